What follows belongs to an exercise in optimizing a design on an open flow for small area; a production flow would make more cautious choices.
The RTL was checked by simulation tests, not by an equivalence proof against the original design.
The runs stand in the order in which they began. Some may have run side by side, so a run need not build on the results above it, and the first need not be the original design.
Not every run is shown, and edits may drop behaviour that the tests do not exercise.
Power and IR drop assume default switching activity.

<file path="design/flow/design.v">
module bacman_crc8_step (
    input  wire [7:0] d,
    input  wire [7:0] c,
    output reg  [7:0] q
);
    integer k;
    always @* begin
        q = c ^ d;
        for (k = 0; k < 8; k = k + 1)
            q = q[0] ? ((q >> 1) ^ 8'h81) : (q >> 1);
    end
endmodule
module bacman_crc16_step (
    input  wire [7:0]  d,
    input  wire [15:0] c,
    output reg  [15:0] q
);
    integer k;
    always @* begin
        q = c ^ {8'h00, d};
        for (k = 0; k < 8; k = k + 1)
            q = q[0] ? ((q >> 1) ^ 16'h8408) : (q >> 1);
    end
endmodule
module bacman_rx #(
    parameter MAX_PAYLOAD = 501
) (
    input  wire        clk,
    input  wire        rst,
    input  wire [31:0] cfg_abort_us,      
    input  wire        ev_valid,
    input  wire        ev_octet,          
    input  wire [31:0] ev_time,           
    input  wire [7:0]  ev_data,
    output reg         frm_valid,
    output reg  [7:0]  frm_type,
    output reg  [7:0]  frm_dest,
    output reg  [7:0]  frm_src,
    output reg  [15:0] frm_len,
    output reg         frm_payload_ok,
    output reg         frm_abort,
    output reg         pay_valid,
    output reg  [7:0]  pay_data,
    output reg  [31:0] cnt_frames_rx,
    output reg  [31:0] cnt_hdr_crc,
    output reg  [31:0] cnt_payload_crc,
    output reg  [31:0] cnt_oversize,
    output reg  [31:0] cnt_frame_abort
);
    localparam [1:0] HUNT = 2'd0, PREAMBLE = 2'd1, HEADER = 2'd2, DATA = 2'd3;
    reg [1:0]  rx_state;
    reg [16:0] rx_index;
    reg [7:0]  rx_hdr0, rx_hdr1, rx_hdr2, rx_hdr3, rx_hdr4;
    reg [7:0]  rx_hcrc;
    reg [15:0] rx_len;
    reg [15:0] rx_dcrc;
    reg [7:0]  rx_crc_lo;
    reg        rx_keep;
    reg [31:0] rx_last;
    wire [7:0]  hcrc_next;
    wire [15:0] dcrc_next;
    bacman_crc8_step  u_crc8  (.d(ev_data), .c(rx_hcrc), .q(hcrc_next));
    bacman_crc16_step u_crc16 (.d(ev_data), .c(rx_dcrc), .q(dcrc_next));
    wire [31:0] silence   = ev_time - rx_last;
    wire        timed_out = silence >= cfg_abort_us;
    wire [15:0] hdr_len   = {rx_hdr3, rx_hdr4};
    wire [15:0] rx_crc_rx = {ev_data, rx_crc_lo};
    wire       mid_frame = (rx_state == HEADER) || (rx_state == DATA);
    wire       abort_cnt = mid_frame && timed_out;
    wire [1:0] st = (rx_state != HUNT && timed_out) ? HUNT : rx_state;
    always @(posedge clk) begin
        if (rst) begin
            rx_state        <= HUNT;
            rx_index        <= 17'd0;
            rx_hcrc         <= 8'hFF;
            rx_dcrc         <= 16'hFFFF;
            rx_keep         <= 1'b0;
            frm_valid       <= 1'b0;
            frm_abort       <= 1'b0;
            pay_valid       <= 1'b0;
            cnt_frames_rx   <= 32'd0;
            cnt_hdr_crc     <= 32'd0;
            cnt_payload_crc <= 32'd0;
            cnt_oversize    <= 32'd0;
            cnt_frame_abort <= 32'd0;
        end else begin
            frm_valid <= 1'b0;
            frm_abort <= 1'b0;
            pay_valid <= 1'b0;
            if (ev_valid) begin
                rx_state <= st;
                if (abort_cnt) begin
                    frm_abort       <= 1'b1;
                    cnt_frame_abort <= cnt_frame_abort + 32'd1;
                end
                if (ev_octet) begin
                    rx_last <= ev_time;
                    case (st)
                        HUNT: begin
                            if (ev_data == 8'h55)
                                rx_state <= PREAMBLE;
                        end
                        PREAMBLE: begin
                            if (ev_data == 8'hFF) begin
                                rx_state <= HEADER;
                                rx_index <= 17'd0;
                                rx_hcrc  <= 8'hFF;
                            end else if (ev_data != 8'h55) begin
                                rx_state <= HUNT;
                            end
                        end
                        HEADER: begin
                            case (rx_index[2:0])
                                3'd0: rx_hdr0 <= ev_data;
                                3'd1: rx_hdr1 <= ev_data;
                                3'd2: rx_hdr2 <= ev_data;
                                3'd3: rx_hdr3 <= ev_data;
                                3'd4: rx_hdr4 <= ev_data;
                                default: ;
                            endcase
                            if (rx_index < 17'd5) begin
                                rx_hcrc  <= hcrc_next;
                                rx_index <= rx_index + 17'd1;
                            end else if (ev_data != ~rx_hcrc) begin
                                cnt_hdr_crc <= cnt_hdr_crc + 32'd1;
                                rx_state    <= HUNT;
                            end else if (hdr_len == 16'd0) begin
                                rx_state       <= HUNT;
                                frm_valid      <= 1'b1;
                                frm_type       <= rx_hdr0;
                                frm_dest       <= rx_hdr1;
                                frm_src        <= rx_hdr2;
                                frm_len        <= 16'd0;
                                frm_payload_ok <= 1'b1;
                                cnt_frames_rx  <= cnt_frames_rx + 32'd1;
                            end else begin
                                rx_state <= DATA;
                                rx_index <= 17'd0;
                                rx_dcrc  <= 16'hFFFF;
                                rx_len   <= hdr_len;
                                rx_keep  <= (hdr_len <= MAX_PAYLOAD);
                            end
                        end
                        DATA: begin
                            rx_index <= rx_index + 17'd1;
                            if (rx_index < {1'b0, rx_len}) begin
                                if (rx_keep) begin
                                    pay_valid <= 1'b1;
                                    pay_data  <= ev_data;
                                end
                                rx_dcrc <= dcrc_next;
                            end else if (rx_index == {1'b0, rx_len}) begin
                                rx_crc_lo <= ev_data;
                            end else begin
                                rx_state       <= HUNT;
                                frm_valid      <= 1'b1;
                                frm_type       <= rx_hdr0;
                                frm_dest       <= rx_hdr1;
                                frm_src        <= rx_hdr2;
                                frm_len        <= rx_len;
                                frm_payload_ok <= rx_keep && (rx_crc_rx == ~rx_dcrc);
                                cnt_frames_rx  <= cnt_frames_rx + 32'd1;
                                if (!rx_keep)
                                    cnt_oversize <= cnt_oversize + 32'd1;
                                else if (rx_crc_rx != ~rx_dcrc)
                                    cnt_payload_crc <= cnt_payload_crc + 32'd1;
                            end
                        end
                    endcase
                end
            end
        end
    end
endmodule
module bacman_tx (
    input  wire        clk,
    input  wire        rst,
    input  wire [7:0]  cfg_station,       
    input  wire        tx_start,
    input  wire [7:0]  tx_type,
    input  wire [7:0]  tx_dest,
    input  wire [15:0] tx_len,
    output wire        tx_busy,
    input  wire        txp_valid,
    input  wire [7:0]  txp_data,
    output wire        txp_ready,
    output reg         txo_valid,
    output reg  [7:0]  txo_data,
    input  wire        txo_ready,
    output reg  [31:0] cnt_frames_tx
);
    localparam [3:0] S_IDLE  = 4'd0,
                     S_SYNC1 = 4'd1,
                     S_SYNC2 = 4'd2,
                     S_TYPE  = 4'd3,
                     S_DEST  = 4'd4,
                     S_SRC   = 4'd5,
                     S_LENHI = 4'd6,
                     S_LENLO = 4'd7,
                     S_HCRC  = 4'd8,
                     S_DATA  = 4'd9,
                     S_DCRCL = 4'd10,
                     S_DCRCH = 4'd11;
    reg [3:0]  state;
    reg [7:0]  f_type, f_dest, f_src;
    reg [15:0] f_len;
    reg [15:0] count;
    reg [7:0]  hcrc;
    reg [15:0] dcrc;
    wire [7:0]  hcrc_next;
    wire [15:0] dcrc_next;
    bacman_crc8_step  u_crc8  (.d(txo_data), .c(hcrc), .q(hcrc_next));
    bacman_crc16_step u_crc16 (.d(txp_data), .c(dcrc), .q(dcrc_next));
    assign tx_busy   = (state != S_IDLE);
    assign txp_ready = (state == S_DATA) && txo_ready;
    always @* begin
        txo_valid = 1'b1;
        txo_data  = 8'h00;
        case (state)
            S_IDLE:  txo_valid = 1'b0;
            S_SYNC1: txo_data  = 8'h55;
            S_SYNC2: txo_data  = 8'hFF;
            S_TYPE:  txo_data  = f_type;
            S_DEST:  txo_data  = f_dest;
            S_SRC:   txo_data  = f_src;
            S_LENHI: txo_data  = f_len[15:8];
            S_LENLO: txo_data  = f_len[7:0];
            S_HCRC:  txo_data  = ~hcrc;
            S_DATA: begin
                txo_valid = txp_valid;
                txo_data  = txp_data;
            end
            S_DCRCL: txo_data  = ~dcrc[7:0];
            S_DCRCH: txo_data  = ~dcrc[15:8];
            default: txo_valid = 1'b0;
        endcase
    end
    wire fire = txo_valid && txo_ready;
    always @(posedge clk) begin
        if (rst) begin
            state         <= S_IDLE;
            cnt_frames_tx <= 32'd0;
        end else begin
            case (state)
                S_IDLE: begin
                    if (tx_start) begin
                        state         <= S_SYNC1;
                        f_type        <= tx_type;
                        f_dest        <= tx_dest;
                        f_src         <= cfg_station;
                        f_len         <= tx_len;
                        hcrc          <= 8'hFF;
                        dcrc          <= 16'hFFFF;
                        count         <= 16'd0;
                        cnt_frames_tx <= cnt_frames_tx + 32'd1;
                    end
                end
                S_SYNC1: if (fire) state <= S_SYNC2;
                S_SYNC2: if (fire) state <= S_TYPE;
                S_TYPE, S_DEST, S_SRC, S_LENHI: if (fire) begin
                    hcrc  <= hcrc_next;
                    state <= state + 4'd1;
                end
                S_LENLO: if (fire) begin
                    hcrc  <= hcrc_next;
                    state <= S_HCRC;
                end
                S_HCRC: if (fire) state <= (f_len == 16'd0) ? S_IDLE : S_DATA;
                S_DATA: if (fire) begin
                    dcrc  <= dcrc_next;
                    count <= count + 16'd1;
                    if (count == f_len - 16'd1)
                        state <= S_DCRCL;
                end
                S_DCRCL: if (fire) state <= S_DCRCH;
                S_DCRCH: if (fire) state <= S_IDLE;
                default: state <= S_IDLE;
            endcase
        end
    end
endmodule
module bacman_codec (
    input  wire        clk,
    input  wire        rst,
    input  wire [7:0]  cfg_station,
    input  wire [31:0] cfg_abort_us,
    input  wire        ev_valid,
    input  wire        ev_octet,
    input  wire [31:0] ev_time,
    input  wire [7:0]  ev_data,
    output wire        frm_valid,
    output wire [7:0]  frm_type,
    output wire [7:0]  frm_dest,
    output wire [7:0]  frm_src,
    output wire [15:0] frm_len,
    output wire        frm_payload_ok,
    output wire        frm_abort,
    output wire        pay_valid,
    output wire [7:0]  pay_data,
    output wire [31:0] cnt_frames_rx,
    output wire [31:0] cnt_hdr_crc,
    output wire [31:0] cnt_payload_crc,
    output wire [31:0] cnt_oversize,
    output wire [31:0] cnt_frame_abort,
    input  wire        tx_start,
    input  wire [7:0]  tx_type,
    input  wire [7:0]  tx_dest,
    input  wire [15:0] tx_len,
    output wire        tx_busy,
    input  wire        txp_valid,
    input  wire [7:0]  txp_data,
    output wire        txp_ready,
    output wire        txo_valid,
    output wire [7:0]  txo_data,
    input  wire        txo_ready,
    output wire [31:0] cnt_frames_tx
);
    bacman_rx u_rx (
        .clk(clk), .rst(rst), .cfg_abort_us(cfg_abort_us),
        .ev_valid(ev_valid), .ev_octet(ev_octet), .ev_time(ev_time), .ev_data(ev_data),
        .frm_valid(frm_valid), .frm_type(frm_type), .frm_dest(frm_dest), .frm_src(frm_src),
        .frm_len(frm_len), .frm_payload_ok(frm_payload_ok), .frm_abort(frm_abort),
        .pay_valid(pay_valid), .pay_data(pay_data),
        .cnt_frames_rx(cnt_frames_rx), .cnt_hdr_crc(cnt_hdr_crc),
        .cnt_payload_crc(cnt_payload_crc), .cnt_oversize(cnt_oversize),
        .cnt_frame_abort(cnt_frame_abort)
    );
    bacman_tx u_tx (
        .clk(clk), .rst(rst), .cfg_station(cfg_station),
        .tx_start(tx_start), .tx_type(tx_type), .tx_dest(tx_dest), .tx_len(tx_len),
        .tx_busy(tx_busy),
        .txp_valid(txp_valid), .txp_data(txp_data), .txp_ready(txp_ready),
        .txo_valid(txo_valid), .txo_data(txo_data), .txo_ready(txo_ready),
        .cnt_frames_tx(cnt_frames_tx)
    );
endmodule
</file>
<file path="design/flow/run.sh">
#!/bin/bash
# synth_recipe.tcl (not shown) runs the flow's synth.tcl, then flattens the netlist and writes it again
# the make line also repeats each setting of config.mk as NAME=value (left out here)
make -C /OpenROAD-flow-scripts/flow DESIGN_CONFIG=/design/flow/config.mk WORK_HOME=/design/flow/orfs CLKGATE_MAP_FILE= SYNTH_SCRIPT=/design/flow/synth_recipe.tcl finish
</file>
<file path="design/flow/config.mk">
export PLATFORM = sky130hd
export DESIGN_NAME = bacman_codec
export DESIGN_NICKNAME = bacman_codec
export VERILOG_FILES = /design/flow/design.v
export SDC_FILE = /design/flow/constraint.sdc
export NUM_CORES = 4
export LEC_CHECK = 0
export CAP_MARGIN = 20
export CORE_MARGIN = 2
export CORE_UTILIZATION = 40
export PLACE_DENSITY = 0.6
export SLEW_MARGIN = 20
</file>
<file path="design/flow/constraint.sdc">
create_clock -name core_clock -period 10.0 [get_ports {clk}]
set_input_delay 2.0000 -clock core_clock [delete_from_list [all_inputs] [get_ports {clk}]]
set_output_delay 2.0000 -clock core_clock [all_outputs]
set_load 0.01 [all_outputs]
</file>
==> results of run 1 <==
-- cells in the mapped netlist, types with 7 or more instances --
master    number
ha_1         103
o31ai_1        7
and4_1        19
nand4_1       53
o21ai_1        9
xor2_1       141
or2_2         10
clkbuf_1      69
inv_1        134
and3_1        63
nor2_1       258
nor3_1        39
or4_1          8
nor3b_1       11
o21bai_1      14
edfxtp_1     225
nand2_1      170
nand3_1       97
nor2b_1       27
nor4_1        19
or3_1         38
a21o_1        46
buf_2         10
o21a_1        10
and2_1        26
xnor2_1      176
a211oi_1      10
mux2i_1       16
dfxtp_1      243
a21oi_1       95
a31oi_1       11
nand2b_1      42
o21ai_0       86
-- final timing paths --
check / from / to / slack (ps) / depth (start not counted)
min: u_rx.rx_hdr1[7]$_DFFE_PP_ / u_rx.frm_dest[7]$_DFFE_PP_ / 420 / 0
max reg2reg: u_rx.rx_last[0]$_DFFE_PP_ / u_rx.cnt_frames_rx[22]$_SDFFE_PP0P_ / 2730 / 32
max: ev_time[0] / u_rx.cnt_frames_rx[22]$_SDFFE_PP0P_ / 1190 / 34
min reg2reg: u_rx.rx_hdr1[7]$_DFFE_PP_ / u_rx.frm_dest[7]$_DFFE_PP_ / 420 / 0
-- power by group through the flow --
stage               clock [mW]  combinational [mW]  sequential [mW]
finish                    2.09               0.994             2.15
global route              2.22                1.09             2.16
CTS                       2.15               0.990             2.15
detailed placement           0               0.982             2.19
global placement             0               0.964             2.19
floorplan                    0               0.697             2.17
-- routing by layer --
layer / up-vias / routed length (um) / global-route usage (%)
met5: - / 0 / 0
met4: 0 / 1730 / 5.99
met3: 110 / 4280 / 5.02
met2: 461 / 30200 / 33.9
met1: 8907 / 27800 / 26.1
li1: 9153 / - / -
-- kinds of logic after synthesis --
group	share of synthesized area, %
AOI/OAI and AO/OA	9.67
xor gates and xnor gates	12.1
adders and majority gates	5.51
buffers and inverters	3.62
DFF	48.9
muxes	0.674
and+or+nand+nor	19.5
-- metrics by stage --
| step | utilization [%] | setup WS (ps) | cell area (um2) |
|---|---|---|---|
| final | 51.4 | 1190 | 30300 |
| after global routing | 51.4 | 519 | 30300 |
| after CTS | 51.4 | 1270 | 30300 |
| after detailed placement | 48.2 | 640 | 28400 |
| after global placement | 48.2 | 858 | 28400 |
| after floorplan | - | 508 | 23800 |
-- registers in the layout, summed over array words and instances (netlist names), 16 cells and up --
register,flops
u_tx.f_len,16
u_rx.cnt_payload_crc,32
u_tx.dcrc,16
u_rx.rx_len,16
u_rx.cnt_hdr_crc,32
u_rx.cnt_frame_abort,32
u_tx.count,16
u_rx.rx_dcrc,16
u_rx.rx_index,17
u_rx.rx_last,32
u_rx.frm_len,16
u_rx.cnt_oversize,32
u_rx.cnt_frames_rx,32
u_tx.cnt_frames_tx,32
-- area by class of cell --
class | count | area, um2 | share of cell area (%)
sequential | 468 | 11600 | 38.4
multi-input combinational | 1705 | 11300 | 37.3
timing repair buffer | 404 | 4000 | 13.2
clock buffer | 70 | 1460 | 4.82
tap | 773 | 967 | 3.19
inverter | 135 | 507 | 1.67
clock inverter | 30 | 437 | 1.44
antenna | 1 | 2.50 | 0.00826
-- critical path, delay by kind of cell --
family / cells / cell delay [ps]
buffers and inverters: 4 / 790
adders and majority gates: 4 / 740
AOI/OAI and AO/OA: 14 / 3070
xor gates and xnor gates: 2 / 300
and+or+nand+nor: 10 / 2340
==> run summary, run 1 <==
status complete, no violations; crit path DAT 9270 ps; fin nets 2998; clk slew on worst S/H paths 60 ps; period utilisation layout 88.1%; post-synthesis sequential area ratio 48.9%; clock buffer count from CTS 53; # clock sinks 468; Post-route DRC 0; Slew Viols, Final 0; CORE AREA 58900 um2; Yosys reg bits 468; Clock power frac 39.9%; startpoint types input port; Worst VDD drop 123 uV; Via Count 18600; unrepaired setup endpoints after global routing no; Synth Flop Type dfxtp_1; commonest non-fill, non-tap cells in the layout clkdlybuf4s50_1 (380), nor2_1 (257), dfxtp_1 (243), edfxtp_1 (225), xnor2_1 (176); initial antenna violation count 1; Final setup viols 0; Yosys top cell area share 28.4%; Final Hold Fails 0; Power Total 5.24 mW; DP HPWL 46.5 mm; synthesis-to-finish area growth 27.6%; clk_skew 25.1 ps; share of cells above drive strength 1 5.41%; mapped cell area 23800 um2; Sw Ratio 27.5%; HP Class flip-flop to flip-flop; Pwr per Cell Area 173 nW/um2; Seq pwr share 41.1%; routed vias/inst 5.20; final weighted congestion in routability-driven placement 0.874; final hold slack 418 ps; CTS tree built; clock tree buffer depth 3; die area 61300 um2; die width 248 um; DR pass1 iterations 8; cell count after placement 3484; biggest area consumer among synthesized cells edfxtp_1; Leak Pwr 11.1 nW; PortBufs 381; Die H 248 um; post-route ant nets 0; setup TNS 0 ps; cell internal pwr 3.80 mW; first-pass GRT wire length 100 mm; DRT Wirelength 63.9 mm; Max stage delay on crit path 690 ps; syn avg cell area 9.92 um2; Max Cap Viol 0; # resized after CTS 0; CP endpoint kind flip-flop; relative slew slack 32.4%; Gate Count Post-Synth 2395; Post-synth EDFFs 225; I/O pin count 382; Netlist cell types 89; initial drt markers 966; syn nets 2626; worst slew pin tran 1010 ps; synth top area cells edfxtp_1 (28%), dfxtp_1 (20%), xnor2_1 (6.5%); fill count 5307; CTS root buffer clkbuf_16; final cell count without fillers 3586; Psw 1.44 mW; H-tree levels 2; Yosys warning count 4; Async SR Flop Fraction 0%; CP max FO 15; Worst-Skew Late Latency 610 ps; Routed wire per std cell 17.8 um; setup bufs post-CTS 0; hold buffers post-CTS 0; largest net degree at the start of global routing 82; Comb pwr share 19.0%; Crit-path slowest cell o31ai_1; row cnt 89; initial core utilization 40.3%; crit path kind input port to flip-flop; Fmax 0.114 GHz; most common cell after layout, fill and taps aside clkdlybuf4s50_1; vias in the first global route 18600; Min Clock Period, post-route 8810 ps; All-Layer GR Usage 20.4%; total global routing overflow 0; WP data required 10460 ps
==> inputs of run 2 (changes only) <==
==> design/flow/design.v (replaced) <==
module bacman_crc8_step (
    input  wire [7:0] d,
    input  wire [7:0] c,
    output reg  [7:0] q
);
    integer k;
    always @* begin
        q = c ^ d;
        for (k = 0; k < 8; k = k + 1)
            q = q[0] ? ((q >> 1) ^ 8'h81) : (q >> 1);
    end
endmodule
module bacman_crc16_step (
    input  wire [7:0]  d,
    input  wire [15:0] c,
    output reg  [15:0] q
);
    integer k;
    always @* begin
        q = c ^ {8'h00, d};
        for (k = 0; k < 8; k = k + 1)
            q = q[0] ? ((q >> 1) ^ 16'h8408) : (q >> 1);
    end
endmodule
module bacman_cnt32 (
    input  wire        clk,
    input  wire        rst,
    input  wire        inc,
    output reg  [31:0] q
);
    wire [32:0] c;
    assign c[0] = inc;
    genvar i;
    generate
        for (i = 0; i < 32; i = i + 1) begin : g_c
            assign c[i+1] = c[i] & q[i];
        end
    endgenerate
    always @(posedge clk)
        if (rst) q <= 32'd0;
        else     q <= q ^ c[31:0];
endmodule
module bacman_silence_ge (
    input  wire [31:0] a,
    input  wire [31:0] b,
    input  wire [31:0] t,
    output wire        ge
);
    wire [32:0] k, g;
    wire [31:0] s;
    assign k[0] = 1'b0;
    assign g[0] = 1'b0;
    genvar i;
    generate
        for (i = 0; i < 32; i = i + 1) begin : g_b
            assign s[i]   = a[i] ^ b[i] ^ k[i];
            assign k[i+1] = (~a[i] & b[i]) | (~a[i] & k[i]) | (b[i] & k[i]);
            assign g[i+1] = (~s[i] & t[i]) | (~s[i] & g[i]) | (t[i] & g[i]);
        end
    endgenerate
    assign ge = ~g[32];
endmodule
module bacman_rx #(
    parameter MAX_PAYLOAD = 501
) (
    input  wire        clk,
    input  wire        rst,
    input  wire [31:0] cfg_abort_us,      
    input  wire        ev_valid,
    input  wire        ev_octet,          
    input  wire [31:0] ev_time,           
    input  wire [7:0]  ev_data,
    output reg         frm_valid,
    output wire [7:0]  frm_type,
    output wire [7:0]  frm_dest,
    output wire [7:0]  frm_src,
    output wire [15:0] frm_len,
    output reg         frm_payload_ok,
    output reg         frm_abort,
    output reg         pay_valid,
    output reg  [7:0]  pay_data,
    output wire [31:0] cnt_frames_rx,
    output wire [31:0] cnt_hdr_crc,
    output wire [31:0] cnt_payload_crc,
    output wire [31:0] cnt_oversize,
    output wire [31:0] cnt_frame_abort
);
    localparam [2:0] HUNT = 3'b000, PREAMBLE = 3'b001, HEADER = 3'b010, DATA = 3'b011,
                     CRCLO = 3'b110, CRCHI = 3'b111;
    reg [2:0]  rx_state;
    reg [15:0] rx_index;      
    reg [7:0]  h0, h1, h2, h3, h4;
    reg [15:0] rx_crc;
    reg [31:0] rx_last;
    assign frm_type = h0;
    assign frm_dest = h1;
    assign frm_src  = h2;
    assign frm_len  = {h3, h4};
    wire [7:0]  hcrc_next;
    wire [15:0] dcrc_next;
    bacman_crc8_step  u_crc8  (.d(ev_data), .c(rx_crc[7:0]), .q(hcrc_next));
    bacman_crc16_step u_crc16 (.d(ev_data), .c(rx_crc), .q(dcrc_next));
    wire [15:0] len       = {h3, h4};
    wire        keep      = (len <= MAX_PAYLOAD);
    wire        len_zero  = (len == 16'd0);
    wire        hdr_ok    = (hcrc_next == 8'h55);
    wire        pay_ok    = (dcrc_next == 16'hF0B8);
    wire        timed_out;
    bacman_silence_ge u_sil (.a(ev_time), .b(rx_last), .t(cfg_abort_us), .ge(timed_out));
    wire        octet     = ev_valid && ev_octet;
    wire        in_frame  = rx_state[1];
    wire        abort     = ev_valid && in_frame && timed_out;
    wire        live      = !(ev_valid && timed_out);    
    wire        hdr_byte  = rx_index[15];
    wire s_hunt  = (rx_state == HUNT) || !live;
    wire s_pre   = (rx_state == PREAMBLE) && live;
    wire s_hdr   = (rx_state == HEADER)   && live;
    wire s_data  = (rx_state == DATA)     && live;
    wire s_crclo = (rx_state == CRCLO)    && live;
    wire s_crchi = (rx_state == CRCHI)    && live;
    wire [16:0] idx_c;
    assign idx_c[0] = octet;
    genvar gi;
    generate
        for (gi = 0; gi < 16; gi = gi + 1) begin : g_idx
            assign idx_c[gi+1] = idx_c[gi] & rx_index[gi];
        end
    endgenerate
    wire chk_oct   = octet && s_hdr && !hdr_byte;
    wire done_hdr  = chk_oct && hdr_ok && len_zero;
    wire done_data = octet && s_crchi;
    wire frame     = done_hdr || done_data;
    bacman_cnt32 u_cnt_rx  (.clk(clk), .rst(rst), .inc(frame),                    .q(cnt_frames_rx));
    bacman_cnt32 u_cnt_hdr (.clk(clk), .rst(rst), .inc(chk_oct && !hdr_ok),       .q(cnt_hdr_crc));
    bacman_cnt32 u_cnt_pay (.clk(clk), .rst(rst), .inc(done_data && keep && !pay_ok), .q(cnt_payload_crc));
    bacman_cnt32 u_cnt_ovr (.clk(clk), .rst(rst), .inc(done_data && !keep),      .q(cnt_oversize));
    bacman_cnt32 u_cnt_abt (.clk(clk), .rst(rst), .inc(abort),                    .q(cnt_frame_abort));
    always @(posedge clk) begin
        pay_data       <= ev_data;
        frm_payload_ok <= keep && (rx_state == HEADER || pay_ok);
        if (octet)
            rx_last <= ev_time;
        rx_index <= in_frame ? (rx_index ^ idx_c[15:0]) : 16'hFFFB;
        if (octet && rx_state == HEADER && hdr_byte)
            {h0, h1, h2, h3, h4} <= {h1, h2, h3, h4, ev_data};
        if (!in_frame)
            rx_crc[7:0] <= 8'hFF;
        else if (octet && rx_state == HEADER)
            rx_crc <= hdr_byte ? {rx_crc[15:8], hcrc_next} : 16'hFFFF;
        else if (octet)
            rx_crc <= dcrc_next;
        if (rst) begin
            rx_state        <= HUNT;
            frm_valid       <= 1'b0;
            frm_abort       <= 1'b0;
            pay_valid       <= 1'b0;
        end else begin
            frm_valid <= frame;
            frm_abort <= abort;
            pay_valid <= octet && s_data && keep;
            if (ev_valid) begin
                if (!live && rx_state != HUNT)
                    rx_state <= HUNT;
                if (octet) begin
                    if (s_hunt) begin
                        if (ev_data == 8'h55)
                            rx_state <= PREAMBLE;
                    end
                    if (s_pre) begin
                        if (ev_data == 8'hFF)
                            rx_state <= HEADER;
                        else if (ev_data != 8'h55)
                            rx_state <= HUNT;
                    end
                    if (chk_oct)
                        rx_state <= (hdr_ok && !len_zero) ? DATA : HUNT;
                    if (s_data && rx_index == len)
                        rx_state <= CRCLO;
                    if (s_crclo)
                        rx_state <= CRCHI;
                    if (s_crchi)
                        rx_state <= HUNT;
                end
            end
        end
    end
endmodule
module bacman_tx (
    input  wire        clk,
    input  wire        rst,
    input  wire [7:0]  cfg_station,       
    input  wire        tx_start,
    input  wire [7:0]  tx_type,
    input  wire [7:0]  tx_dest,
    input  wire [15:0] tx_len,
    output wire        tx_busy,
    input  wire        txp_valid,
    input  wire [7:0]  txp_data,
    output wire        txp_ready,
    output reg         txo_valid,
    output reg  [7:0]  txo_data,
    input  wire        txo_ready,
    output wire [31:0] cnt_frames_tx
);
    localparam [3:0] S_IDLE  = 4'd0,
                     S_SYNC1 = 4'd1,
                     S_SYNC2 = 4'd2,
                     S_TYPE  = 4'd3,
                     S_DEST  = 4'd4,
                     S_SRC   = 4'd5,
                     S_LENHI = 4'd6,
                     S_LENLO = 4'd7,
                     S_HCRC  = 4'd8,
                     S_DATA  = 4'd9,
                     S_DCRCL = 4'd10,
                     S_DCRCH = 4'd11;
    reg [3:0]  state;
    reg [7:0]  f_type, f_dest, f_src;
    reg [15:0] f_len;
    reg [15:0] crc;
    wire [7:0]  hcrc_next;
    wire [15:0] dcrc_next;
    bacman_crc8_step  u_crc8  (.d(txo_data), .c(crc[7:0]), .q(hcrc_next));
    bacman_crc16_step u_crc16 (.d(txp_data), .c(crc), .q(dcrc_next));
    assign tx_busy   = (state != S_IDLE);
    assign txp_ready = (state == S_DATA) && txo_ready;
    always @* begin
        txo_valid = 1'b1;
        txo_data  = 8'h00;
        case (state)
            S_IDLE:  txo_valid = 1'b0;
            S_SYNC1: txo_data  = 8'h55;
            S_SYNC2: txo_data  = 8'hFF;
            S_TYPE:  txo_data  = f_type;
            S_DEST:  txo_data  = f_dest;
            S_SRC:   txo_data  = f_src;
            S_LENHI: txo_data  = f_len[15:8];
            S_LENLO: txo_data  = f_len[7:0];
            S_HCRC:  txo_data  = ~crc[7:0];
            S_DATA: begin
                txo_valid = txp_valid;
                txo_data  = txp_data;
            end
            S_DCRCL: txo_data  = ~crc[7:0];
            S_DCRCH: txo_data  = ~crc[15:8];
            default: txo_valid = 1'b0;
        endcase
    end
    wire fire = txo_valid && txo_ready;
    wire [16:0] dec_b;
    assign dec_b[0] = (state == S_DATA) && fire;
    genvar gi;
    generate
        for (gi = 0; gi < 16; gi = gi + 1) begin : g_dec
            assign dec_b[gi+1] = dec_b[gi] & ~f_len[gi];
        end
    endgenerate
    bacman_cnt32 u_cnt_tx (.clk(clk), .rst(rst), .inc((state == S_IDLE) && tx_start), .q(cnt_frames_tx));
    always @(posedge clk)
        if (state == S_IDLE && tx_start) f_len <= tx_len;
        else                              f_len <= f_len ^ dec_b[15:0];
    always @(posedge clk) begin
        if (rst) begin
            state         <= S_IDLE;
        end else begin
            case (state)
                S_IDLE: begin
                    crc[7:0] <= 8'hFF;
                    if (tx_start) begin
                        state         <= S_SYNC1;
                        f_type        <= tx_type;
                        f_dest        <= tx_dest;
                        f_src         <= cfg_station;
                    end
                end
                S_SYNC1: if (fire) state <= S_SYNC2;
                S_SYNC2: if (fire) state <= S_TYPE;
                S_TYPE, S_DEST, S_SRC, S_LENHI: if (fire) begin
                    crc[7:0] <= hcrc_next;
                    state    <= state + 4'd1;
                end
                S_LENLO: if (fire) begin
                    crc[7:0] <= hcrc_next;
                    state    <= S_HCRC;
                end
                S_HCRC: if (fire) begin
                    crc   <= 16'hFFFF;
                    state <= (f_len == 16'd0) ? S_IDLE : S_DATA;
                end
                S_DATA: if (fire) begin
                    crc   <= dcrc_next;
                    if (f_len == 16'd1)
                        state <= S_DCRCL;
                end
                S_DCRCL: if (fire) state <= S_DCRCH;
                S_DCRCH: if (fire) state <= S_IDLE;
                default: state <= S_IDLE;
            endcase
        end
    end
endmodule
module bacman_codec (
    input  wire        clk,
    input  wire        rst,
    input  wire [7:0]  cfg_station,
    input  wire [31:0] cfg_abort_us,
    input  wire        ev_valid,
    input  wire        ev_octet,
    input  wire [31:0] ev_time,
    input  wire [7:0]  ev_data,
    output wire        frm_valid,
    output wire [7:0]  frm_type,
    output wire [7:0]  frm_dest,
    output wire [7:0]  frm_src,
    output wire [15:0] frm_len,
    output wire        frm_payload_ok,
    output wire        frm_abort,
    output wire        pay_valid,
    output wire [7:0]  pay_data,
    output wire [31:0] cnt_frames_rx,
    output wire [31:0] cnt_hdr_crc,
    output wire [31:0] cnt_payload_crc,
    output wire [31:0] cnt_oversize,
    output wire [31:0] cnt_frame_abort,
    input  wire        tx_start,
    input  wire [7:0]  tx_type,
    input  wire [7:0]  tx_dest,
    input  wire [15:0] tx_len,
    output wire        tx_busy,
    input  wire        txp_valid,
    input  wire [7:0]  txp_data,
    output wire        txp_ready,
    output wire        txo_valid,
    output wire [7:0]  txo_data,
    input  wire        txo_ready,
    output wire [31:0] cnt_frames_tx
);
    bacman_rx u_rx (
        .clk(clk), .rst(rst), .cfg_abort_us(cfg_abort_us),
        .ev_valid(ev_valid), .ev_octet(ev_octet), .ev_time(ev_time), .ev_data(ev_data),
        .frm_valid(frm_valid), .frm_type(frm_type), .frm_dest(frm_dest), .frm_src(frm_src),
        .frm_len(frm_len), .frm_payload_ok(frm_payload_ok), .frm_abort(frm_abort),
        .pay_valid(pay_valid), .pay_data(pay_data),
        .cnt_frames_rx(cnt_frames_rx), .cnt_hdr_crc(cnt_hdr_crc),
        .cnt_payload_crc(cnt_payload_crc), .cnt_oversize(cnt_oversize),
        .cnt_frame_abort(cnt_frame_abort)
    );
    bacman_tx u_tx (
        .clk(clk), .rst(rst), .cfg_station(cfg_station),
        .tx_start(tx_start), .tx_type(tx_type), .tx_dest(tx_dest), .tx_len(tx_len),
        .tx_busy(tx_busy),
        .txp_valid(txp_valid), .txp_data(txp_data), .txp_ready(txp_ready),
        .txo_valid(txo_valid), .txo_data(txo_data), .txo_ready(txo_ready),
        .cnt_frames_tx(cnt_frames_tx)
    );
endmodule
==> run summary, run 2 <==
status failed layout checks; violated checks negative setup slack; mapped cell area 17000 um2; die width 210 um; reg2reg start u_rx.rx_last[0]$_DFFE_PP_; biggest area consumer among synthesized cells dfxtp_1; initial core utilization 40.5%; Max Cap Viol 0; Yosys top cell area share 29.5%; hold depth 0; top-count cell post-synth dfxtp_1; clock tree buffer depth 3; Die H 210 um; WP data required 10420 ps; Synth Flop Type dfxtp_1; final weighted congestion in routability-driven placement 0.871; DR pass1 iterations 5; total global routing overflow 0; relative slew slack 28.1%; die area 44200 um2; Pwr per Cell Area 174 nW/um2; H-tree levels 2; Netlist cell types 71; All-Layer GR Usage 20.9%; final cell count without fillers 2471; synth top area cells dfxtp_1 (30%), edfxtp_1 (21%), ha_1 (16%); post-route ant nets 0; CTS tree built; Max stage delay on crit path 360 ps; FF-to-FF path depth 70; post-synthesis sequential area ratio 50.7%; Post-synth EDFFs 120; Gate Count Post-Synth 1446; largest net degree at the start of global routing 91; Fmax 0.0550 GHz; Leak Pwr 9.77 nW; clk_skew 18.5 ps; DRT Wirelength 46.6 mm; CTS root buffer clkbuf_16; most frequent cells after synthesis dfxtp_1 (251), ha_1 (224), nor2b_1 (200), edfxtp_1 (120), inv_1 (86); routed vias/inst 4.99; Design Area, Final 26100 um2; Crit-path slowest cell fa_2; R2R setup slack -7010 ps; clk slew on worst S/H paths 60 ps; startpoint types input port; ANT cells 0; # clock sinks 371; HP Class flip-flop to flip-flop; period utilisation layout 182%; cell mode on critical path ha_4; crit path DAT 18610 ps; PortBufs 381; PnR worst setup slack -8190 ps; Worst-Skew Late Latency 570 ps; Power Total 4.54 mW; Yosys reg bits 371; unrepaired setup endpoints after global routing yes; initial antenna violation count 2; CP endpoint kind flip-flop; syn avg cell area 11.8 um2; placement-stage cell area 23200 um2; Hold Startpoint u_rx.h2[4]$_DFFE_PP_; Final setup viols 166; clock buffer count from CTS 45; RR Endpoint u_rx.u_cnt_abt.q[30]$_SDFF_PP0_; fill count 3306; crit path kind input port to flip-flop; Worst VDD drop 153 uV; Yosys warning count 5; Post-route DRC 0; commonest non-fill, non-tap cells in the layout clkdlybuf4s50_1 (377), dfxtp_1 (251), ha_4 (156), nor2b_1 (148), edfxtp_1 (120); Final Hold Fails 0; fin nets 2276; setup TNS -985400 ps; Slew Viols, Final 0; first-pass GRT wire length 71.5 mm; vias in the first global route 12500; CORE AREA 41900 um2; Min Clock Period, post-route 18190 ps; row cnt 75; synthesis-to-finish area growth 53.4%; Hold EP u_rx.h1[4]$_DFFE_PP_; DP HPWL 34.0 mm; Routed wire per std cell 18.9 um; Via Count 12300; syn nets 1827; Async SR Flop Fraction 0%; most common cell after layout, fill and taps aside clkdlybuf4s50_1; CP max FO 4; worst slew pin tran 1080 ps; I/O pin count 382; share of cells above drive strength 1 22.6%; cell count after placement 2372; initial drt markers 739
[run 2: cell types whose count changed after synthesis, sizes merged, moves of 43 or more]
cell	previous run	this run
inv	135	86
xnor2	179	50
a21o	46	3
edfxtp	225	120
nor2	259	48
and3	63	3
nand2	170	50
nand4	53	4
ha	103	224
xor2	141	40
nand3	98	23
nor2b	27	200
o21ai	96	23
[run 2: stage by stage]
stage / hold WS (ps) / utilization (%) / setup slack, ps
2_1_floorplan: 459 / - / -9250
3_3_place_gp: 428 / 55.4 / -10280
3_5_place_dp: 432 / 55.4 / -10450
4_1_cts: 446 / 61.0 / -8150
5_1_grt: 461 / 62.2 / -8590
6_report: 442 / 62.2 / -8190
[run 2: repair_timing]
| action | 4_1_cts | 5_1_grt |
|---|---|---|
| pin swaps | 70 | 18 |
| gates cloned | 0 | 0 |
| setup buffers | 10 | 9 |
| gates resized for setup | 134 | 84 |
| hold buffers | 0 | 0 |
| setup endpoints to repair | 166 | 166 |
[run 2: critical path: cells and delay by family]
kind	cells	cell delay, ps
AO/OA/AOI/OAI	1	330
XOR/XNOR	2	380
adder cells (fa/ha/maj)	62	15080
buffers and inverters	4	340
AND/OR/NAND/NOR	3	390
[run 2: how the worst max path moves through the flow]
| stage | to | slack, ps | from | cells after the start |
|---|---|---|---|---|
| after floorplan | u_rx.u_cnt_rx.q[30]$_SDFF_PP0_ | -9250 | ev_time[0] | 72 |
| after global placement | u_rx.u_cnt_ovr.q[31]$_SDFF_PP0_ | -10280 | ev_time[0] | 74 |
| after CTS | u_rx.u_cnt_rx.q[31]$_SDFF_PP0_ | -8150 | ev_time[0] | 74 |
| final | u_rx.u_cnt_abt.q[30]$_SDFF_PP0_ | -8190 | ev_time[0] | 72 |
| after detailed placement | u_rx.u_cnt_ovr.q[31]$_SDFF_PP0_ | -10450 | ev_time[0] | 74 |
| after global routing | u_rx.u_cnt_ovr.q[31]$_SDFF_PP0_ | -8590 | ev_time[0] | 74 |
[run 2: cells by family (layout without fill, tap and decap cells)]
family / Yosys count / in the layout / share of synthesized area [%]
AND/OR/NAND/NOR: 410 / 410 / 13.6
flip-flops: 371 / 371 / 50.7
adder cells (fa/ha/maj): 258 / 258 / 20.2
AO/OA/AOI/OAI: 174 / 174 / 7.00
buffers and inverters: 137 / 623 / 3.13
XOR/XNOR: 94 / 94 / 5.22
multiplexers: 2 / 2 / 0.118
[run 2: layout make-up]
| class | count | area [um2] | area share [%] |
|---|---|---|---|
| Clock inverter | 24 | 253 | 0.969 |
| Timing Repair Buffer | 452 | 4380 | 16.8 |
| Tap cell | 539 | 674 | 2.59 |
| Sequential cell | 371 | 8630 | 33.1 |
| Clock buffer | 60 | 1310 | 5.01 |
| Multi-Input combinational cell | 938 | 10500 | 40.3 |
| Inverter | 87 | 339 | 1.30 |
[run 2: metal layers]
layer | routed length [um] | GRT usage, % | up-vias | share of wire [%]
met2 | 21800 | 33.9 | 432 | 47
met5 | 27 | 0 | - | 0.058
met3 | 3740 | 5.68 | 76 | 8.0
met4 | 1120 | 6.85 | 4 | 2.4
li1 | - | - | 5942 | -
met1 | 19900 | 27.1 | 5875 | 43
[run 2: power breakdown]
| part | internal [mW] | switching [mW] |
|---|---|---|
| Clock | 1.05 | 0.655 |
| Combinational | 0.559 | 0.590 |
| Sequential | 1.63 | 0.0567 |
==> inputs of run 3 (changes only) <==
--- a/design/flow/design.v
+++ b/design/flow/design.v
@@ -28,6 +28,8 @@
     input  wire        inc,
-    output reg  [31:0] q
+    output wire [31:0] q
 );
+    reg  [31:0] base;
+    reg         pend;
     wire [32:0] c;
-    assign c[0] = inc;
+    assign c[0] = pend;
     genvar i;
@@ -35,8 +37,14 @@
         for (i = 0; i < 32; i = i + 1) begin : g_c
-            assign c[i+1] = c[i] & q[i];
+            assign c[i+1] = c[i] & base[i];
         end
     endgenerate
+    assign q = base ^ c[31:0];
     always @(posedge clk)
-        if (rst) q <= 32'd0;
-        else     q <= q ^ c[31:0];
+        if (rst) begin
+            base <= 32'd0;
+            pend <= 1'b0;
+        end else begin
+            base <= q;
+            pend <= inc;
+        end
 endmodule
@@ -48,6 +56,8 @@
 );
-    wire [32:0] k, g;
-    wire [31:0] s;
+    wire [31:0] na = ~a;
+    wire [31:0] x  = b ^ t ^ na;
+    wire [32:0] y, k, c;
+    assign y[0] = 1'b0;
     assign k[0] = 1'b0;
-    assign g[0] = 1'b0;
+    assign c[0] = 1'b0;
     genvar i;
@@ -55,8 +65,8 @@
         for (i = 0; i < 32; i = i + 1) begin : g_b
-            assign s[i]   = a[i] ^ b[i] ^ k[i];
-            assign k[i+1] = (~a[i] & b[i]) | (~a[i] & k[i]) | (b[i] & k[i]);
-            assign g[i+1] = (~s[i] & t[i]) | (~s[i] & g[i]) | (t[i] & g[i]);
+            assign y[i+1] = (b[i] & t[i]) | (b[i] & na[i]) | (t[i] & na[i]);
+            assign k[i+1] = (b[i] & na[i]) | ((b[i] | na[i]) & k[i]);
+            assign c[i+1] = (x[i] & y[i]) | ((x[i] | y[i]) & c[i]);
         end
     endgenerate
-    assign ge = ~g[32];
+    assign ge = k[32] ? ~(y[32] & c[32]) : ~(y[32] | c[32]);
 endmodule
@@ -219,7 +229,7 @@
     reg [15:0] f_len;
-    reg [15:0] crc;
     wire [7:0]  hcrc_next;
     wire [15:0] dcrc_next;
-    bacman_crc8_step  u_crc8  (.d(txo_data), .c(crc[7:0]), .q(hcrc_next));
-    bacman_crc16_step u_crc16 (.d(txp_data), .c(crc), .q(dcrc_next));
+    wire [7:0]  hcrc_prev = (state == S_TYPE) ? 8'hFF : f_type;
+    bacman_crc8_step  u_crc8  (.d(txo_data), .c(hcrc_prev), .q(hcrc_next));
+    bacman_crc16_step u_crc16 (.d(txp_data), .c({f_dest, f_type}), .q(dcrc_next));
     assign tx_busy   = (state != S_IDLE);
@@ -238,3 +248,3 @@
             S_LENLO: txo_data  = f_len[7:0];
-            S_HCRC:  txo_data  = ~crc[7:0];
+            S_HCRC:  txo_data  = ~f_type;
             S_DATA: begin
@@ -243,4 +253,4 @@
             end
-            S_DCRCL: txo_data  = ~crc[7:0];
-            S_DCRCH: txo_data  = ~crc[15:8];
+            S_DCRCL: txo_data  = ~f_type;
+            S_DCRCH: txo_data  = ~f_dest;
             default: txo_valid = 1'b0;
@@ -267,3 +277,2 @@
                 S_IDLE: begin
-                    crc[7:0] <= 8'hFF;
                     if (tx_start) begin
@@ -278,3 +287,3 @@
                 S_TYPE, S_DEST, S_SRC, S_LENHI: if (fire) begin
-                    crc[7:0] <= hcrc_next;
+                    f_type   <= hcrc_next;
                     state    <= state + 4'd1;
@@ -282,3 +291,3 @@
                 S_LENLO: if (fire) begin
-                    crc[7:0] <= hcrc_next;
+                    f_type   <= hcrc_next;
                     state    <= S_HCRC;
@@ -286,3 +295,3 @@
                 S_HCRC: if (fire) begin
-                    crc   <= 16'hFFFF;
+                    {f_dest, f_type} <= 16'hFFFF;
                     state <= (f_len == 16'd0) ? S_IDLE : S_DATA;
@@ -290,3 +299,3 @@
                 S_DATA: if (fire) begin
-                    crc   <= dcrc_next;
+                    {f_dest, f_type} <= dcrc_next;
                     if (f_len == 16'd1)
==> run summary, run 3 <==
Pwr per Cell Area 190 nW/um2; setup bufs post-CTS 0; mapped cell area 17100 um2; final weighted congestion in routability-driven placement 0.878; total global routing overflow 0; CORE AREA 42100 um2; crit path kind flip-flop to output port; HP Class flip-flop to flip-flop; biggest area consumer among synthesized cells dfxtp_1; clock tree buffer depth 3; Fmax 0.104 GHz; Crit-path slowest cell clkdlybuf4s50_1; synthesis-to-finish area growth 33.1%; CTS tree built; syn nets 1914; Final setup viols 0; crit path DAT 7640 ps; Worst VDD drop 125 uV; most common cell after layout, fill and taps aside clkdlybuf4s50_1; Die H 211 um; DP HPWL 33.1 mm; WP data required 8000 ps; CP delay by family, top adder cells; relative slew slack 37.5%; Min Clock Period, post-route 9640 ps; Yosys reg bits 359; top-count cell post-synth dfxtp_1; unrepaired setup endpoints after global routing no; hold buffers post-CTS 0; clk slew on worst S/H paths 60 ps; Routed wire per std cell 17.4 um; share of cells above drive strength 1 4.01%; commonest non-fill, non-tap cells in the layout clkdlybuf4s50_1 (373), dfxtp_1 (255), ha_1 (223), nor2b_1 (203), edfxtp_1 (104); Yosys warning count 5; Leak Pwr 10.0 nW; clock buffer count from CTS 42; Max Cap Viol 0; Slew Viols, Final 0; Gate Count Post-Synth 1533; row cnt 75; synth top area cells dfxtp_1 (30%), edfxtp_1 (18%), ha_1 (16%); Max stage delay on crit path 550 ps; # clock sinks 359; cell count after placement 2407; All-Layer GR Usage 19.2%; Worst-Skew Late Latency 560 ps; Async SR Flop Fraction 0%; vias in the first global route 12500; H-tree levels 2; cell mode on critical path ha_1; ANT cells 0; clk_skew 10.3 ps; fin nets 2293; initial core utilization 40.6%; post-synthesis sequential area ratio 48.1%; CTS root buffer clkbuf_16; Netlist cell types 75; period utilisation layout 96.4%; CP endpoint kind output port; Synth Flop Type dfxtp_1; Post-synth EDFFs 104; Power Total 4.32 mW; post-route ant nets 0; Yosys top cell area share 29.8%; Post-route DRC 0; Final Util 54.1%; initial antenna violation count 1; CP max FO 2; routed vias/inst 5.00; die area 44500 um2; largest net degree at the start of global routing 93; final hold slack 453 ps; most frequent cells after synthesis dfxtp_1 (255), ha_1 (223), nor2b_1 (203), edfxtp_1 (104), inv_1 (91); DRT Wirelength 43.3 mm; syn avg cell area 11.2 um2; Final Hold Fails 0; I/O pin count 382; initial drt markers 587; DR pass1 iterations 5; CP Buf/Inv Count 1; # resized after CTS 0; setup TNS 0 ps; Via Count 12400; die width 211 um; startpoint types flip-flop; status complete, no violations; final cell count without fillers 2482; worst slew pin tran 937 ps; first-pass GRT wire length 67.3 mm; PortBufs 381
==> run 3: changes by cell type after synthesis, moves of 6 or more <==
cell / delta
nand3_1: -7
edfxtp_1: -16
xnor2_1: +11
xor2_1: -7
nor2_1: +25
a311oi_1: -6
clkbuf_1: +10
nand2b_1: -7
a21oi_1: +17
o22ai_1: +7
a222oi_1: +6
o21ai_0: +15
==> run 3: path summary, 6_finish.rpt <==
path                                          from                                 end  slack, ps  cells past startpoint
setup / recovery  u_tx.u_cnt_tx.base[0]$_SDFF_PP0_                   cnt_frames_tx[30]        360                     32
hold / removal                u_rx.h1[2]$_DFFE_PP_                u_rx.h0[2]$_DFFE_PP_        450                      0
setup reg to reg         u_rx.frm_abort$_SDFF_PP0_  u_rx.u_cnt_abt.base[31]$_SDFF_PP0_       3120                     33
hold reg to reg               u_rx.h1[2]$_DFFE_PP_                u_rx.h0[2]$_DFFE_PP_        450                      0
==> run 3: final cells by class <==
cell class              count  area [um2]
clock inverters            11        75.1
flip-flops and latches    359        8230
multi-input cells        1026        8330
repair buffers            388        3880
well taps                 539         674
clock buffers              64        1250
fillers                  3800       19300
inverters                  95         358
==> run 3: logic make-up (layout without fill, tap and decap cells) <==
group                    Yosys count  count (layout)  share of synthesized area [%]
flip-flops                       359             359                           48.1
buffers and inverters            148             558                           3.30
adder cells (fa/ha/maj)          261             261                           20.3
AO/OA/AOI/OAI                    244             244                           9.46
AND/OR/NAND/NOR                  423             423                           13.6
multiplexers                       1               1                         0.0585
XOR/XNOR                          97              97                           5.22
==> run 3: per-layer routing <==
metal  track usage, %  vias to the layer above  part of all wire, %
met4             5.32                        2                  1.8
met3             5.47                       55                  7.1
met5                0                        -                0.025
li1                 -                     6140                    -
met1             24.7                     5861                   45
met2             31.6                      342                   46
==> run 3: power breakdown <==
group	switching (mW)	internal, mW	total (mW)
Clock	0.604	0.863	1.47
Sequential	0.0792	1.58	1.66
Combinational	0.642	0.554	1.20
Total	1.33	3.00	4.32
==> run 3: metrics by stage <==
stage	worst slack, ps	instance area, um2
6_report	361	22800
5_1_grt	13.3	22800
4_1_cts	109	22800
3_5_place_dp	762	21500
3_3_place_gp	819	21500
2_1_floorplan	1550	17100
==> inputs of run 4 (changes only) <==
==> design/flow/flow/run.sh (new file) <==
#!/bin/bash
# Own layout flow: the standard ORFS flow, with the port buffers made
# from the smallest buffer cell instead of the one buffer_ports picks.
set -euo pipefail
export BUFFER_PORTS_ARGS="-buffer_cell sky130_fd_sc_hd__buf_1"
bash standard.sh finish > standard_finish.log 2>&1
==> design/flow/standard.sh (new file) <==
#!/bin/bash
# synth_recipe.tcl (not shown) runs the flow's synth.tcl, then flattens the netlist and writes it again
# the make line also repeats each setting of config.mk as NAME=value (left out here)
make -C /OpenROAD-flow-scripts/flow DESIGN_CONFIG=/design/flow/config.mk WORK_HOME=/design/flow/orfs CLKGATE_MAP_FILE= SYNTH_SCRIPT=/design/flow/synth_recipe.tcl "${@:-finish}"
removed: design/flow/run.sh
==> run summary, run 4 <==
Crit-path slowest cell dfxtp_1; commonest non-fill, non-tap cells in the layout buf_1 (380), dfxtp_1 (255), ha_1 (223), nor2b_1 (203), edfxtp_1 (104); period utilisation layout 94.0%; Final Util 48.8%; Synth Flop Type dfxtp_1; Netlist cell types 75; fin nets 2294; DRT Wirelength 41.5 mm; WP data required 8000 ps; Routed wire per std cell 16.7 um; pre-CTS WS 1120 ps; Final Hold Fails 0; CTS root buffer clkbuf_16; Gate Count Post-Synth 1533; mapped cell area 17100 um2; All-Layer GR Usage 18.3%; fill count 3852; Yosys warning count 5; syn nets 1914; CTS tree built; Multi-input gate area 8330 um2; post-route ant nets 0; relative slew slack 39.0%; share of cells above drive strength 1 4.41%; Worst VDD drop 180 uV; Yosys top cell area share 29.8%; Die H 211 um; crit path DAT 7400 ps; clk_skew 24.3 ps; CP max FO 2; final cell count without fillers 2488; PnR worst setup slack 604 ps; Pwr per Cell Area 212 nW/um2; Async SR Flop Fraction 0%; total global routing overflow 0; biggest area consumer among synthesized cells dfxtp_1; Fmax 0.106 GHz; startpoint types flip-flop; synthesis-to-finish area growth 20.0%; Final setup viols 0; cell count after placement 2407; CP endpoint kind output port; vias in the first global route 12300; final weighted congestion in routability-driven placement 0.915; Max stage delay on crit path 300 ps; I/O pin count 382; initial core utilization 40.6%; met3 Usage GRT 4.97%; clock buffer count from CTS 43; Post-synth EDFFs 104; most used routing layer met2; first-pass GRT wire length 64.6 mm; largest net degree at the start of global routing 88; Post-route DRC 0; Global Route met2 Usage 29.9%; setup TNS 0 ps; crit path kind flip-flop to output port; die width 211 um; CORE AREA 42100 um2; routed vias/inst 4.98; die area 44500 um2; clk slew on worst S/H paths 60 ps; PortBufs 381; clock tree buffer depth 3; top-count cell post-synth dfxtp_1; # resized after CTS 0; status complete, no violations; Via Count 12400; initial drt markers 584; synth top area cells dfxtp_1 (30%), edfxtp_1 (18%), ha_1 (16%); Worst-Skew Late Latency 570 ps; Seq. cell area 8230 um2; unrepaired setup endpoints after global routing no; syn avg cell area 11.2 um2; Leak Pwr 9.05 nW; post-synthesis sequential area ratio 48.1%; hold buffers post-CTS 0; Global Route met1 Usage 24.2%; most frequent cells after synthesis dfxtp_1 (255), ha_1 (223), nor2b_1 (203), edfxtp_1 (104), inv_1 (91); DP HPWL 31.4 mm; DR pass1 iterations 5; setup bufs post-CTS 0; row cnt 75; worst slew pin tran 910 ps; # clock sinks 359; cell mode on critical path ha_1; Slew Viols, Final 0; final hold slack 445 ps; HP Class flip-flop to flip-flop; H-tree levels 2; initial antenna violation count 0; Max Cap Viol 0; Min Clock Period, post-route 9400 ps; Yosys reg bits 359; most common cell after layout, fill and taps aside buf_1
-- run 4: cell counts after synthesis --
No cell type changed its count.
-- run 4: path summary, 6_finish.rpt --
kind	slack (ps)	depth (start not counted)	endpoint	from
setup / recovery	600	33	cnt_frames_tx[31]	u_tx.u_cnt_tx.base[0]$_SDFF_PP0_
hold reg to reg	450	0	u_rx.h0[6]$_DFFE_PP_	u_rx.h1[6]$_DFFE_PP_
hold / removal	450	0	u_rx.h0[6]$_DFFE_PP_	u_rx.h1[6]$_DFFE_PP_
setup reg to reg	3070	33	u_tx.u_cnt_tx.base[31]$_SDFF_PP0_	u_tx.u_cnt_tx.base[0]$_SDFF_PP0_
-- run 4: worst max-delay path: cells and delay by family, from the launching register on --
family,cells,cell delay [ps]
fa+ha+maj,31,6160
flops,1,300
xor+xnor,1,180
buf+inv,1,170
-- run 4: cell type report --
type	instances	share of cell area, %
Antenna cell	1	0.0122
Clock buffer	58	6.07
Clock inverter	22	1.09
Inverter	95	1.74
Multi-Input combinational cell	1026	40.5
Sequential cell	359	40.0
Tap cell	539	3.28
Timing Repair Buffer	388	7.23
-- run 4: power by group --
part | internal (mW) | switching [mW] | leakage, nW
Sequential | 1.58 | 0.0791 | 3.02
Combinational | 0.479 | 0.628 | 5.31
Clock | 0.960 | 0.626 | 0.721
Total | 3.02 | 1.33 | 9.05
-- run 4: cells by family (layout without fill, tap and decap cells) --
family | count (synthesis) | in the layout | share of synthesized area, %
buffers and inverters | 148 | 563 | 3.30
muxes | 1 | 1 | 0.0585
DFF | 359 | 359 | 48.1
adders and majority gates | 261 | 261 | 20.3
other | 0 | 1 | 0
and+or+nand+nor | 423 | 423 | 13.6
xor gates and xnor gates | 97 | 97 | 5.22
AOI/OAI and AO/OA | 244 | 244 | 9.46
-- run 4: metrics by stage --
step	power (mW)	instance area [um2]
after detailed placement	2.78	19100
after global routing	4.59	20500
after global placement	2.77	19100
after CTS	4.39	20500
final	4.35	20500
after floorplan	2.53	17100
-- run 4: metal layers --
layer  up-vias  wire length (um)  part of all wire [%]
met5         -                 0                     0
met4         0               621                   1.5
met3        57              2810                   6.8
met2       354             19200                    46
met1      5848             18900                    46
li1       6137                 -                     -
==> inputs of run 5 (changes only) <==
==> design/flow/flow/run.sh (replaced) <==
#!/bin/bash
# Own layout flow: the standard ORFS flow (standard.sh, unchanged synthesis),
# with two changes that only affect buffering:
#  - the port buffers use the smallest buffer cell (sky130_fd_sc_hd__buf_1);
#  - clock tree synthesis uses larger sink clusters of clkbuf_16 and no dummy
#    load cells.
set -euo pipefail
export BUFFER_PORTS_ARGS="-buffer_cell sky130_fd_sc_hd__buf_1"
export CTS_ARGS="-sink_clustering_enable -repair_clock_nets -dont_use_dummy_load -buf_list sky130_fd_sc_hd__clkbuf_16 -sink_clustering_size 25 -sink_clustering_max_diameter 100"
bash standard.sh finish > standard_finish.log 2>&1
==> run summary, run 5 <==
H-tree levels 1; cell mode on critical path ha_1; Slew Viols, Final 0; post-route ant nets 0; Max Cap Viol 0; Leak Pwr 8.56 nW; relative slew slack 37.9%; Max stage delay on crit path 330 ps; worst slew pin tran 926 ps; routed vias/inst 5.02; CTS tree built; setup TNS 0 ps; clk slew on worst S/H paths 100 ps; post-synthesis sequential area ratio 48.1%; Crit-path slowest cell dfxtp_1; DP HPWL 31.4 mm; first-pass GRT wire length 63.5 mm; commonest non-fill, non-tap cells in the layout buf_1 (380), dfxtp_1 (255), ha_1 (223), nor2b_1 (203), edfxtp_1 (104); clk_skew 36.4 ps; clock buffer count from CTS 19; largest net degree at the start of global routing 88; Synth Flop Type dfxtp_1; clock tree buffer depth 3; unrepaired setup endpoints after global routing no; Post-route DRC 0; CP endpoint kind output port; final weighted congestion in routability-driven placement 0.915; synthesis-to-finish area growth 14.2%; WP data required 8000 ps; CP max FO 2; startpoint types flip-flop; Fmax 0.107 GHz; mapped cell area 17100 um2; Yosys reg bits 359; syn avg cell area 11.2 um2; most common cell after layout, fill and taps aside buf_1; area share of and/or/nand/nor cells after synthesis 13.6%; setup bufs post-CTS 0; Gate Count Post-Synth 1533; largest family of logic cells by synthesized area adder cells; Die H 211 um; Adder-Cell Fraction of Synth Area 20.3%; Worst-Skew Late Latency 530 ps; period utilisation layout 93.8%; initial drt markers 595; All-Layer GR Usage 17.8%; DR pass1 iterations 8; crit path kind flip-flop to output port; # resized after CTS 0; most frequent cells after synthesis dfxtp_1 (255), ha_1 (223), nor2b_1 (203), edfxtp_1 (104), inv_1 (91); Routed wire per std cell 16.8 um; Min Clock Period, post-route 9380 ps; CTS root buffer clkbuf_16; vias in the first global route 12100; Yosys warning count 5; Worst VDD drop 156 uV; hold buffers post-CTS 0; Yosys top cell area share 29.8%; die width 211 um; Pwr per Cell Area 182 nW/um2; DRT Wirelength 40.7 mm; syn nets 1914; die area 44500 um2; final hold slack 455 ps; Final Hold Fails 0; synth top area cells dfxtp_1 (30%), edfxtp_1 (18%), ha_1 (16%); compound-cell area share of the yosys netlist 9.46%; fin nets 2270; biggest area consumer among synthesized cells dfxtp_1; xor/xnor share of the synthesized area 5.22%; mux contribution to synthesized area 0.0585%; placement-stage cell area 19100 um2; Async SR Flop Fraction 0%; Final setup viols 0; top-count cell post-synth dfxtp_1; Power Total 3.56 mW; I/O pin count 382; CORE AREA 42100 um2; share of cells above drive strength 1 2.17%; HP Class flip-flop to flip-flop; Netlist cell types 75; Design Area, Final 19600 um2; Post-synth EDFFs 104; Via Count 12200; initial antenna violation count 0; total global routing overflow 0; status complete, no violations; row cnt 75; initial core utilization 40.6%; # clock sinks 359; PortBufs 381; crit path DAT 7380 ps
[run 5: layout make-up]
cell class	count	area, um2
fill	3961	22600
multi-input combinational	1026	8330
sequential	359	8230
timing repair buffer	388	1490
tap	539	674
clock buffer	19	475
inverter	95	358
antenna	1	2.50
[run 5: logic make-up (layout without fill, tap and decap cells)]
| kind of cell | Yosys count | after routing |
|---|---|---|
| AO/OA/AOI/OAI | 244 | 244 |
| buffers and inverters | 148 | 502 |
| XOR/XNOR | 97 | 97 |
| AND/OR/NAND/NOR | 423 | 423 |
| adder cells (fa/ha/maj) | 261 | 261 |
| other | 0 | 1 |
| multiplexers | 1 | 1 |
| flip-flops | 359 | 359 |
[run 5: metal layers]
metal	GRT usage (%)	part of all wire, %	vias to the layer above
li1	-	-	6051
met3	3.21	6.3	35
met4	3.79	1.4	0
met2	29.2	46	359
met1	24.6	46	5741
met5	0	0	-
[run 5: path summary, 6_finish.rpt]
path / startpoint / endpoint / slack, ps / depth (start not counted)
worst max-delay path: u_rx.frm_abort$_SDFF_PP0_ / cnt_frame_abort[31] / 620 / 33
worst min-delay path: u_rx.h1[6]$_DFFE_PP_ / u_rx.h0[6]$_DFFE_PP_ / 460 / 0
worst max register to register: u_tx.u_cnt_tx.base[0]$_SDFF_PP0_ / u_tx.u_cnt_tx.base[31]$_SDFF_PP0_ / 3060 / 33
worst min register to register: u_rx.h1[6]$_DFFE_PP_ / u_rx.h0[6]$_DFFE_PP_ / 460 / 0
[run 5: worst max-delay path: cells and delay by family, from the launching register on]
kind       cells  cell delay, ps
xor+xnor       1             180
flops          1             330
fa+ha+maj     31            6140
buf+inv        1             170
[run 5: metrics by stage]
stage	utilization (%)	std cells	setup WS (ps)
3_5_place_dp	45.3	2407	1120
2_1_floorplan	-	1533	1550
5_1_grt	46.4	2426	211
6_report	46.4	2427	617
3_3_place_gp	45.3	2407	1210
4_1_cts	46.4	2426	510
[run 5: report_power, final]
part           internal, mW  switching, mW  total [mW]  leakage, nW
clock                 0.341          0.455       0.797        0.234
sequential             1.58         0.0785        1.66         3.02
combinational         0.479          0.629        1.11         5.31
==> inputs of run 6 (changes only) <==
--- a/design/flow/design.v
+++ b/design/flow/design.v
@@ -231,5 +231,5 @@
     wire [15:0] dcrc_next;
-    wire [7:0]  hcrc_prev = (state == S_TYPE) ? 8'hFF : f_type;
-    bacman_crc8_step  u_crc8  (.d(txo_data), .c(hcrc_prev), .q(hcrc_next));
-    bacman_crc16_step u_crc16 (.d(txp_data), .c({f_dest, f_type}), .q(dcrc_next));
+    wire [7:0]  hcrc_prev = (state == S_TYPE) ? 8'h00 : f_type;
+    bacman_crc8_step  u_crc8  (.d(txo_data), .c(~hcrc_prev), .q(hcrc_next));
+    bacman_crc16_step u_crc16 (.d(txp_data), .c(~{f_dest, f_type}), .q(dcrc_next));
     assign tx_busy   = (state != S_IDLE);
@@ -248,3 +248,3 @@
             S_LENLO: txo_data  = f_len[7:0];
-            S_HCRC:  txo_data  = ~f_type;
+            S_HCRC:  txo_data  = f_type;
             S_DATA: begin
@@ -253,4 +253,4 @@
             end
-            S_DCRCL: txo_data  = ~f_type;
-            S_DCRCH: txo_data  = ~f_dest;
+            S_DCRCL: txo_data  = f_type;
+            S_DCRCH: txo_data  = f_dest;
             default: txo_valid = 1'b0;
@@ -287,3 +287,3 @@
                 S_TYPE, S_DEST, S_SRC, S_LENHI: if (fire) begin
-                    f_type   <= hcrc_next;
+                    f_type   <= ~hcrc_next;
                     state    <= state + 4'd1;
@@ -291,3 +291,3 @@
                 S_LENLO: if (fire) begin
-                    f_type   <= hcrc_next;
+                    f_type   <= ~hcrc_next;
                     state    <= S_HCRC;
@@ -295,3 +295,3 @@
                 S_HCRC: if (fire) begin
-                    {f_dest, f_type} <= 16'hFFFF;
+                    {f_dest, f_type} <= 16'h0000;
                     state <= (f_len == 16'd0) ? S_IDLE : S_DATA;
@@ -299,3 +299,3 @@
                 S_DATA: if (fire) begin
-                    {f_dest, f_type} <= dcrc_next;
+                    {f_dest, f_type} <= ~dcrc_next;
                     if (f_len == 16'd1)
==> run summary, run 6 <==
total global routing overflow 0; setup TNS 0 ps; Clock power frac 22.2%; Worst-Skew Late Latency 530 ps; WP data required 8000 ps; CTS root buffer clkbuf_16; clock buffer count from CTS 19; top-count cell post-synth dfxtp_1; row cnt 75; commonest non-fill, non-tap cells in the layout buf_1 (380), dfxtp_1 (255), ha_1 (223), nor2b_1 (205), edfxtp_1 (104); relative slew slack 43.4%; # resized after CTS 0; syn avg cell area 11.4 um2; first-pass GRT wire length 63.1 mm; Netlist cell types 70; Worst VDD drop 199 uV; Yosys top cell area share 30.0%; Seq pwr share 45.8%; Via Count 12000; Final Util 46.4%; Leak Pwr 8.55 nW; CP Buf/Inv Count 1; Pwr per Cell Area 186 nW/um2; post-route ant nets 0; period utilisation layout 94.1%; CP delay by family, top adder cells; most common cell after layout, fill and taps aside buf_1; post-synthesis sequential area ratio 48.4%; Yosys reg bits 359; I/O pin count 382; largest net degree at the start of global routing 82; Routed wire per std cell 17.0 um; initial drt markers 692; biggest area consumer among synthesized cells dfxtp_1; clk_skew 37.2 ps; share of cells above drive strength 1 2.59%; crit path DAT 7410 ps; Max Cap Viol 0; clock tree buffer depth 3; clk slew on worst S/H paths 90 ps; die area 44200 um2; CP max FO 2; Sw Ratio 32.4%; Post-synth EDFFs 104; CORE AREA 41900 um2; H-tree levels 1; CP endpoint kind output port; DRT Wirelength 40.6 mm; Psw 1.17 mW; Power Total 3.61 mW; die width 210 um; Crit-path slowest cell dfxtp_1; # clock sinks 359; mapped cell area 17000 um2; Final Hold Fails 0; Slew Viols, Final 0; HP Class flip-flop to flip-flop; Comb pwr share 32.0%; Synth Flop Type dfxtp_1; DP HPWL 31.7 mm; cell mode on critical path ha_1; initial antenna violation count 0; worst slew pin tran 847 ps; hold buffers post-CTS 0; Fmax 0.106 GHz; vias in the first global route 11700; Max stage delay on crit path 330 ps; Async SR Flop Fraction 0%; setup bufs post-CTS 0; Final setup viols 0; synthesis-to-finish area growth 14.4%; initial core utilization 40.5%; unrepaired setup endpoints after global routing no; final weighted congestion in routability-driven placement 0.876; Die H 210 um; routed vias/inst 5.00; ANT cells 0; Min Clock Period, post-route 9410 ps; Post-route DRC 0; startpoint types flip-flop; status complete, no violations; fin nets 2236; Yosys warning count 5; most frequent cells after synthesis dfxtp_1 (255), ha_1 (223), nor2b_1 (205), edfxtp_1 (104), inv_1 (96); cell internal pwr 2.44 mW; Gate Count Post-Synth 1493; All-Layer GR Usage 17.9%; crit path kind flip-flop to output port; synth top area cells dfxtp_1 (30%), edfxtp_1 (18%), ha_1 (16%); PortBufs 381; CTS tree built; syn nets 1874; DR pass1 iterations 5
-- run 6: changes by cell type after synthesis, sizes merged, moves of 7 or more --
cell    previous run  this run
nand2             53        65
nor2              73        54
xor2              33        21
o21ai             40        28
xnor2             62        74
a21oi             72        42
nand2b            23        30
maj3               7        14
o211ai            12         5
-- run 6: power groups by stage --
stage | logic (mW) | clock network [mW] | registers [mW]
floorplan | 0.881 | 0 | 1.66
global placement | 1.12 | 0 | 1.68
detailed placement | 1.14 | 0 | 1.69
CTS | 1.15 | 0.844 | 1.65
global route | 1.26 | 0.887 | 1.66
finish | 1.16 | 0.801 | 1.65
-- run 6: path summary, 6_finish.rpt --
| check | cells past startpoint | slack [ps] | startpoint | endpoint |
|---|---|---|---|---|
| setup / recovery | 33 | 590 | u_rx.frm_abort$_SDFF_PP0_ | cnt_frame_abort[31] |
| hold / removal | 0 | 460 | u_rx.h1[2]$_DFFE_PP_ | u_rx.h0[2]$_DFFE_PP_ |
| setup reg to reg | 33 | 3080 | u_rx.u_cnt_ovr.base[0]$_SDFF_PP0_ | u_rx.u_cnt_ovr.base[31]$_SDFF_PP0_ |
| hold reg to reg | 0 | 460 | u_rx.h1[2]$_DFFE_PP_ | u_rx.h0[2]$_DFFE_PP_ |
-- run 6: metal layers --
layer / GRT usage (%) / vias up / wire [um]
li1: - / 5896 / -
met1: 23.1 / 5698 / 17700
met2: 29.4 / 324 / 18600
met3: 5.66 / 41 / 3500
met4: 4.11 / 0 / 831
met5: 0 / - / 0
-- run 6: area by class of cell --
cell class                      instances  area, um2
Clock buffer                           19        475
Fill cell                            3986      22500
Inverter                               97        364
Multi-Input combinational cell        987       8200
Sequential cell                       359       8230
Tap cell                              539        674
Timing Repair Buffer                  391       1510
-- run 6: logic make-up after synthesis --
family / after synthesis / synth area share, %
xor+xnor: 97 / 5.34
mux: 3 / 0.177
flops: 359 / 48.4
fa+ha+maj: 268 / 20.9
buf+inv: 147 / 3.39
simple gates: 433 / 14.1
compound gates: 186 / 7.69
-- run 6: stage by stage --
step / instances / setup WS [ps] / hold WS, ps / area [um2]
after CTS: 2392 / 465 / 465 / 19400
after global routing: 2392 / 145 / 472 / 19400
after global placement: 2373 / 1090 / 432 / 19000
after floorplan: 1493 / 1550 / 460 / 17000
final: 2392 / 591 / 461 / 19400
after detailed placement: 2373 / 1070 / 438 / 19000
==> inputs of run 7 (changes only) <==
--- a/design/flow/flow/run.sh
+++ b/design/flow/flow/run.sh
@@ -8,3 +8,3 @@
 export BUFFER_PORTS_ARGS="-buffer_cell sky130_fd_sc_hd__buf_1"
-export CTS_ARGS="-sink_clustering_enable -repair_clock_nets -dont_use_dummy_load -buf_list sky130_fd_sc_hd__clkbuf_16 -sink_clustering_size 25 -sink_clustering_max_diameter 100"
+export CTS_ARGS="-sink_clustering_enable -repair_clock_nets -dont_use_dummy_load -buf_list sky130_fd_sc_hd__clkbuf_16 -sink_clustering_size 30 -sink_clustering_max_diameter 100"
 bash standard.sh finish > standard_finish.log 2>&1
--- a/design/flow/config.mk
+++ b/design/flow/config.mk
@@ -9,4 +9,4 @@
 export CORE_MARGIN = 2
-export CORE_UTILIZATION = 40
-export PLACE_DENSITY = 0.6
+export CORE_UTILIZATION = 60
+export PLACE_DENSITY = 0.75
 export SLEW_MARGIN = 20
==> run summary, run 7 <==
status complete, no violations; CORE AREA 27900 um2; Max stage delay on crit path 330 ps; Slew Viols, Final 0; clk_skew 60.7 ps; Fmax 0.106 GHz; I/O pin count 382; Post-synth EDFFs 104; relative slew slack 30.1%; reg2reg start u_rx.frm_abort$_SDFF_PP0_; DP HPWL 29.1 mm; vias in the first global route 11800; CTS tree built; Via Count 12000; PnR worst setup slack 600 ps; Yosys warning count 5; biggest area consumer among synthesized cells dfxtp_1; period utilisation layout 94.0%; first-pass GRT wire length 58.5 mm; final weighted congestion in routability-driven placement 0.869; die area 29700 um2; Die H 172 um; Max Cap Viol 0; row cnt 61; fill count 2191; Power Total 3.49 mW; Hold Startpoint u_rx.h2[1]$_DFFE_PP_; synthesis-to-finish area growth 12.7%; ANT cells 0; Seq. cell area 8230 um2; HP Class flip-flop to flip-flop; fin nets 2231; final hold slack 460 ps; die width 172 um; Pwr per Cell Area 182 nW/um2; commonest non-fill, non-tap cells in the layout buf_1 (380), dfxtp_1 (255), ha_1 (223), nor2b_1 (205), edfxtp_1 (104); All-Layer GR Usage 24.6%; setup TNS 0 ps; post-route ant nets 0; Synth Flop Type dfxtp_1; Leak Pwr 8.51 nW; syn avg cell area 11.4 um2; share of cells above drive strength 1 2.33%; crit path kind flip-flop to output port; Async SR Flop Fraction 0%; CP endpoint kind output port; Gate Count Post-Synth 1493; crit path DAT 7400 ps; Final Util 68.8%; Yosys reg bits 359; Yosys top cell area share 30.0%; initial antenna violation count 0; Final setup viols 0; cell mode on critical path ha_1; top-count cell post-synth dfxtp_1; largest net degree at the start of global routing 107; Post-route DRC 0; most common cell after layout, fill and taps aside buf_1; synth top area cells dfxtp_1 (30%), edfxtp_1 (18%), ha_1 (16%); clock buffer count from CTS 16; startpoint types flip-flop; Routed wire per std cell 16.9 um; Final Hold Fails 0; routed vias/inst 5.40; initial drt markers 718; worst slew pin tran 1050 ps; mapped cell area 17000 um2; DR pass1 iterations 6; total global routing overflow 0; Worst-Skew Late Latency 510 ps; CTS root buffer clkbuf_16; Critical path origin u_rx.frm_abort$_SDFF_PP0_; # resized after CTS 0; post-synthesis sequential area ratio 48.4%; DRT Wirelength 37.5 mm; H-tree levels 1; Netlist cell types 70; pre-CTS WS 1110 ps; Min Clock Period, post-route 9400 ps; clock tree buffer depth 3; # clock sinks 359; setup bufs post-CTS 0; Multi-input gate area 8200 um2; hold buffers post-CTS 0; Worst VDD drop 222 uV; WP data required 8000 ps; syn nets 1874; Crit-path slowest cell dfxtp_1; clk slew on worst S/H paths 110 ps; PortBufs 381; most frequent cells after synthesis dfxtp_1 (255), ha_1 (223), nor2b_1 (205), edfxtp_1 (104), inv_1 (96); unrepaired setup endpoints after global routing no; initial core utilization 61.0%; CP max FO 2
[run 7: cell types whose count changed in the layout (fill, tap and decap cells not counted), sizes merged]
cell    delta
buf        -2
clkbuf     -3
[run 7: kinds of logic (layout without fill, tap and decap cells)]
kind of cell               Yosys count  in the layout  synth area share [%]
xor gates and xnor gates            97             97                  5.34
and+or+nand+nor                    433            433                  14.1
muxes                                3              3                 0.177
buffers and inverters              147            502                  3.39
DFF                                359            359                  48.4
AOI/OAI and AO/OA                  186            186                  7.69
adders and majority gates          268            268                  20.9
[run 7: per-layer routing]
layer | up-vias | part of all wire (%) | GRT usage, %
li1 | 5885 | - | -
met1 | 5621 | 40 | 29.7
met2 | 438 | 47 | 42.6
met3 | 74 | 8.9 | 6.13
met4 | 0 | 3.8 | 8.95
met5 | - | 0 | 0
[run 7: where the power goes]
group	leakage (nW)	internal, mW	switching (mW)
sequential	3.02	1.58	0.0692
clock	0.197	0.290	0.432
combinational	5.29	0.516	0.596
[run 7: area by class of cell]
| cell class | instances | share of cell area (%) |
|---|---|---|
| inverters | 97 | 1.90 |
| flip-flops and latches | 359 | 42.9 |
| clock buffers | 16 | 2.09 |
| multi-input cells | 987 | 42.8 |
| well taps | 378 | 2.47 |
| repair buffers | 389 | 7.80 |
[run 7: path summary, 6_finish.rpt]
path	slack, ps	cells past startpoint	end
worst max-delay path	600	33	cnt_frame_abort[31]
worst min-delay path	460	0	u_rx.h1[1]$_DFFE_PP_
worst max register to register	3040	33	u_rx.u_cnt_abt.base[31]$_SDFF_PP0_
worst min register to register	460	0	u_rx.h1[1]$_DFFE_PP_
[run 7: critical path, delay by kind of cell, from the launching register on]
| kind | cells | cell delay, ps |
|---|---|---|
| flip-flops | 1 | 330 |
| adder cells (fa/ha/maj) | 31 | 6170 |
| XOR/XNOR | 1 | 200 |
| buffers and inverters | 1 | 170 |
[run 7: through the flow]
step	instances	cell area (um2)
final	2226	19200
after global routing	2226	19200
after CTS	2226	19200
after detailed placement	2210	18800
after global placement	2210	18800
after floorplan	1493	17000
==> inputs of run 8 (changes only) <==
--- a/design/flow/config.mk
+++ b/design/flow/config.mk
@@ -9,4 +9,4 @@
 export CORE_MARGIN = 2
-export CORE_UTILIZATION = 60
-export PLACE_DENSITY = 0.75
+export CORE_UTILIZATION = 70
+export PLACE_DENSITY = 0.85
 export SLEW_MARGIN = 20
==> run summary, run 8 <==
clock buffer count from CTS 16; relative slew slack 29.6%; Synth Flop Type dfxtp_1; Slew Viols, Final 0; Max stage delay on crit path 330 ps; Clock power frac 20.6%; Netlist cell types 70; Final Util 79.2%; status complete, no violations; # resized after CTS 0; Psw 1.09 mW; startpoint types flip-flop; Max Cap Viol 0; All-Layer GR Usage 29.3%; DP HPWL 29.2 mm; row cnt 57; initial core utilization 70.5%; fill count 1619; H-tree levels 1; die width 160 um; # clock sinks 359; cell count after placement 2157; Fmax 0.105 GHz; Async SR Flop Fraction 0%; CP delay by family, top adder cells; setup TNS 0 ps; setup bufs post-CTS 0; crit path DAT 7500 ps; clk_skew 47.5 ps; post-synthesis sequential area ratio 48.4%; unrepaired setup endpoints after global routing no; Final Hold Fails 0; synthesis-to-finish area growth 12.4%; routed vias/inst 5.64; fin nets 2232; Routed wire per std cell 17.4 um; synth top area cells dfxtp_1 (30%), edfxtp_1 (18%), ha_1 (16%); WP data required 8000 ps; post-route ant nets 0; share of cells above drive strength 1 2.38%; Global Route met1 Usage 36.1%; Seq pwr share 47.4%; Min Clock Period, post-route 9500 ps; I/O pin count 382; Crit-path slowest cell dfxtp_1; syn avg cell area 11.4 um2; CORE AREA 24100 um2; DRT Wirelength 37.9 mm; final weighted congestion in routability-driven placement 0.922; most common cell after layout, fill and taps aside buf_1; CTS tree built; initial antenna violation count 0; CTS root buffer clkbuf_16; Gate Count Post-Synth 1493; clock tree buffer depth 3; period utilisation layout 95.0%; Global Route met2 Usage 51.1%; cell internal pwr 2.39 mW; Sw Ratio 31.4%; Pwr per Cell Area 182 nW/um2; first-pass GRT wire length 61.1 mm; most frequent cells after synthesis dfxtp_1 (255), ha_1 (223), nor2b_1 (205), edfxtp_1 (104), inv_1 (96); cell mode on critical path ha_1; Yosys top cell area share 30.0%; CP endpoint kind output port; worst slew pin tran 1050 ps; vias in the first global route 12300; mapped cell area 17000 um2; DR pass1 iterations 6; Yosys reg bits 359; most used routing layer met2; HP Class flip-flop to flip-flop; clk slew on worst S/H paths 110 ps; top-count cell post-synth dfxtp_1; crit path kind flip-flop to output port; Leak Pwr 8.51 nW; Post-route DRC 0; Comb pwr share 32.0%; biggest area consumer among synthesized cells dfxtp_1; CP max FO 2; hold buffers post-CTS 0; largest net degree at the start of global routing 92; syn nets 1874; final cell count without fillers 2174; Yosys warning count 5; Worst-Skew Late Latency 510 ps; Via Count 12300; met3 Usage GRT 5.40%; Post-synth EDFFs 104; Worst VDD drop 379 uV; Die H 160 um; initial drt markers 988; die area 25500 um2; PortBufs 381; CP Buf/Inv Count 1; Final setup viols 0; total global routing overflow 0; commonest non-fill, non-tap cells in the layout buf_1 (380), dfxtp_1 (255), ha_1 (223), nor2b_1 (205), edfxtp_1 (104)
run 8: kinds of logic after synthesis:
kind of cell / share of synthesized area, %
buffers and inverters: 3.39
multiplexers: 0.177
XOR/XNOR: 5.34
AND/OR/NAND/NOR: 14.1
flip-flops: 48.4
AO/OA/AOI/OAI: 7.69
adder cells (fa/ha/maj): 20.9
run 8: metal layers:
| metal | vias to the layer above | share of wire (%) |
|---|---|---|
| met5 | - | 0 |
| met4 | 0 | 4.3 |
| met3 | 95 | 6.7 |
| met2 | 486 | 49 |
| met1 | 5762 | 40 |
| li1 | 5910 | - |
run 8: area by class of cell:
class                      instances  area [um2]  share of cell area [%]
clock buffer                      16         400                    2.10
multi-input combinational        987        8200                    42.9
sequential                       359        8230                    43.1
antenna                            1        2.50                  0.0131
inverter                          97         364                    1.91
tap                              324         405                    2.12
timing repair buffer             390        1500                    7.86
run 8: final timing paths:
path	slack, ps	start	cells past startpoint	end
worst min-delay path	450	u_rx.h2[2]$_DFFE_PP_	0	u_rx.h1[2]$_DFFE_PP_
worst min register to register	450	u_rx.h2[2]$_DFFE_PP_	0	u_rx.h1[2]$_DFFE_PP_
worst max register to register	2930	u_rx.frm_abort$_SDFF_PP0_	33	u_rx.u_cnt_abt.base[31]$_SDFF_PP0_
worst max-delay path	500	u_rx.frm_abort$_SDFF_PP0_	33	cnt_frame_abort[31]
run 8: stage by stage:
step	setup slack, ps	total power, mW	hold slack, ps	area (um2)
after floorplan	1550	2.54	460	17000
after global placement	1300	2.75	428	18700
after detailed placement	1110	2.78	430	18700
after CTS	445	3.48	457	19100
after global routing	155	3.66	471	19100
final	501	3.48	454	19100
run 8: power groups by stage:
stage	Sequential (mW)	Clock (mW)	Combinational, mW
after global placement	1.68	0	1.07
final	1.65	0.718	1.12
after floorplan	1.66	0	0.881
after CTS	1.65	0.730	1.10
after detailed placement	1.68	0	1.10
after global routing	1.66	0.779	1.22
==> inputs of run 9 (changes only) <==
--- a/design/flow/flow/run.sh
+++ b/design/flow/flow/run.sh
@@ -8,3 +8,3 @@
 export BUFFER_PORTS_ARGS="-buffer_cell sky130_fd_sc_hd__buf_1"
-export CTS_ARGS="-sink_clustering_enable -repair_clock_nets -dont_use_dummy_load -buf_list sky130_fd_sc_hd__clkbuf_16 -sink_clustering_size 30 -sink_clustering_max_diameter 100"
+export CTS_ARGS="-sink_clustering_enable -repair_clock_nets -dont_use_dummy_load -buf_list sky130_fd_sc_hd__clkbuf_16 -sink_clustering_size 35 -sink_clustering_max_diameter 100"
 bash standard.sh finish > standard_finish.log 2>&1
--- a/design/flow/config.mk
+++ b/design/flow/config.mk
@@ -9,4 +9,4 @@
 export CORE_MARGIN = 2
-export CORE_UTILIZATION = 70
-export PLACE_DENSITY = 0.85
+export CORE_UTILIZATION = 60
+export PLACE_DENSITY = 0.75
 export SLEW_MARGIN = 20
==> run summary, run 9 <==
HP Class flip-flop to flip-flop; Post-route DRC 0; post-route ant nets 0; Pwr per Cell Area 181 nW/um2; routed vias/inst 5.37; synthesis-to-finish area growth 12.6%; CP max FO 2; biggest area consumer among synthesized cells dfxtp_1; share of cells above drive strength 1 2.27%; WP data required 8000 ps; Crit-path slowest cell dfxtp_1; Worst Setup EP cnt_frame_abort[31]; crit path kind flip-flop to output port; Worst VDD drop 221 uV; initial drt markers 735; All-Layer GR Usage 24.5%; Synth Flop Type dfxtp_1; final weighted congestion in routability-driven placement 0.869; clock buffer count from CTS 15; setup TNS 0 ps; Final setup viols 0; clk_skew 75.7 ps; Yosys reg bits 359; Netlist cell types 70; R2R setup slack 3030 ps; ANT cells 0; Yosys warning count 5; # resized after CTS 0; reg2reg start u_rx.frm_abort$_SDFF_PP0_; top-count cell post-synth dfxtp_1; DRT Wirelength 37.7 mm; Via Count 12000; syn nets 1874; unrepaired setup endpoints after global routing no; initial core utilization 61.0%; Critical path origin u_rx.frm_abort$_SDFF_PP0_; Max stage delay on crit path 340 ps; die area 29700 um2; Routed wire per std cell 16.9 um; Async SR Flop Fraction 0%; period utilisation layout 94.3%; H-tree levels 1; relative slew slack 28.6%; crit path DAT 7430 ps; syn avg cell area 11.4 um2; die width 172 um; row cnt 61; Fmax 0.106 GHz; startpoint types flip-flop; RR Endpoint u_rx.u_cnt_abt.base[31]$_SDFF_PP0_; total global routing overflow 0; I/O pin count 382; clock tree buffer depth 3; cell mode on critical path ha_1; CTS tree built; most frequent cells after synthesis dfxtp_1 (255), ha_1 (223), nor2b_1 (205), edfxtp_1 (104), inv_1 (96); worst slew pin tran 1070 ps; Final Util 68.7%; # clock sinks 359; fin nets 2230; first-pass GRT wire length 58.4 mm; Gate Count Post-Synth 1493; Final Hold Fails 0; Worst-Skew Late Latency 530 ps; status complete, no violations; vias in the first global route 11800; Min Clock Period, post-route 9430 ps; hold buffers post-CTS 0; Slew Viols, Final 0; Leak Pwr 8.49 nW; commonest non-fill, non-tap cells in the layout buf_1 (380), dfxtp_1 (255), ha_1 (223), nor2b_1 (205), edfxtp_1 (104); CP endpoint kind output port; setup bufs post-CTS 0; FF-to-FF path depth 33; PortBufs 381; post-synthesis sequential area ratio 48.4%; Die H 172 um; DP HPWL 29.1 mm; clk slew on worst S/H paths 120 ps; CORE AREA 27900 um2; Post-synth EDFFs 104; DR pass1 iterations 6; synth top area cells dfxtp_1 (30%), edfxtp_1 (18%), ha_1 (16%); Yosys top cell area share 30.0%; most common cell after layout, fill and taps aside buf_1; Max Cap Viol 0; initial antenna violation count 0; mapped cell area 17000 um2; largest net degree at the start of global routing 107; CTS root buffer clkbuf_16
-- run 9: how the worst min path moves through the flow --
stage	startpoint	to	slack [ps]	depth (start not counted)
global route	u_rx.h1[4]$_DFFE_PP_	u_rx.h0[4]$_DFFE_PP_	470	0
finish	u_rx.h1[7]$_DFFE_PP_	u_rx.h0[7]$_DFFE_PP_	460	0
CTS	u_rx.h1[7]$_DFFE_PP_	u_rx.h0[7]$_DFFE_PP_	460	0
detailed placement	u_rx.h1[7]$_DFFE_PP_	u_rx.h0[7]$_DFFE_PP_	430	0
floorplan	u_rx.rx_crc[0]$_SDFFE_PN1P_	u_rx.rx_crc[0]$_SDFFE_PN1P_	460	2
global placement	u_rx.h2[2]$_DFFE_PP_	u_rx.h1[2]$_DFFE_PP_	430	0
-- run 9: final cells by class --
class	instances	area (um2)
Inverter	97	364
Timing Repair Buffer	389	1490
Tap cell	378	473
Sequential cell	359	8230
Multi-Input combinational cell	987	8200
Fill cell	2199	8730
Clock buffer	15	375
-- run 9: per-stage QoR --
stage	hold WS, ps	area, um2	power [mW]	std cells	setup WS, ps
finish	459	19100	3.47	2225	572
global placement	429	18800	2.75	2210	1220
CTS	458	19100	3.48	2225	483
detailed placement	433	18800	2.78	2210	1110
floorplan	460	17000	2.54	1493	1550
global route	473	19100	3.64	2225	171
-- run 9: kinds of logic after synthesis --
logic type                 after synthesis  synth area share [%]
and+or+nand+nor                        433                  14.1
DFF                                    359                  48.4
adders and majority gates              268                  20.9
AOI/OAI and AO/OA                      186                  7.69
buffers and inverters                  147                  3.39
xor gates and xnor gates                97                  5.34
muxes                                    3                 0.177
-- run 9: per-layer routing --
layer	track usage [%]	part of all wire (%)
met2	42.9	47
met1	29.9	41
met3	5.93	8.2
met4	7.67	3.2
met5	0	0
-- run 9: worst max-delay path: cells and delay by family (launching register included) --
| kind | cells | cell delay, ps |
|---|---|---|
| adders and majority gates | 31 | 6180 |
| DFF | 1 | 340 |
| xor gates and xnor gates | 1 | 200 |
| buffers and inverters | 1 | 170 |
-- run 9: power by group --
part | switching, mW | leakage [nW] | internal, mW
logic | 0.596 | 5.29 | 0.516
clock network | 0.429 | 0.185 | 0.273
registers | 0.0695 | 3.02 | 1.58
total | 1.09 | 8.49 | 2.37

## separate check: timing with driven ports
In the flow no input, the clock included, has a driving cell. The finished layouts below were timed again as built, in two steps.
Step 1, drivers: a clkbuf_16 drives clk and a buf_2 each remaining input, both assumed.
Step 2, shift: input delay + t, output delay - t, t = (earliest + latest rising clock arrival at the registers) / 2. This alone moves slack from input paths to output paths.
a / b / c = ideal / step 1 / step 2; a / b = the first two.
run	t, ns	setup slack, ns	hold slack, ns	worst setup path at the end
run 1	0.664	1.190 / 1.225 / 0.561	0.418 / 0.418 / 0.418	input to register
run 2	0.619	-8.187 / -8.181 / -8.801	0.442 / 0.442 / 0.442	input to register
run 3	0.608	0.361 / 0.306 / 0.914	0.453 / 0.453 / 0.453	register to output
run 4	0.617	0.604 / 0.550 / 1.166	0.445 / 0.445 / 0.445	register to output
run 5	0.570	0.617 / 0.561 / 1.131	0.455 / 0.455 / 0.455	register to output
run 6	0.569	0.591 / 0.537 / 1.106	0.461 / 0.461 / 0.461	register to output
run 7	0.536	0.600 / 0.550 / 1.086	0.460 / 0.460 / 0.460	register to output
run 8	0.541	0.501 / 0.450 / 0.991	0.454 / 0.454 / 0.454	register to output
run 9	0.546	0.572 / 0.521 / 1.067	0.459 / 0.459 / 0.459	register to output
The setup slack of run 1, which loses most, moves by +0.035 ns with the drivers and by -0.629 ns with both steps.
